From an optimization exercise on the open Yosys and OpenROAD flow, aimed at a short achievable clock period and few clock cycles; shortcuts taken in it are not production practice.
The RTL was checked by simulation tests, not by an equivalence proof against the original design.
Order is by start time. A run may have started before the one above it ended, and the first run may already hold edits.
Some runs may be left out. An edit can pass the tests and still lose a function that they never use.
Power is estimated from default activity; no workload was simulated.

<file path="flow/run.sh">
#!/bin/bash
# synth_recipe.tcl (not shown) runs the flow's synth.tcl, then flattens the netlist and writes it again
# the make line also repeats each setting of config.mk as NAME=value (left out here)
make -C /OpenROAD-flow-scripts/flow DESIGN_CONFIG=/design/flow/config.mk WORK_HOME=/design/flow/orfs CLKGATE_MAP_FILE= SYNTH_SCRIPT=/design/flow/synth_recipe.tcl finish
</file>
<file path="flow/config.mk">
export PLATFORM = sky130hd
export DESIGN_NAME = belt_core
export DESIGN_NICKNAME = belt_core
export VERILOG_FILES = /design/flow/design.v
export SDC_FILE = /design/flow/constraint.sdc
export NUM_CORES = 4
export LEC_CHECK = 0
export CAP_MARGIN = 20
export CORE_MARGIN = 2
export CORE_UTILIZATION = 30
export PLACE_DENSITY = 0.5
export SETUP_SLACK_MARGIN = 5
export SLEW_MARGIN = 20
</file>
<file path="flow/constraint.sdc">
create_clock -name core_clock -period 10.0 [get_ports {clk}]
set_input_delay 2.0000 -clock core_clock [delete_from_list [all_inputs] [get_ports {clk}]]
set_output_delay 2.0000 -clock core_clock [all_outputs]
set_load 0.01 [all_outputs]
</file>
<file path="flow/design.v">
module belt_core (
    input  wire        clk,
    input  wire        rst,
    output wire        mem_req,
    output wire        mem_we,
    output wire [15:0] mem_addr,
    output wire [15:0] mem_wdata,
    input  wire        mem_ready,
    input  wire [15:0] mem_rdata,
    output wire        halted,
    output wire [1:0]  result,
    output wire [15:0] pc_o,
    output wire [15:0] sp_o
);
    localparam NE = 4;
    localparam EW = 2;                       
    localparam [2:0] K_IDLE  = 3'd0,
                     K_FETCH = 3'd1,
                     K_DRD   = 3'd2,         
                     K_DWR   = 3'd3,         
                     K_RA    = 3'd4,         
                     K_RRD   = 3'd5,         
                     K_FLW   = 3'd6;         
    localparam [2:0] ST_RUN  = 3'd0,
                     ST_RET  = 3'd1,         
                     ST_HFL  = 3'd2,         
                     ST_HALT = 3'd3;
    reg [2:0]  st;
    reg [1:0]  res_code;
    reg        req_r, we_r;
    reg [2:0]  kind;
    reg [15:0] addr_r, wdata_r;
    reg [15:0] sp, fa;
    reg [15:0] belt [0:15];
    localparam QD = 5;
    reg [15:0] qw [0:QD-1];
    reg [2:0]  qn;
    wire [15:0] q0 = qw[0];
    wire [15:0] q1 = qw[1];
    reg [15:0] dpc;
    reg        xv;                           
    reg        xs;                           
    reg [15:0] xir, xk, xpc, xnpc;           
    reg [15:0] xr, yr;                       
    reg        xc_alu, xc_mul, xc_div, xc_ld, xc_st, xc_br, xc_jx, xc_call,
               xc_ret, xc_retd, xc_halt, xc_pop, xc_push, xc_nop;
    reg [15:0]   ent   [0:NE*16-1];          
    reg [15:0]   ebase [0:NE-1];
    reg [11:0]   ebhm1 [0:NE-1];             
    reg [15:0]   dlt   [0:NE-1];             
    reg [3:0]    rfl   [0:NE-1];             
    reg [NE-1:0] evalid, edirty;
    reg [EW-1:0] eage  [0:NE-1];
    reg [15:0]   era   [0:NE-1];             
    reg [NE-1:0] era_v;
    reg          lw_v;                       
    reg [15:0]   lw_addr, lw_data;
    reg [NE-1:0] confv_r;                    
    reg          fl_act;
    reg [EW-1:0] fl_e;
    reg [3:0]    fl_j;
    reg          rp_v;
    reg [2:0]    rp_kind;
    reg [15:0]   rp_addr;
    reg          ret_hit;
    reg [EW-1:0] ret_e;
    reg [3:0]    ret_n;
    reg [3:0]    rcnt;
    reg        mul_busy, mul_b2;
    reg [15:0] mx, my;
    reg [63:0] mrows;
    reg        div_busy;
    reg [2:0]  dcnt;
    reg [15:0] dq, dy, dr;
    reg [17:0] d3;                           
    assign mem_req   = req_r;
    assign mem_we    = we_r;
    assign mem_addr  = addr_r;
    assign mem_wdata = wdata_r;
    assign halted    = (st == ST_HALT);
    assign result    = res_code;
    assign pc_o      = xpc;
    assign sp_o      = sp;
    integer i, e;
    reg [NE*16-1:0] base_p;
    reg [NE*12-1:0] bhm1_p;
    always @* for (e = 0; e < NE; e = e + 1) begin
        base_p[e*16 +: 16] = ebase[e];
        bhm1_p[e*12 +: 12] = ebhm1[e];
    end
    function [NE-1:0] dirty_at;
        input [15:0]      a;
        input             w;
        input [NE-1:0]    dirty;
        input [NE*16-1:0] bases;
        input [NE*12-1:0] bm1s;
        integer           n;
        reg   [15:0]      b;
        reg   [11:0]      bm1;
        begin
            for (n = 0; n < NE; n = n + 1) begin
                b   = bases[n*16 +: 16];
                bm1 = bm1s[n*12 +: 12];
                dirty_at[n] = dirty[n] &
                    (((a[15:4] == b[15:4]) && (a[3:0] <= b[3:0])) ||
                     ((a[15:4] == bm1)     && ((a[3:0] > b[3:0]) || (w && a[3:0] == b[3:0]))));
            end
        end
    endfunction
    function [3:0] dflags;                   
        input [15:0] d;
        begin
            dflags[0] = (d == 16'd0);
            dflags[1] = (d != 16'd0) && ((d[15:4] == 12'd0) ||
                                         ((d[15:4] == 12'hFFF) && (d[3:0] != 4'd0)));
            dflags[2] = (d == 16'd16);
            dflags[3] = (d[15:4] == 12'hFFF);        
        end
    endfunction
    wire          adv   = ~req_r | mem_ready;         
    wire          rd_k  = (kind == K_DRD) | (kind == K_RA) | (kind == K_RRD);
    wire [NE-1:0] confv = confv_r;                    
    wire          cf    = req_r & rd_k & (|confv);
    wire          done  = req_r & mem_ready & ~cf;
    wire          fdone = req_r & mem_ready & (kind == K_FETCH);
    reg [EW-1:0] conf_e;
    always @* begin
        conf_e = 0;
        for (e = NE - 1; e >= 0; e = e - 1)
            if (confv[e]) conf_e = e[EW-1:0];
    end
    reg [NE-1:0] c_exact, c_ovl, c_free, r_hit, c_era_clob;
    always @* begin
        for (e = 0; e < NE; e = e + 1) begin
            c_exact[e]    = evalid[e] & rfl[e][0];
            c_ovl[e]      = evalid[e] & rfl[e][1];
            c_free[e]     = ~evalid[e] | (c_ovl[e] & ~edirty[e]);
            r_hit[e]      = evalid[e] & rfl[e][2];
            c_era_clob[e] = rfl[e][3];
        end
    end
    reg [EW-1:0] exact_i, free_i, ovld_i, victim_i, hit_i;
    always @* begin
        exact_i = 0; free_i = 0; ovld_i = 0; victim_i = 0; hit_i = 0;
        for (e = NE - 1; e >= 0; e = e - 1) begin
            if (c_exact[e])              exact_i  = e[EW-1:0];
            if (c_free[e])               free_i   = e[EW-1:0];
            if (c_ovl[e] & edirty[e])    ovld_i   = e[EW-1:0];
            if (eage[e] == NE - 1)       victim_i = e[EW-1:0];
            if (r_hit[e])                hit_i    = e[EW-1:0];
        end
    end
    wire          any_ovld = |(c_ovl & edirty);
    wire          any_ex   = |c_exact;
    wire          any_free = |c_free;
    wire          call_fl  = any_ovld | (~any_ex & ~any_free & edirty[victim_i]);
    wire [EW-1:0] call_fle = any_ovld ? ovld_i : victim_i;
    wire [EW-1:0] call_tgt = any_ex ? exact_i : any_free ? free_i : victim_i;
    wire          ret_fast = (|r_hit) & era_v[hit_i];
    wire [3:0] x_fq = xir[3:0];
    wire [15:0] alu;
    wire        br_taken;
    belt_alu u_alu (.ir(xir), .xr(xr), .yr(yr), .xk(xk), .alu(alu), .br_taken(br_taken));
    wire [15:0] spp1 = sp + 16'd1;
    wire [15:0] spm1 = sp - 16'd1;
    wire [15:0] sp17 = sp + 16'd17;
    wire [15:0] st_addr = xc_push ? sp : yr;
    wire [15:0] st_off  = st_addr - xnpc;
    wire        st_smc  = (st_off[15:4] == 12'd0);
    wire x_pt = xc_ld | xc_st | xc_ret | xc_call | xc_br | xc_jx | xc_halt | xc_div;
    wire x_ok = xv & (st == ST_RUN) & ~fl_act & (adv | ~x_pt);
    wire x_ld_wait = xc_ld & xs;                            
    wire x_go      = x_ok & ~xs & ~(xc_call & call_fl) & ~(xc_ret & req_r & (kind == K_DWR)) &
                     ~(xc_div & (yr == 16'd0));
    wire x_callfl  = x_ok & adv & xc_call & call_fl & ~(req_r & (kind == K_DWR));
    wire x_halt    = x_ok & (xc_halt | (xc_div & ~xs & (yr == 16'd0)));
    wire ld_done   = done & (kind == K_DRD);
    wire mul_done  = mul_b2;
    wire div_done  = div_busy & (dcnt == 3'd0);
    wire x_fin = xv & ((x_go & (xc_alu | xc_st | xc_br | xc_jx | xc_call | xc_ret | xc_nop)) |
                       (xc_ld & ld_done) | (xc_mul & mul_done) | (xc_div & div_done));
    wire x_free = ~xv | x_fin;
    wire       x_brt   = x_go & xc_br & br_taken;
    wire       x_retf  = x_go & xc_ret & ret_fast & ~xc_retd;
    wire       x_rest  = x_go & xc_ret & ret_fast;        
    wire       x_smc   = x_go & xc_st & st_smc;
    wire       x_redir = x_brt | (x_go & xc_jx) | x_retf | x_smc;
    wire [15:0] x_T    = xc_br ? xk : xc_jx ? xr : xc_ret ? era[hit_i] : xnpc;
    wire [3:0] mn = q0[15:12];
    wire [3:0] sb = q0[11:8];
    wire [3:0] fp = q0[7:4];
    wire [3:0] fq = q0[3:0];
    reg dv;
    always @* begin
        case (mn)
            4'd1:    dv = (sb < 4'd3)  && (fq == 4'd0);
            4'd2:    dv = (sb < 4'd4)  && (fp == 4'd0) && (fq == 4'd0);
            4'd3:    dv = (sb < 4'd3);
            4'd4:    dv = (sb < 4'd10);
            4'd5:    dv = (sb < 4'd3);
            4'd6:    dv = (sb < 4'd3)  && (fq == 4'd0);
            4'd7:    dv = (sb < 4'd3)  && (fp == 4'd0) && (fq == 4'd0);
            default: dv = 1'b0;
        endcase
    end
    wire d_two  = dv & ((mn == 4'd1) | (mn == 4'd2) | (mn == 4'd5));
    wire k_av   = (qn >= 3'd2) | fdone;
    wire [15:0] k = (qn >= 3'd2) ? q1 : mem_rdata;
    wire [15:0] dpc1 = dpc + 16'd1;
    wire [15:0] dpc2 = dpc + 16'd2;
    wire d_jk   = dv & (mn == 4'd2) & (sb[1]);                  
    wire dc_alu  = dv & ((mn == 4'd1) | ((mn == 4'd2) & (sb == 4'd1)) |
                         ((mn == 4'd3) & (sb != 4'd2)) |
                         ((mn == 4'd4) & (sb != 4'd2) & (sb != 4'd3) & (sb != 4'd9)));
    wire dc_mul  = dv & (mn == 4'd4) & (sb == 4'd2);
    wire dc_div  = dv & (mn == 4'd4) & (sb == 4'd3);
    wire dc_pop  = dv & (mn == 4'd7) & (sb == 4'd1);
    wire dc_ld   = dv & (((mn == 4'd2) & (sb == 4'd0)) | ((mn == 4'd6) & (sb == 4'd0)) | dc_pop);
    wire dc_push = dv & (mn == 4'd6) & (sb == 4'd2);
    wire dc_st   = dv & (((mn == 4'd4) & (sb == 4'd9)) | dc_push);
    wire dc_br   = dv & (mn == 4'd5);
    wire dc_jx   = dv & (mn == 4'd6) & (sb == 4'd1);
    wire dc_call = dv & (mn == 4'd2) & (sb == 4'd2);
    wire dc_ret  = dv & (mn == 4'd3) & (sb == 4'd2);
    wire dc_nop  = dv & (((mn == 4'd2) & (sb == 4'd3)) | ((mn == 4'd7) & (sb == 4'd0)));
    wire dc_halt = ~dv | ((mn == 4'd7) & (sb == 4'd2));
    wire [NE-1:0] stalev = dirty_at(dpc, 1'b1, edirty, base_p, bhm1_p);
    reg  [EW-1:0] stale_e;
    always @* begin
        stale_e = 0;
        for (e = NE - 1; e >= 0; e = e - 1)
            if (stalev[e]) stale_e = e[EW-1:0];
    end
    wire d_ok    = (st == ST_RUN) & ~fl_act & adv & (qn != 3'd0);
    wire d_stale = d_ok & (|stalev);
    wire [11:0] sphm1  = sp[15:4] - 12'd1;
    wire        d_newfr = ((dpc[15:4] == sp[15:4]) && (dpc[3:0] <= sp[3:0])) ||
                          ((dpc[15:4] == sphm1) && (dpc[3:0] >= sp[3:0]));
    wire d_quiet = ~xv | (x_fin & (xc_alu | xc_mul | xc_div | xc_nop | xc_br | xc_ld));
    wire d_retf  = dc_ret & ret_fast & d_quiet & ~(req_r & (kind == K_DWR));
    wire d_go    = d_ok & ~(|stalev) & x_free & ~x_redir & ~(x_go & xc_ret) &
                   ~(x_go & xc_call & d_newfr) & (~d_two | k_av);
    wire d_stl_fl = d_stale & ~xv & ~(req_r & (kind == K_DWR));
    wire [15:0] prod, d_q;
    wire x_push_now = x_go & xc_alu;
    reg [15:0] pv;
    reg        do_push;
    always @* begin
        do_push = 1'b1;
        pv = alu;
        if (x_push_now)    pv = alu;
        else if (ld_done)  pv = mem_rdata;
        else if (mul_done) pv = prod;
        else if (div_done) pv = d_q;
        else               do_push = 1'b0;
    end
    wire [3:0]  fpm = fp - 4'd1;
    wire [3:0]  fqm = fq - 4'd1;
    wire [15:0] xr_n = do_push ? ((fp == 4'd0) ? pv : belt[fpm]) : belt[fp];
    wire [15:0] yr_n = do_push ? ((fq == 4'd0) ? pv : belt[fqm]) : belt[fq];
    wire [63:0] m1_rows;
    belt_mul1 u_mul1 (.mx(mx), .my(my), .rows(m1_rows));
    belt_mul2 u_mul2 (.mrows(mrows), .prod(prod));
    reg [3:0] d_lz;
    always @* begin
        d_lz = 4'd15;
        for (i = 0; i < 16; i = i + 1)
            if (yr[i]) d_lz = 4'd15 - i[3:0];
    end
    wire [2:0]  d_cyc = d_lz[3:1];                          
    wire [31:0] d_ini = {16'd0, xr} << {~d_lz[3:1], 1'b0};  
    wire [17:0] d_3y;
    belt_ks17 u_3y (.a({1'b0, yr}), .b({yr, 1'b0}), .cin(1'b0), .s(d_3y));
    wire [1:0]  d_dig;
    wire [15:0] d_r2;
    belt_div4 u_div4 (.dr(dr), .qb(dq[15:14]), .dy(dy), .d3(d3), .dig(d_dig), .rem(d_r2));
    assign d_q = {dq[13:0], d_dig};
    wire [1:0]  cons  = d_go ? (d_two ? 2'd2 : 2'd1) : 2'd0;
    wire [2:0]  avail = qn + {2'b0, fdone};
    reg [15:0] qw_c [0:3*QD-1];               
    integer c;
    always @* begin
        for (c = 0; c < 3; c = c + 1)
            for (i = 0; i < QD; i = i + 1) begin
                qw_c[c*QD+i] = mem_rdata;
                if (i + c < QD && i + c < qn)
                    qw_c[c*QD+i] = qw[i + c];
            end
    end
    reg [15:0] qw_n [0:QD-1];
    always @* begin
        for (i = 0; i < QD; i = i + 1)
            qw_n[i] = (cons == 2'd2) ? qw_c[2*QD+i] : (cons == 2'd1) ? qw_c[QD+i] : qw_c[i];
    end
    wire fl_last       = fl_act & done & (fl_j == 4'd15);
    wire fl_start_conf = ~fl_act & cf & mem_ready;
    wire fl_start_call = x_callfl;
    wire fl_start_hfl  = (st == ST_HFL) & ~fl_act & (|edirty);
    wire [NE-1:0] dirty_rest = edirty & ~({{(NE-1){1'b0}}, 1'b1} << fl_e);
    reg  [EW-1:0] hfl_e, rest_e;
    always @* begin
        hfl_e = 0; rest_e = 0;
        for (e = NE - 1; e >= 0; e = e - 1) begin
            if (edirty[e])     hfl_e  = e[EW-1:0];
            if (dirty_rest[e]) rest_e = e[EW-1:0];
        end
    end
    wire fl_chain = fl_last & (st == ST_HFL) & (|dirty_rest);
    wire fl_any   = fl_start_conf | d_stl_fl | fl_start_call | fl_start_hfl | fl_chain;
    wire [15:0] rs_pc = xv ? xnpc : dpc;
    wire ret_rrd_done = (st == ST_RET) & done & (kind == K_RRD);
    wire ret_ra_done  = (st == ST_RET) & done & (kind == K_RA);
    wire [4:0] ret_pos = {1'b0, rcnt} + {1'b0, ret_n};
    wire d_redir = d_go & (d_jk | d_retf);
    wire [15:0] T = x_redir ? x_T : fl_any ? rs_pc : d_retf ? era[hit_i] : k;
    wire redir  = x_redir | fl_any | d_redir;
    wire qdrop  = redir | (x_go & xc_ret & ~xc_retd);
    wire [2:0] qm2 = qn - 3'd2, qm1 = qn - 3'd1, qp1 = qn + 3'd1;
    reg  [2:0] qn_s;
    always @* begin
        case ({fdone, cons})
            {1'b0, 2'd0}, {1'b1, 2'd1}: qn_s = qn;
            {1'b0, 2'd1}, {1'b1, 2'd2}: qn_s = qm1;
            {1'b0, 2'd2}:               qn_s = qm2;
            default:                    qn_s = qp1;
        endcase
    end
    wire [2:0] qn_n = qdrop ? 3'd0 : qn_s;
    wire [15:0] fseq  = (req_r && kind == K_FETCH) ? addr_r + 16'd1 : fa;
    wire [15:0] fnext = redir ? T : fseq;
    wire        lwc_now  = done && kind == K_DWR;
    wire [15:0] lw_off   = sp - lw_addr;
    wire [15:0] st_off2  = sp - addr_r;
    wire        lw_in_fr = (lw_off[15:4] == 12'd0);       
    wire        st_in_fr = (st_off2[15:4] == 12'd0);
    wire [15:0] lwc_data = lwc_now ? wdata_r : lw_data;
    reg        x_acc;
    reg [2:0]  x_kind;
    reg [15:0] x_addr;
    always @* begin
        x_acc = 1'b0; x_kind = K_DRD; x_addr = xr;
        if (xc_ld) begin
            x_acc = 1'b1; x_kind = K_DRD;
            x_addr = (xir[15:12] == 4'd2) ? xk : xc_pop ? spp1 : xr;
        end else if (xc_st) begin
            x_acc = 1'b1; x_kind = K_DWR; x_addr = st_addr;
        end else if (xc_ret && !ret_fast) begin
            x_acc = 1'b1;
            if (|r_hit) begin x_kind = K_RA;  x_addr = sp17; end
            else        begin x_kind = K_RRD; x_addr = spp1; end
        end
    end
    reg          n_req, n_we;
    reg [2:0]    n_kind;
    reg [15:0]   n_addr, n_wdata;
    reg          n_halt;
    reg          n_rpdone;
    reg [EW-1:0] n_fle;
    reg          n_flstart;
    reg [NE-1:0] n_confv;
    wire [NE-1:0] x_confv   = dirty_at(x_addr, 1'b0, edirty, base_p, bhm1_p);
    wire [15:0]   addr_r1   = addr_r + 16'd1;
    wire [NE-1:0] rrd_confv = dirty_at(addr_r1, 1'b0, edirty, base_p, bhm1_p);
    always @* begin
        n_req = 1'b0; n_we = 1'b0; n_kind = K_IDLE; n_addr = fnext; n_wdata = wdata_r;
        n_halt = 1'b0; n_rpdone = 1'b0; n_fle = fl_e; n_flstart = 1'b0; n_confv = {NE{1'b0}};
        if (fl_act && !fl_last) begin
            n_req = 1'b1; n_we = 1'b1; n_kind = K_FLW;
            n_addr = addr_r + 16'd1; n_wdata = ent[{fl_e, fl_j + 4'd1}];
        end else if (fl_any) begin
            n_flstart = 1'b1;
            n_fle = fl_start_conf ? conf_e : d_stl_fl ? stale_e :
                    fl_start_call ? call_fle : fl_chain ? rest_e : hfl_e;
            n_req = 1'b1; n_we = 1'b1; n_kind = K_FLW;
            n_addr = ebase[n_fle] - 16'd15; n_wdata = ent[{n_fle, 4'd0}];
        end else if (st == ST_HFL) begin
            n_halt = 1'b1;
        end else if (fl_last && rp_v) begin
            n_rpdone = 1'b1;
            n_req = 1'b1; n_kind = rp_kind; n_addr = rp_addr;
        end else if (x_go & x_acc) begin
            n_req = 1'b1; n_we = (x_kind == K_DWR); n_kind = x_kind;
            n_addr = x_addr; n_wdata = xr;
            n_confv = (x_kind == K_DWR) ? {NE{1'b0}} : x_confv;
        end else if (ret_rrd_done) begin
            n_req = 1'b1; n_kind = (rcnt == 4'd15) ? K_RA : K_RRD;
            n_addr = addr_r + 16'd1;
            n_confv = rrd_confv;
        end else if (ret_ra_done) begin
            n_req = 1'b1; n_kind = K_FETCH; n_addr = mem_rdata;
        end else if ((st == ST_RUN) && !x_halt && !(x_go & xc_ret & !ret_fast) &&
                     (qdrop | (qn <= 3'd3) | ((qn == 3'd4) & ~fdone))) begin
            n_req = 1'b1; n_kind = K_FETCH; n_addr = fnext;
        end
    end
    reg [15:0] d_m1 [0:NE-1], d_p1 [0:NE-1], d_m16 [0:NE-1], d_p17 [0:NE-1];
    reg [3:0]  f_m1 [0:NE-1], f_p1 [0:NE-1], f_m16 [0:NE-1], f_p17 [0:NE-1];
    always @* begin
        for (e = 0; e < NE; e = e + 1) begin
            d_m1[e]  = dlt[e] + 16'd1;
            d_p1[e]  = dlt[e] - 16'd1;
            d_m16[e] = dlt[e] + 16'd16;
            d_p17[e] = dlt[e] - 16'd17;
            f_m1[e]  = dflags(d_m1[e]);
            f_p1[e]  = dflags(d_p1[e]);
            f_m16[e] = dflags(d_m16[e]);
            f_p17[e] = dflags(d_p17[e]);
        end
    end
    wire x_call = x_go & xc_call;
    wire dsp_m1  = x_go & xc_push;
    wire dsp_p1  = x_go & xc_pop;
    wire dsp_m16 = x_call;
    wire dsp_p17 = x_rest | ret_ra_done;
    always @(posedge clk) begin
        if (rst) begin
            st       <= ST_RUN;
            res_code <= 2'd0;
            req_r    <= 1'b1;
            we_r     <= 1'b0;
            kind     <= K_FETCH;
            addr_r   <= 16'h0000;
            wdata_r  <= 16'h0000;
            sp       <= 16'hFFFF;
            fa       <= 16'h0000;
            confv_r  <= {NE{1'b0}};
            dpc      <= 16'h0000;
            qn       <= 3'd0;
            xv       <= 1'b0;
            xs       <= 1'b0;
            xpc      <= 16'h0000;
            evalid   <= {NE{1'b0}};
            edirty   <= {NE{1'b0}};
            era_v    <= {NE{1'b0}};
            lw_v     <= 1'b0;
            for (e = 0; e < NE; e = e + 1)
                eage[e] <= e[EW-1:0];
            fl_act   <= 1'b0;
            fl_e     <= 0;
            fl_j     <= 4'd0;
            rp_v     <= 1'b0;
            ret_hit  <= 1'b0;
            mul_busy <= 1'b0;
            mul_b2   <= 1'b0;
            div_busy <= 1'b0;
            for (i = 0; i < 16; i = i + 1)
                belt[i] <= 16'h0000;
        end else begin
            if (do_push) begin
                for (i = 15; i > 0; i = i - 1)
                    belt[i] <= belt[i-1];
                belt[0] <= pv;
            end else if (ret_rrd_done) begin
                if (!ret_pos[4])
                    belt[ret_pos[3:0]] <= mem_rdata;
            end else if (ret_ra_done && ret_hit) begin
                for (i = 0; i < 16; i = i + 1)
                    if (i >= ret_n)
                        belt[i] <= ent[{ret_e, 4'd0} + i - ret_n];
            end else if (x_rest) begin
                for (i = 0; i < 16; i = i + 1)
                    if (i >= x_fq)
                        belt[i] <= ent[{hit_i, 4'd0} + i - x_fq];
            end
            if (d_go) begin
                xv      <= 1'b1;
                xs      <= 1'b0;
                xir     <= q0;
                xk      <= k;
                xpc     <= dpc;
                xnpc    <= d_jk ? k : d_two ? dpc2 : dpc1;
                xr      <= xr_n;
                yr      <= yr_n;
                xc_alu  <= dc_alu;
                xc_mul  <= dc_mul;
                xc_div  <= dc_div;
                xc_ld   <= dc_ld;
                xc_st   <= dc_st;
                xc_br   <= dc_br;
                xc_jx   <= dc_jx;
                xc_call <= dc_call;
                xc_ret  <= dc_ret;
                xc_retd <= d_retf;
                xc_halt <= dc_halt;
                xc_pop  <= dc_pop;
                xc_push <= dc_push;
                xc_nop  <= dc_nop;
            end else if (x_fin) begin
                xv <= 1'b0;
            end else if (x_go & (xc_ld | xc_mul | xc_div)) begin
                xs <= 1'b1;
            end
            if (x_go & xc_mul) begin
                mul_busy <= 1'b1; mx <= xr; my <= yr;
            end else
                mul_busy <= 1'b0;
            mul_b2 <= mul_busy;
            if (mul_busy) mrows <= m1_rows;
            if (x_go & xc_div) begin
                div_busy <= 1'b1; dy <= yr; d3 <= d_3y[17:0];
                dr <= d_ini[31:16]; dq <= d_ini[15:0]; dcnt <= d_cyc;
            end else if (div_busy) begin
                dq <= d_q; dr <= d_r2; dcnt <= dcnt - 3'd1;
                if (dcnt == 3'd0) div_busy <= 1'b0;
            end
            if (adv) begin
                qn <= qn_n;
                for (i = 0; i < QD; i = i + 1)
                    qw[i] <= qw_n[i];
                if (redir)
                    dpc <= T;
                else if (d_go)
                    dpc <= d_two ? dpc2 : dpc1;
            end
            if (dsp_m1)  sp <= spm1;
            if (dsp_p1)  sp <= spp1;
            if (dsp_m16) sp <= sp - 16'd16;
            if (dsp_p17) sp <= sp17;
            for (e = 0; e < NE; e = e + 1) begin
                if (dsp_m1)  begin dlt[e] <= d_m1[e];  rfl[e] <= f_m1[e];  end
                if (dsp_p1)  begin dlt[e] <= d_p1[e];  rfl[e] <= f_p1[e];  end
                if (dsp_m16) begin dlt[e] <= d_m16[e]; rfl[e] <= f_m16[e]; end
                if (dsp_p17) begin dlt[e] <= d_p17[e]; rfl[e] <= f_p17[e]; end
            end
            if (x_halt) begin
                res_code <= (xc_div & (yr == 16'd0)) ? 2'd3 : 2'd2;
                st       <= ST_HFL;
            end
            if (x_go & xc_ret & ~ret_fast) begin
                st      <= ST_RET;
                ret_hit <= |r_hit;
                ret_e   <= hit_i;
                ret_n   <= x_fq;
                rcnt    <= 4'd0;
            end
            if (ret_rrd_done) rcnt <= rcnt + 4'd1;
            if (ret_ra_done) begin
                st  <= ST_RUN;
                dpc <= mem_rdata;
            end
            if (done && kind == K_DWR) begin
                lw_v <= 1'b1; lw_addr <= addr_r; lw_data <= wdata_r;
                for (e = 0; e < NE; e = e + 1) begin
                    if (evalid[e] && ((ebase[e] - addr_r) & 16'hFFF0) == 16'd0)
                        ent[{e[EW-1:0], ~(ebase[e][3:0] - addr_r[3:0])}] <= wdata_r;
                    if (ebase[e] + 16'd1 == addr_r) begin
                        era[e] <= wdata_r; era_v[e] <= 1'b1;
                    end
                end
            end
            if (x_call) begin
                if (lwc_now ? st_in_fr : lw_in_fr) lw_v <= 1'b0;
                for (e = 0; e < NE; e = e + 1) begin
                    if (c_ovl[e] && !edirty[e]) evalid[e] <= 1'b0;
                    if (c_era_clob[e]) era_v[e] <= 1'b0;
                end
                for (i = 0; i < 16; i = i + 1)
                    ent[{call_tgt, 4'd0} + i] <= belt[i];
                ebase[call_tgt]  <= sp;
                ebhm1[call_tgt]  <= sp[15:4] - 12'd1;
                dlt[call_tgt]    <= 16'd16;
                rfl[call_tgt]    <= 4'b0100;
                evalid[call_tgt] <= 1'b1;
                edirty[call_tgt] <= 1'b1;
                era[call_tgt]    <= lwc_data;
                era_v[call_tgt]  <= lwc_now ? (addr_r == spp1) : (lw_v && (lw_addr == spp1));
            end
            if (x_call | (x_go & xc_ret & (|r_hit))) begin
                for (e = 0; e < NE; e = e + 1) begin
                    if (e[EW-1:0] == (x_call ? call_tgt : hit_i))
                        eage[e] <= 0;
                    else if (eage[e] < eage[x_call ? call_tgt : hit_i])
                        eage[e] <= eage[e] + 1'b1;
                end
            end
            if (fl_last) edirty[fl_e] <= 1'b0;
            if (adv) begin
                req_r   <= n_req;
                we_r    <= n_we;
                kind    <= n_kind;
                addr_r  <= n_addr;
                wdata_r <= n_wdata;
                confv_r <= n_confv;
                fa      <= fnext;
                if (n_halt) st <= ST_HALT;
                if (fl_last) fl_act <= 1'b0;
                if (n_rpdone) rp_v <= 1'b0;
                if (fl_act && !fl_last) fl_j <= fl_j + 4'd1;
                if (n_flstart) begin
                    fl_act <= 1'b1;
                    fl_j   <= 4'd0;
                    fl_e   <= n_fle;
                end
                if (fl_start_conf) begin
                    rp_v    <= 1'b1;
                    rp_kind <= kind;
                    rp_addr <= addr_r;
                end
            end
        end
    end
endmodule
module belt_ks17 (
    input  wire [16:0] a,
    input  wire [16:0] b,
    input  wire        cin,
    output wire [17:0] s
);
    function [17:0] ksadd;
        input [16:0] a, b;
        input        cin;
        reg   [16:0] gg, pp, g2, p2, pr;
        integer      n, d;
        begin
            pr = a ^ b;
            gg = a & b;
            pp = pr;
            gg[0] = gg[0] | (pp[0] & cin);
            for (d = 1; d < 17; d = d * 2) begin
                g2 = gg; p2 = pp;
                for (n = d; n < 17; n = n + 1) begin
                    g2[n] = gg[n] | (pp[n] & gg[n-d]);
                    p2[n] = pp[n] & pp[n-d];
                end
                gg = g2; pp = p2;
            end
            ksadd[0] = pr[0] ^ cin;
            for (n = 1; n < 17; n = n + 1)
                ksadd[n] = pr[n] ^ gg[n-1];
            ksadd[17] = gg[16];
        end
    endfunction
    assign s = ksadd(a, b, cin);
endmodule
module belt_ks19 (
    input  wire [18:0] a,
    input  wire [18:0] b,
    input  wire        cin,
    output wire [19:0] s
);
    function [19:0] ksadd19;
        input [18:0] a, b;
        input        cin;
        reg   [18:0] gg, pp, g2, p2, pr;
        integer      n, d;
        begin
            pr = a ^ b;
            gg = a & b;
            pp = pr;
            gg[0] = gg[0] | (pp[0] & cin);
            for (d = 1; d < 19; d = d * 2) begin
                g2 = gg; p2 = pp;
                for (n = d; n < 19; n = n + 1) begin
                    g2[n] = gg[n] | (pp[n] & gg[n-d]);
                    p2[n] = pp[n] & pp[n-d];
                end
                gg = g2; pp = p2;
            end
            ksadd19[0] = pr[0] ^ cin;
            for (n = 1; n < 19; n = n + 1)
                ksadd19[n] = pr[n] ^ gg[n-1];
            ksadd19[19] = gg[18];
        end
    endfunction
    assign s = ksadd19(a, b, cin);
endmodule
module belt_alu (
    input  wire [15:0] ir,
    input  wire [15:0] xr,
    input  wire [15:0] yr,
    input  wire [15:0] xk,
    output reg  [15:0] alu,
    output reg         br_taken
);
    wire [3:0] x_sb = ir[11:8];
    wire [3:0] x_fq = ir[3:0];
    wire [17:0] a_add, a_sub;
    belt_ks17 u_add (.a({1'b0, xr}), .b({1'b0, yr}), .cin(1'b0), .s(a_add));
    belt_ks17 u_sub (.a({1'b0, xr}), .b({1'b1, ~yr}), .cin(1'b1), .s(a_sub));    
    wire        x_eq_y = (xr == yr);
    always @* begin
        case (ir[15:12])
            4'd1: case (x_sb)
                      4'd0:    alu = xr & xk;
                      4'd1:    alu = xr | xk;
                      default: alu = xr ^ xk;
                  endcase
            4'd2: alu = xk;
            4'd3: alu = (x_sb == 4'd0) ? (xr << x_fq) : (xr >> x_fq);
            default: case (x_sb)
                      4'd0:    alu = a_add[15:0];
                      4'd1:    alu = a_sub[15:0];
                      4'd4:    alu = xr & yr;
                      4'd5:    alu = xr | yr;
                      4'd6:    alu = xr ^ yr;
                      4'd7:    alu = xr << yr[3:0];
                      default: alu = xr >> yr[3:0];
                  endcase
        endcase
    end
    always @* begin
        case (x_sb)
            4'd0:    br_taken = ~a_sub[17];
            4'd1:    br_taken = ~a_sub[17] | x_eq_y;
            default: br_taken = x_eq_y;
        endcase
    end
endmodule
module belt_div4 (
    input  wire [15:0] dr,
    input  wire [1:0]  qb,
    input  wire [15:0] dy,
    input  wire [17:0] d3,
    output wire [1:0]  dig,
    output wire [15:0] rem
);
    wire [18:0] d_sh = {1'b0, dr, qb};
    wire [19:0] d_t1, d_t2, d_t3;
    belt_ks19 u_t1 (.a(d_sh), .b(~{3'b0, dy}),       .cin(1'b1), .s(d_t1));
    belt_ks19 u_t2 (.a(d_sh), .b(~{2'b0, dy, 1'b0}), .cin(1'b1), .s(d_t2));
    belt_ks19 u_t3 (.a(d_sh), .b(~{1'b0, d3}),       .cin(1'b1), .s(d_t3));
    assign dig = d_t3[19] ? 2'd3 : d_t2[19] ? 2'd2 : d_t1[19] ? 2'd1 : 2'd0;
    assign rem = d_t3[19] ? d_t3[15:0] : d_t2[19] ? d_t2[15:0] :
                 d_t1[19] ? d_t1[15:0] : d_sh[15:0];
endmodule
module belt_mul1 (
    input  wire [15:0] mx,
    input  wire [15:0] my,
    output wire [63:0] rows
);
    wire [15:0] mpp0 = my[0] ? (mx << 0) : 16'd0;
    wire [15:0] mpp1 = my[1] ? (mx << 1) : 16'd0;
    wire [15:0] mpp2 = my[2] ? (mx << 2) : 16'd0;
    wire [15:0] mpp3 = my[3] ? (mx << 3) : 16'd0;
    wire [15:0] mpp4 = my[4] ? (mx << 4) : 16'd0;
    wire [15:0] mpp5 = my[5] ? (mx << 5) : 16'd0;
    wire [15:0] mpp6 = my[6] ? (mx << 6) : 16'd0;
    wire [15:0] mpp7 = my[7] ? (mx << 7) : 16'd0;
    wire [15:0] mpp8 = my[8] ? (mx << 8) : 16'd0;
    wire [15:0] mpp9 = my[9] ? (mx << 9) : 16'd0;
    wire [15:0] mpp10 = my[10] ? (mx << 10) : 16'd0;
    wire [15:0] mpp11 = my[11] ? (mx << 11) : 16'd0;
    wire [15:0] mpp12 = my[12] ? (mx << 12) : 16'd0;
    wire [15:0] mpp13 = my[13] ? (mx << 13) : 16'd0;
    wire [15:0] mpp14 = my[14] ? (mx << 14) : 16'd0;
    wire [15:0] mpp15 = my[15] ? (mx << 15) : 16'd0;
    wire [15:0] mca0_0s = mpp0 ^ mpp1 ^ mpp2;
    wire [15:0] mca0_0c_m = (mpp0 & mpp1) | (mpp0 & mpp2) | (mpp1 & mpp2);
    wire [15:0] mca0_0c = {mca0_0c_m[14:0], 1'b0};
    wire [15:0] mca0_1s = mpp3 ^ mpp4 ^ mpp5;
    wire [15:0] mca0_1c_m = (mpp3 & mpp4) | (mpp3 & mpp5) | (mpp4 & mpp5);
    wire [15:0] mca0_1c = {mca0_1c_m[14:0], 1'b0};
    wire [15:0] mca0_2s = mpp6 ^ mpp7 ^ mpp8;
    wire [15:0] mca0_2c_m = (mpp6 & mpp7) | (mpp6 & mpp8) | (mpp7 & mpp8);
    wire [15:0] mca0_2c = {mca0_2c_m[14:0], 1'b0};
    wire [15:0] mca0_3s = mpp9 ^ mpp10 ^ mpp11;
    wire [15:0] mca0_3c_m = (mpp9 & mpp10) | (mpp9 & mpp11) | (mpp10 & mpp11);
    wire [15:0] mca0_3c = {mca0_3c_m[14:0], 1'b0};
    wire [15:0] mca0_4s = mpp12 ^ mpp13 ^ mpp14;
    wire [15:0] mca0_4c_m = (mpp12 & mpp13) | (mpp12 & mpp14) | (mpp13 & mpp14);
    wire [15:0] mca0_4c = {mca0_4c_m[14:0], 1'b0};
    wire [15:0] mca1_0s = mca0_0s ^ mca0_0c ^ mca0_1s;
    wire [15:0] mca1_0c_m = (mca0_0s & mca0_0c) | (mca0_0s & mca0_1s) | (mca0_0c & mca0_1s);
    wire [15:0] mca1_0c = {mca1_0c_m[14:0], 1'b0};
    wire [15:0] mca1_1s = mca0_1c ^ mca0_2s ^ mca0_2c;
    wire [15:0] mca1_1c_m = (mca0_1c & mca0_2s) | (mca0_1c & mca0_2c) | (mca0_2s & mca0_2c);
    wire [15:0] mca1_1c = {mca1_1c_m[14:0], 1'b0};
    wire [15:0] mca1_2s = mca0_3s ^ mca0_3c ^ mca0_4s;
    wire [15:0] mca1_2c_m = (mca0_3s & mca0_3c) | (mca0_3s & mca0_4s) | (mca0_3c & mca0_4s);
    wire [15:0] mca1_2c = {mca1_2c_m[14:0], 1'b0};
    wire [15:0] mca2_0s = mca1_0s ^ mca1_0c ^ mca1_1s;
    wire [15:0] mca2_0c_m = (mca1_0s & mca1_0c) | (mca1_0s & mca1_1s) | (mca1_0c & mca1_1s);
    wire [15:0] mca2_0c = {mca2_0c_m[14:0], 1'b0};
    wire [15:0] mca2_1s = mca1_1c ^ mca1_2s ^ mca1_2c;
    wire [15:0] mca2_1c_m = (mca1_1c & mca1_2s) | (mca1_1c & mca1_2c) | (mca1_2s & mca1_2c);
    wire [15:0] mca2_1c = {mca2_1c_m[14:0], 1'b0};
    wire [15:0] mca3_0s = mca2_0s ^ mca2_0c ^ mca2_1s;
    wire [15:0] mca3_0c_m = (mca2_0s & mca2_0c) | (mca2_0s & mca2_1s) | (mca2_0c & mca2_1s);
    wire [15:0] mca3_0c = {mca3_0c_m[14:0], 1'b0};
    wire [15:0] mca3_1s = mca2_1c ^ mca0_4c ^ mpp15;
    wire [15:0] mca3_1c_m = (mca2_1c & mca0_4c) | (mca2_1c & mpp15) | (mca0_4c & mpp15);
    wire [15:0] mca3_1c = {mca3_1c_m[14:0], 1'b0};
    assign rows = {mca3_1c, mca3_1s, mca3_0c, mca3_0s};
endmodule
module belt_mul2 (
    input  wire [63:0] mrows,
    output wire [15:0] prod
);
    wire [15:0] mrow0 = mrows[15:0];
    wire [15:0] mrow1 = mrows[31:16];
    wire [15:0] mrow2 = mrows[47:32];
    wire [15:0] mrow3 = mrows[63:48];
    wire [15:0] mcb0_0s = mrow0 ^ mrow1 ^ mrow2;
    wire [15:0] mcb0_0c_m = (mrow0 & mrow1) | (mrow0 & mrow2) | (mrow1 & mrow2);
    wire [15:0] mcb0_0c = {mcb0_0c_m[14:0], 1'b0};
    wire [15:0] mcb1_0s = mcb0_0s ^ mcb0_0c ^ mrow3;
    wire [15:0] mcb1_0c_m = (mcb0_0s & mcb0_0c) | (mcb0_0s & mrow3) | (mcb0_0c & mrow3);
    wire [15:0] mcb1_0c = {mcb1_0c_m[14:0], 1'b0};
    wire [15:0] m2_s = mcb1_0s;
    wire [15:0] m2_c = mcb1_0c;
    wire [17:0] prod_s;
    belt_ks17 u_fin (.a({1'b0, m2_s}), .b({1'b0, m2_c}), .cin(1'b0), .s(prod_s));
    assign prod = prod_s[15:0];
endmodule
</file>
==> results of run 1 <==
-- final timing paths --
path / cells after the start / from / slack, ns / end
min reg2reg: 2 / fa[3] / 0.45 / fa[3]
max: 12 / xir[3] / 4.70 / belt[6][14]
min: 2 / fa[3] / 0.45 / fa[3]
max reg2reg: 12 / xir[3] / 4.70 / belt[6][14]
-- through the flow --
stage / setup WS, ns / util [%] / cells / cell area [µm²]
5_1_grt: 4.876 / 34.25 / 31673 / 276700
2_1_floorplan: 3.477 / - / 21390 / 244500
6_report: 4.704 / 34.31 / 31869 / 277200
4_1_cts: 4.785 / 33.90 / 31491 / 273900
3_3_place_gp: 1.521 / 32.12 / 30797 / 259600
3_5_place_dp: 1.576 / 32.16 / 30806 / 259900
-- layout make-up --
cell class | count | area share (%)
Timing Repair Buffer | 1379 | 5.326
Tap cell | 10790 | 4.870
Timing Repair inverter | 1 | 0.001805
Sequential cell | 2057 | 21.45
Multi-Input combinational cell | 16431 | 64.15
Inverter | 472 | 0.7004
Clock buffer | 339 | 2.667
Antenna cell | 238 | 0.2148
Clock inverter | 162 | 0.6151
-- synth_stat cells, types with 36 or more instances --
cell      count  area (µm²)
nand4_1     109       681.9
a221o_1      98       980.9
nand3_1     248        1241
nor2_1     1099        4125
xnor2_1     558        4887
fa_1         94        1882
edfxtp_1   1821       54680
o21ai_0     840        4204
xor2_1      344        3013
a311oi_1     39       341.6
and3_1       79       494.2
mux2i_1    1970       19720
or3_1        74       462.9
inv_1       451        1693
o41ai_1      45       394.1
ha_1        472        5906
a21o_1     1143        8581
o211ai_1    207        1554
nand2b_1     82       513.0
mux4_2     3610       81300
buf_1       733        2751
a211oi_1    260        1952
o32ai_1      38       332.8
nand2_1    1685        6325
o21a_1      113       848.3
buf_2        74       370.4
o31ai_1      37       277.8
a22o_1       36       315.3
o22ai_1      56       350.3
nor2b_1     120       750.7
a31oi_1     171        1070
mux2_2      523        5889
nor3_1      262        1311
a21oi_1     873        4369
and2_1      221        1383
a22oi_1      92       690.7
nor4_1      126       788.3
dfxtp_1     236        4725
o221ai_1     90       788.3
clkbuf_1   1625        6100
a221oi_1     64       560.5
-- state kept, by name, indices dropped and copies added, names as in the netlist, 17 cells and up, named ones only --
register and cells:
mrows 34, dlt 64, era 64, qw 80, belt 256, ebase 64
d3 17, ent 1024, ebhm1 48
-- cell families after synthesis --
kind of cell	Yosys count	share of synthesized area, %
buf+inv	2909	4.533
fa+ha+maj	567	3.202
simple gates	4279	8.021
mux	6107	43.94
flops	2057	24.40
xor+xnor	902	3.244
compound gates	4569	12.67
-- worst register-to-register path: stages, from the launching register on --
cell	delay, ns
edfxtp_1	0.62
bufinv_8	0.62
buf_8	0.53
ha_1	0.39
a21oi_1	0.17
xnor2_2	0.20
buf_4	0.48
buf_6	0.54
mux4_2	0.61
mux2i_1	0.55
nand2_1	0.13
o21ai_0	0.24
a221o_1	0.19
-- power breakdown --
part / leakage (nW) / internal (W) / switching [W]
Clock: 4.41 / 0.00592 / 0.00485
Combinational: 80.9 / 0.00660 / 0.0113
Sequential: 18.9 / 0.00998 / 0.00140
Total: 104 / 0.0225 / 0.0176
-- metal layers --
layer | routed length [µm] | vias up
met2 | 641500 | 24392
met3 | 262700 | 6295
met1 | 556000 | 122095
met5 | 2349 | -
li1 | - | 84499
met4 | 179500 | 106
-- repair_timing --
item | in CTS | in global routing
setup buffers | 160 | 120
gates resized for setup | 599 | 312
pin swaps | 57 | 49
gates cloned | 24 | 17
setup endpoints to repair | 3345 | 1663
==> qor.txt, run 1 <==
Outcome = finished clean
Vias per cell = 7.449
GRT overflow = 0
Gr usage total = 38.12%
Initial drt markers = 45573
CTS Buf Count = 276
Startpoint type of the worst setup path = flop
H-tree levels = 5
Tmin final = 5.296 ns
Most Used Layer, Global Route = met2
Yosys cell types = 113
DP HPWL = 1149000 µm
Largest net degree at the start of global routing = 118
Multi-input gate area = 0.1779 mm²
Peak supply drop = 149.8 µV
Met1 usage = 44.75%
Total Power = 0.04010 W
HP Class = reg -> reg
Register area share after synthesis = 24.40%
Most used DFF post-synth = edfxtp_1
Final hold vios = 0
Crit path kind = reg -> reg
Remaining DRCs = 0
Final GP Congestion = 1.069
Worst path slowest cell = edfxtp_1
Cells after synthesis = 21390
Crit-path max FO = 19
Worst slew pin tran = 1.287 ns
Part of the cycle the worst path needs = 52.96%
Drt total wl = 1642000 µm
Die Y = 904.9 µm
Worst EP required = 10.96 ns
Full die area = 0.8189 mm²
CTS tree = built
Die Wd = 904.9 µm
#FFs+latches synth = 2057
Yosys warns = 17
Commonest non-fill, non-tap cell in the layout = mux4_2
Setup TNS Final = 0 ns
Hold-fix buffers at CTS = 0
CP Cell Sequence = bufinv_8 > buf_8 > ha_1 > a21oi_1 > xnor2_2 > buf_4 > buf_6 > mux4_2 > mux2i_1 > nand2_1 > o21ai_0 > a221o_1
Share of layout cells above drive strength 1 = 31.64%
Core ar. = 0.8080 mm²
Port Buf Inserts = 87
CP endpoint kind = flop
First-pass GRT wire length = 2104000 µm
Initial Util = 30.13%
Met2 GRT Util = 50.97%
Arrival time worst endpoint = 6.25 ns
Vias in the first global route = 209711
Most frequent cells in the layout = mux4_2 (3610), mux2i_1 (1938), edfxtp_1 (1821), nand2_1 (1641), a21o_1 (1142)
Buf/Inv on CP = 4
CTS max path bufs = 4
Area Growth Syn to Fin = 13.86%
Sink Count = 2057
Syn_nets = 21975
Fraction of registers with async set or reset after synthesis = 0%
Post-synth EDFFs = 1821
Root buffer cell = clkbuf_16
Power density over the cells = 144.7 mW/mm²
# IOs = 88
Initial antenna violation count = 217
CTS clk-pin slew, worst paths = 0.07 ns
LEAKAGE = 104.1 nW
Max Cap Viol = 0
Relative slew slack = 13.75%
Fin. max-slew vios = 0
CP top delay family = buffers and inverters
Worst hold margin = 0.4476 ns
FMAX = 188.8 MHz
CP max stage delay = 0.62 ns
RSZ-0062 raised after global routing = true
# fillers = 80046
Final Skew = 0.1673 ns
Mapped Area = 0.2435 mm²
Antenna-violating nets left = 0
Finish-stage setup viols = 0
Nets = 21203
Cell Rows = 330
Avg Inst Size Synth = 11.38 µm²
Avg WL per Cell = 51.53 µm
DR vias = 237387
Clk Latency, worst-skew pair = 1.14 ns
GR met3 Demand/Resource = 19.05%
Sequential cell area = 0.05947 mm²
Drt pass-1 iters = 9
Testbench counts, summed over its fixed seeds: cycles 120,066.
==> run 2: changes to the inputs <==
==> flow/design.v (replaced) <==
module belt_core (
    input  wire        clk,
    input  wire        rst,
    output reg         mem_req,
    output reg         mem_we,
    output reg  [15:0] mem_addr,
    output reg  [15:0] mem_wdata,
    input  wire        mem_ready,
    input  wire [15:0] mem_rdata,
    output wire        halted,
    output wire [1:0]  result,
    output wire [15:0] pc_o,
    output wire [15:0] sp_o
);
    localparam [3:0] S_FETCH0 = 4'd0,
                     S_FETCH1 = 4'd1,
                     S_EXEC   = 4'd2,
                     S_LOAD   = 4'd3,
                     S_STORE  = 4'd4,
                     S_CALL   = 4'd5,
                     S_RET    = 4'd6,
                     S_DIV    = 4'd7,
                     S_HALT   = 4'd8;
    localparam [1:0] RES_STOP = 2'd2,
                     RES_FAIL = 2'd3;
    reg [3:0]  state;
    reg [15:0] pc;
    reg [15:0] sp;
    reg [15:0] ir0;
    reg [15:0] ir1;
    reg [15:0] belt [0:15];
    reg [4:0]  cnt;
    reg [1:0]  res_code;
    reg [15:0] maddr;
    reg [15:0] mdata;
    reg [16:0] div_rem;
    reg [15:0] div_quo;
    assign halted = (state == S_HALT);
    assign result = res_code;
    assign pc_o   = pc;
    assign sp_o   = sp;
    wire [3:0] op_main = ir0[15:12];
    wire [3:0] op_sub  = ir0[11:8];
    wire [3:0] op1     = ir0[7:4];
    wire [3:0] op2     = ir0[3:0];
    reg dec_valid;
    always @* begin
        case (op_main)
            4'd1:    dec_valid = (op_sub < 4'd3)  && (op2 == 4'd0);
            4'd2:    dec_valid = (op_sub < 4'd4)  && (op1 == 4'd0) && (op2 == 4'd0);
            4'd3:    dec_valid = (op_sub < 4'd3);
            4'd4:    dec_valid = (op_sub < 4'd10);
            4'd5:    dec_valid = (op_sub < 4'd3);
            4'd6:    dec_valid = (op_sub < 4'd3)  && (op2 == 4'd0);
            4'd7:    dec_valid = (op_sub < 4'd3)  && (op1 == 4'd0) && (op2 == 4'd0);
            default: dec_valid = 1'b0;
        endcase
    end
    wire [15:0] x = belt[op1];
    wire [15:0] y = belt[op2];
    wire [15:0] pc_plus1 = pc + 16'd1;
    wire [15:0] pc_plus2 = pc + 16'd2;
    reg [15:0] alu_out;
    always @* begin
        alu_out = 16'd0;
        case (op_main)
            4'd1: case (op_sub)
                      4'd0:    alu_out = x & ir1;
                      4'd1:    alu_out = x | ir1;
                      default: alu_out = x ^ ir1;
                  endcase
            4'd2: alu_out = ir1;
            4'd3: alu_out = (op_sub == 4'd0) ? (x << op2) : (x >> op2);
            4'd4: case (op_sub)
                      4'd0:    alu_out = x + y;
                      4'd1:    alu_out = x - y;
                      4'd2:    alu_out = x * y;
                      4'd4:    alu_out = x & y;
                      4'd5:    alu_out = x | y;
                      4'd6:    alu_out = x ^ y;
                      4'd7:    alu_out = x << y[3:0];
                      default: alu_out = x >> y[3:0];
                  endcase
            default: alu_out = 16'd0;
        endcase
    end
    reg br_taken;
    always @* begin
        case (op_sub)
            4'd0:    br_taken = (x <  y);
            4'd1:    br_taken = (x <= y);
            default: br_taken = (x == y);
        endcase
    end
    wire [16:0] div_shift = {div_rem[15:0], div_quo[15]};
    wire [16:0] div_trial = div_shift - {1'b0, y};
    wire        div_ge    = ~div_trial[16];
    wire [4:0]  ret_pos   = cnt + {1'b0, op2};
    always @* begin
        mem_req   = 1'b0;
        mem_we    = 1'b0;
        mem_addr  = 16'd0;
        mem_wdata = 16'd0;
        case (state)
            S_FETCH0: begin mem_req = 1'b1; mem_addr = pc; end
            S_FETCH1: begin mem_req = 1'b1; mem_addr = pc_plus1; end
            S_LOAD:   begin mem_req = 1'b1; mem_addr = maddr; end
            S_STORE:  begin mem_req = 1'b1; mem_we = 1'b1; mem_addr = maddr; mem_wdata = mdata; end
            S_CALL:   begin mem_req = 1'b1; mem_we = 1'b1; mem_addr = sp; mem_wdata = belt[4'd15 - cnt[3:0]]; end
            S_RET:    begin mem_req = 1'b1; mem_addr = sp + 16'd1; end
            default:  ;
        endcase
    end
    task automatic push(input [15:0] v);
        integer i;
        begin
            for (i = 15; i > 0; i = i - 1)
                belt[i] <= belt[i-1];
            belt[0] <= v;
        end
    endtask
    integer k;
    always @(posedge clk) begin
        if (rst) begin
            state    <= S_FETCH0;
            pc       <= 16'h0000;
            sp       <= 16'hFFFF;
            ir0      <= 16'd0;
            ir1      <= 16'd0;
            cnt      <= 5'd0;
            res_code <= 2'd0;
            maddr    <= 16'd0;
            mdata    <= 16'd0;
            div_rem  <= 17'd0;
            div_quo  <= 16'd0;
            for (k = 0; k < 16; k = k + 1)
                belt[k] <= 16'd0;
        end else begin
            case (state)
                S_FETCH0: if (mem_ready) begin
                    ir0   <= mem_rdata;
                    state <= S_FETCH1;
                end
                S_FETCH1: if (mem_ready) begin
                    ir1   <= mem_rdata;
                    state <= S_EXEC;
                end
                S_EXEC: begin
                    state <= S_FETCH0;
                    if (!dec_valid) begin
                        res_code <= RES_STOP;
                        state    <= S_HALT;
                    end else begin
                        case (op_main)
                            4'd1: begin
                                push(alu_out);
                                pc <= pc_plus2;
                            end
                            4'd2: case (op_sub)
                                4'd0: begin             
                                    maddr <= ir1;
                                    pc    <= pc_plus2;
                                    state <= S_LOAD;
                                end
                                4'd1: begin             
                                    push(alu_out);
                                    pc <= pc_plus2;
                                end
                                4'd2: begin             
                                    cnt   <= 5'd0;
                                    pc    <= ir1;
                                    state <= S_CALL;
                                end
                                default: pc <= ir1;     
                            endcase
                            4'd3: begin
                                if (op_sub == 4'd2) begin    
                                    cnt   <= 5'd0;
                                    state <= S_RET;
                                end else begin
                                    push(alu_out);
                                    pc <= pc_plus1;
                                end
                            end
                            4'd4: begin
                                if (op_sub == 4'd3) begin           
                                    if (y == 16'd0) begin
                                        res_code <= RES_FAIL;
                                        state    <= S_HALT;
                                    end else begin
                                        div_rem <= 17'd0;
                                        div_quo <= x;
                                        cnt     <= 5'd0;
                                        pc      <= pc_plus1;
                                        state   <= S_DIV;
                                    end
                                end else if (op_sub == 4'd9) begin  
                                    maddr <= y;
                                    mdata <= x;
                                    pc    <= pc_plus1;
                                    state <= S_STORE;
                                end else begin
                                    push(alu_out);
                                    pc <= pc_plus1;
                                end
                            end
                            4'd5: pc <= br_taken ? ir1 : pc_plus2;
                            4'd6: case (op_sub)
                                4'd0: begin             
                                    maddr <= x;
                                    pc    <= pc_plus1;
                                    state <= S_LOAD;
                                end
                                4'd1: pc <= x;          
                                default: begin          
                                    maddr <= sp;
                                    mdata <= x;
                                    sp    <= sp - 16'd1;
                                    pc    <= pc_plus1;
                                    state <= S_STORE;
                                end
                            endcase
                            default: case (op_sub)      
                                4'd0: pc <= pc_plus1;   
                                4'd1: begin             
                                    maddr <= sp + 16'd1;
                                    sp    <= sp + 16'd1;
                                    pc    <= pc_plus1;
                                    state <= S_LOAD;
                                end
                                default: begin          
                                    res_code <= RES_STOP;
                                    state    <= S_HALT;
                                end
                            endcase
                        endcase
                    end
                end
                S_LOAD: if (mem_ready) begin
                    push(mem_rdata);
                    state <= S_FETCH0;
                end
                S_STORE: if (mem_ready) begin
                    state <= S_FETCH0;
                end
                S_CALL: if (mem_ready) begin
                    sp  <= sp - 16'd1;
                    cnt <= cnt + 5'd1;
                    if (cnt == 5'd15)
                        state <= S_FETCH0;
                end
                S_RET: if (mem_ready) begin
                    sp  <= sp + 16'd1;
                    cnt <= cnt + 5'd1;
                    if (cnt == 5'd16) begin
                        pc    <= mem_rdata;
                        state <= S_FETCH0;
                    end else if (ret_pos < 5'd16) begin
                        belt[ret_pos[3:0]] <= mem_rdata;
                    end
                end
                S_DIV: begin
                    div_rem <= div_ge ? div_trial : div_shift;
                    div_quo <= {div_quo[14:0], div_ge};
                    cnt     <= cnt + 5'd1;
                    if (cnt == 5'd15) begin
                        push({div_quo[14:0], div_ge});
                        state <= S_FETCH0;
                    end
                end
                default: ;   
            endcase
        end
    end
endmodule
--- a/flow/config.mk
+++ b/flow/config.mk
@@ -8,6 +8,6 @@
 export CAP_MARGIN = 20
 export CORE_MARGIN = 2
-export CORE_UTILIZATION = 30
-export PLACE_DENSITY = 0.5
+export CORE_UTILIZATION = 40
+export PLACE_DENSITY = 0.6
 export SETUP_SLACK_MARGIN = 5
 export SLEW_MARGIN = 20
==> run 2 against run 1 <==
  * Largest cell class unchanged
  * Global-route usage is 2.0 points lower
  * Power decreased by 74%
  * Sequential cell count down 1654
  * Register-to-register slack worse by 1.7 ns
  * Combinational power decreased by 63%
  * Still clean on timing, DRC and antenna
  * Clock power fell by 83%
  * Die area fell by 88%
  * Routed wire length shrank 89%
  * Sequential share of layout area grew 1.7 points
==> qor.txt, run 2 <==
Cells after synthesis = 3976 (-81%)
Fraction of registers with async set or reset after synthesis = 0% (unchanged)
Peak supply drop = 421.6 µV (+180%)
Crit-path max FO = 7 (-12)
Most flop-heavy register = belt
Yosys top cell by area = edfxtp_1
Top-area cell type share of the netlist area = 20.77% (-13 points)
HP Class = reg -> reg
# fillers = 8211 (-90%)
Critical path depth = 25 (+13)
Area Growth Syn to Fin = 24.76%
DP HPWL = 111500 µm (-90%)
Tmin final = 7.002 ns (+1.706 ns)
CTS max path bufs = 3 (-1)
Post-synth EDFFs = 256 (-86%)
Largest net degree at the start of global routing = 83 (-30%)
Avg Inst Size Synth = 9.309 µm² (-18%)
Worst slew pin tran = 1.228 ns (-0.05920 ns)
Final GP Congestion = 1.018 (-4.8%)
RSZ-0062 raised after global routing = true
Arrival time worst endpoint = 7.45 ns (+1.20 ns)
Sink Count = 403 (-80%)
Finish-stage setup viols = 0 (unchanged)
Most frequent cells in the layout = nand2_1 (407), nor2_1 (315), buf_4 (283), edfxtp_1 (256), a21oi_1 (241)
Max Cap Viol = 0 (unchanged)
Capturing point of the worst reg2reg path = belt[0][15]
FF-to-FF path depth = 25 (+13)
CP top delay family = adder cells
Gr usage total = 36.11% (-2.0 points)
Yosys warns = 1 (-16)
Vias per cell = 6.857 (-7.9%)
Worst EP required = 10.45 ns (-0.51 ns)
CTS Buf Count = 48 (-83%)
First-pass GRT wire length = 248600 µm (-88%)
Drt total wl = 177500 µm (-89%)
Commonest non-fill, non-tap cell in the layout = nand2_1
Avg WL per Cell = 32.85 µm (-36%)
Non-Filler Instances = 5404 (-83%)
CTS clk-pin slew, worst paths = 0.07 ns (about the same)
Full die area = 0.09498 mm² (-88%)
# IOs = 88 (unchanged)
Remaining DRCs = 0 (unchanged)
Max reg flops = 256 (-75%)
Buf/Inv on CP = 10 (+6)
Sequential cell area = 0.01071 mm² (-82%)
Share of layout cells above drive strength 1 = 27.25% (-4.4 points)
Setup TNS Final = 0 ns (unchanged)
CP endpoint kind = flop
Die Wd = 308.2 µm (-66%)
Final hold vios = 0 (unchanged)
Initial drt markers = 6063 (-87%)
Root buffer cell = clkbuf_16
CTS tree = built
Nets = 4436 (-79%)
Crit path kind = reg -> reg
Relative slew slack = 17.08% (+3.3 points)
Syn_nets = 4236 (-81%)
Initial antenna violation count = 8 (-96%)
Fin. max-slew vios = 0 (unchanged)
Hold-fix buffers at CTS = 0 (unchanged)
Antenna-violating nets left = 0 (unchanged)
Count leader, synth = nand2_1
#FFs+latches synth = 403 (-80%)
Power density over the cells = 227.0 mW/mm² (+57%)
Mapped Area = 0.03701 mm² (-85%)
Reg-to-reg slack, setup = 3.00 ns (-1.71 ns)
FMAX = 142.8 MHz (-24%)
CP Capture Point = belt[0][15]
Synth top area cells = edfxtp_1 (21%), mux4_2 (14%), dfxtp_1 (8.0%)
Inst Count DP = 5017 (-84%)
H-tree levels = 2 (-3)
Startpoint type of the worst setup path = flop
Yosys cell types = 101 (-11%)
Synth top cells by count = nand2_1 (425), nor2_1 (337), clkbuf_1 (276), o21ai_0 (273), a21oi_1 (257)
Outcome = finished clean
Port Buf Inserts = 87 (unchanged)
Vias in the first global route = 34002 (-84%)
Die Y = 308.2 µm (-66%)
Cell Rows = 111 (-66%)
Drt pass-1 iters = 10 (+1)
GRT overflow = 0 (unchanged)
Part of the cycle the worst path needs = 70.02% (+17 points)
Multi-input gate area = 0.02569 mm² (-86%)
Initial Util = 40.38% (+10 points)
Clk Latency, worst-skew pair = 0.66 ns (-0.48 ns)
Final Skew = 0.05099 ns (-0.1164 ns)
CP max stage delay = 0.55 ns (-0.07 ns)
DR vias = 37057 (-84%)
LEAKAGE = 16.88 nW (-84%)
Core ar. = 0.09166 mm² (-89%)
Register area share after synthesis = 28.72% (+4.3 points)
Worst path slowest cell = fa_2
Most used DFF post-synth = edfxtp_1
[run 2: cell types whose count changed in the layout (fill, tap and decap cells not counted), moves of 325 or more]
cell      change
nor2_1      -745
a21o_1     -1120
buf_4       -603
xnor2_1     -404
nand2_1    -1234
a21oi_1     -583
mux4_2     -3374
mux2i_1    -1848
edfxtp_1   -1565
o21ai_0     -537
mux2_2      -514
ha_1        -325
[run 2: worst min path at each step]
| stage | from | endpoint | slack, ns | depth (start not counted) |
|---|---|---|---|---|
| final | res_code[1] | res_code[1] | 0.45 | 2 |
| after global routing | res_code[1] | res_code[1] | 0.47 | 2 |
| after CTS | res_code[1] | res_code[1] | 0.45 | 2 |
| after detailed placement | res_code[1] | res_code[1] | 0.44 | 2 |
| after global placement | ir0[12] | ir0[12] | 0.44 | 2 |
| after floorplan | div_rem[12] | div_rem[12] | 0.45 | 2 |
[run 2: tightest hold or removal path, cell delays in order (launching register included)]
cell and delay [ns]:
dfxtp_1 0.31, inv_1 0.05, a21oi_1 0.05
[run 2: cells by family (layout without fill, tap and decap cells)]
| kind of cell | count (synthesis) | in the layout | share of synthesized area, % |
|---|---|---|---|
| AOI/OAI and AO/OA | 1122 | 1123 | 20.31 |
| xor gates and xnor gates | 109 | 109 | 2.660 |
| adders and majority gates | 241 | 241 | 9.850 |
| buffers and inverters | 584 | 819 | 6.500 |
| DFF | 403 | 403 | 28.72 |
| muxes | 348 | 348 | 17.51 |
| other | 0 | 5 | 0 |
| and+or+nand+nor | 1169 | 1170 | 14.45 |
[run 2: layout make-up]
cell class	count	share of cell area (%)
well taps	1186	3.213
multi-input cells	2991	55.63
clock buffers	61	2.934
repair buffers	516	12.16
inverters	214	2.170
clock inverters	26	0.6259
flip-flops and latches	403	23.20
repair inverters	2	0.03522
diodes	5	0.02710
[run 2: power breakdown]
part | switching (W) | internal, W | total [W]
Sequential | 0.000134 | 0.00185 | 0.00199
Clock | 0.000821 | 0.00107 | 0.00189
Combinational | 0.00381 | 0.00280 | 0.00661
Total | 0.00476 | 0.00572 | 0.0105
[run 2: routing by layer]
metal	routed length, µm	global-route usage (%)	vias up
met2	72410	51.67	3168
met1	65800	47.78	17985
li1	-	-	15176
met4	11760	17.41	8
met3	27480	13.63	720
met5	52	0	-
[run 2: repair_timing]
item / in CTS / in global routing
gates cloned: 17 / 9
setup buffers: 189 / 80
pin swaps: 133 / 144
resized for setup: 418 / 187
endpoints found under the setup margin: 175 / 259
[run 2: through the flow]
step,worst slack [ns],utilization [%],hold slack (ns),power (W),cell area [µm²]
finish,2.998,50.38,0.4469,0.01048,46180
global route,2.796,50.36,0.4720,0.01090,46170
CTS,3.020,48.74,0.4501,0.009803,44680
detailed placement,1.603,42.78,0.4409,0.006849,39220
global placement,1.648,42.77,0.4420,0.006814,39200
floorplan,3.116,-,0.4456,0.005389,37310
Testbench counts for the RTL of run 2, summed over its fixed seeds: cycles 299,971.
==> run 3: changes to the inputs <==
--- a/flow/design.v
+++ b/flow/design.v
@@ -21,5 +21,6 @@
                      S_RET    = 4'd6,
                      S_DIV    = 4'd7,
-                     S_HALT   = 4'd8;
+                     S_HALT   = 4'd8,
+                     S_MUL    = 4'd9;
     localparam [1:0] RES_STOP = 2'd2,
                      RES_FAIL = 2'd3;
@@ -36,4 +37,5 @@
     reg [16:0] div_rem;
     reg [15:0] div_quo;
+    reg [15:0] mul_a, mul_b;
     assign halted = (state == S_HALT);
     assign result = res_code;
@@ -75,5 +77,4 @@
                       4'd0:    alu_out = x + y;
                       4'd1:    alu_out = x - y;
-                      4'd2:    alu_out = x * y;
                       4'd4:    alu_out = x & y;
                       4'd5:    alu_out = x | y;
@@ -195,4 +196,9 @@
                                         state   <= S_DIV;
                                     end
+                                end else if (op_sub == 4'd2) begin  
+                                    mul_a <= x;
+                                    mul_b <= y;
+                                    pc    <= pc_plus1;
+                                    state <= S_MUL;
                                 end else if (op_sub == 4'd9) begin  
                                     maddr <= y;
@@ -236,4 +242,8 @@
                         endcase
                     end
+                end
+                S_MUL: begin
+                    push(mul_a * mul_b);
+                    state <= S_FETCH0;
                 end
                 S_LOAD: if (mem_ready) begin
==> run 3 against run 2 <==
  * First-iteration DRC count increased by 2.4%
  * Final cell count shrank 1.2%
  * Clock skew down 0.0071 ns
  * Setup slack improved by 1.4 ns
  * Via count is 0.28% higher
  * Sequential cell count is 32 higher
  * Utilization shrank 3.2 points
  * Worst hold slack gained 0.029 ns
  * Sequential share of layout area increased by 2.9 points
  * Combinational power shrank 27%
  * Critical path depth fell by 5
  * Largest power group unchanged
  * Highest routed layer unchanged
==> qor.txt, run 3 <==
Gr usage total = 35.66% (-0.45 points)
# fillers = 8906 (+8.5%)
CP Cell Sequence = buf_4 > buf_6 > and2_4 > fa_1 > inv_1 > fa_1 > inv_1 > fa_1 > fa_1 > fa_1 > inv_1 > fa_1 > inv_2 > ha_4 > nand2_1 > a211o_1 > a21oi_2 > o21ai_1 > nand3b_1 > a41oi_2
H-tree levels = 2 (unchanged)
Most flop-heavy register = belt
DR vias = 37162 (+0.28%)
Worst setup margin = 4.443 ns (+1.445 ns)
Most frequent cells in the layout = nand2_1 (499), edfxtp_1 (288), nor2_1 (224), mux4_2 (223), a21oi_1 (222)
Max reg flops = 256 (unchanged)
Yosys warns = 1 (unchanged)
Final Util = 47.19% (-3.2 points)
Yosys top cell by area = edfxtp_1
CTS Buf Count = 51 (+6.3%)
Startpoint type of the worst setup path = flop
Register area share after synthesis = 30.40% (+1.7 points)
Crit-path max FO = 7 (unchanged)
Nets = 4289 (-3.3%)
Die Y = 312.8 µm (+1.5%)
Port Buf Inserts = 87 (unchanged)
Top-area cell type share of the netlist area = 22.68% (+1.9 points)
CTS tree = built
Remaining DRCs = 0 (unchanged)
Drt total wl = 180500 µm (+1.7%)
Avg Inst Size Synth = 9.571 µm² (+2.8%)
Crit path kind = reg -> reg
Vias per cell = 6.962 (+1.5%)
Most used DFF post-synth = edfxtp_1
Cells after synthesis = 3984 (+0.20%)
Final hold vios = 0 (unchanged)
Core ar. = 0.09473 mm² (+3.3%)
Reg-to-reg startpoint = mul_a[6]
Finish-stage setup viols = 0 (unchanged)
# IOs = 88 (unchanged)
Cell Rows = 113 (+1.8%)
Syn_nets = 4244 (+0.19%)
Die Wd = 312.8 µm (+1.5%)
Most Frequent Cell on Critical Path = fa_1
Fin. max-slew vios = 0 (unchanged)
Avg WL per Cell = 33.81 µm (+2.9%)
Worst hold path endpoint = div_quo[7]
Reg-to-reg slack, setup = 4.44 ns (+1.45 ns)
Sink Count = 435 (+7.9%)
Worst path slowest cell = fa_1
Mapped Area = 0.03813 mm² (+3.0%)
RSZ-0062 raised after global routing = true
Sequential fraction of design power = 26.1% (+7.2 points)
Max Cap Viol = 0 (unchanged)
Final Skew = 0.04390 ns (-0.007087 ns)
Worst EP required = 10.37 ns (-0.08 ns)
Outcome = finished clean
NetSw = 0.004329 W (-9.1%)
Crit path launch = mul_a[6]
#FFs+latches synth = 435 (+7.9%)
Power density over the cells = 207.1 mW/mm² (-8.8%)
Buf/Inv on CP = 6 (-4)
Post-synth EDFFs = 288 (+13%)
Drt pass-1 iters = 8 (-2)
Count leader, synth = nand2_1
CP max stage delay = 0.52 ns (-0.03 ns)
FMAX = 179.9 MHz (+26%)
Full die area = 0.09782 mm² (+3.0%)
Final GP Congestion = 1.031 (+1.2%)
Worst slew pin tran = 1.246 ns (+0.01811 ns)
Initial antenna violation count = 12 (+4)
Part of the cycle the worst path needs = 55.57% (-14 points)
Setup TNS Final = 0 ns (unchanged)
CTS max path bufs = 3 (unchanged)
Combinational power share = 52.3% (-11 points)
Pre-CTS WS = 3.203 ns (+1.601 ns)
Antenna-violating nets left = 0 (unchanged)
CTS clk-pin slew, worst paths = 0.07 ns (about the same)
DP HPWL = 120200 µm (+7.8%)
Net Sw Frac = 46.76% (+1.3 points)
Yosys cell types = 103 (+2.0%)
First-pass GRT wire length = 255400 µm (+2.7%)
GRT overflow = 0 (unchanged)
Share of layout cells above drive strength 1 = 22.09% (-5.2 points)
Arrival time worst endpoint = 5.93 ns (-1.52 ns)
CP top delay family = adder cells
Hold Path Stages = 2 (unchanged)
Initial drt markers = 6208 (+2.4%)
LEAKAGE = 16.57 nW (-1.8%)
Hold_sp = div_quo[6]
Peak supply drop = 162.7 µV (-61%)
CP endpoint kind = flop
Synth top cells by count = nand2_1 (506), edfxtp_1 (288), clkbuf_1 (264), a21oi_1 (231), nor2_1 (230)
Root buffer cell = clkbuf_16
Largest net degree at the start of global routing = 100 (+20%)
Vias in the first global route = 34723 (+2.1%)
Fraction of registers with async set or reset after synthesis = 0% (unchanged)
Tmin final = 5.557 ns (-1.445 ns)
Commonest non-fill, non-tap cell in the layout = nand2_1
Clk Latency, worst-skew pair = 0.67 ns (about the same)
Relative slew slack = 16.91% (-0.17 points)
Synth top area cells = edfxtp_1 (23%), mux4_2 (13%), dfxtp_1 (7.7%)
Area Growth Syn to Fin = 17.23%
Power Internal = 0.004929 W (-14%)
Capturing point of the worst reg2reg path = belt[0][15]
Clk network pwr share = 21.7% (+3.7 points)
HP Class = reg -> reg
FF-to-FF path depth = 20 (-20%)
Initial Util = 40.25% (-0.13 points)
## run 3: cell count changes in the layout (fill, tap and decap cells not counted), moves of 22 or more
cell,previous run,this run
a22oi_1,25,63
and2_1,16,76
buf_12,62,27
buf_4,283,184
edfxtp_1,256,288
nand2_1,407,499
nand2b_1,124,20
nand3_1,42,136
nor2_1,315,224
o211ai_1,44,22
o21ai_0,233,140
o221ai_1,14,46
## run 3: through the flow
stage	std cells	hold WS (ns)	instance area (µm²)	power, W
3_3_place_gp	5104	0.4704	40280	0.006659
5_1_grt	5335	0.5143	44690	0.009453
4_1_cts	5287	0.4765	43660	0.008827
6_report	5338	0.4758	44700	0.009259
3_5_place_dp	5105	0.4795	40310	0.006636
2_1_floorplan	3984	0.4469	38340	0.005003
## run 3: power groups by stage
stage / sequential, W / combinational (W) / clock (W)
after floorplan: 0.00223 / 0.00277 / 0
after global placement: 0.00244 / 0.00422 / 0
after detailed placement: 0.00244 / 0.00419 / 0
after CTS: 0.00239 / 0.00444 / 0.00200
after global routing: 0.00242 / 0.00498 / 0.00206
final: 0.00241 / 0.00484 / 0.00201
## run 3: layer usage
layer,vias up,global-route usage (%),share of wire (%)
met4,18,19.29,6.9
met1,18132,47.35,37
met2,3211,50.19,41
li1,15117,-,-
met5,-,0,0.11
met3,684,13.27,15
## run 3: worst max path at each step
| stage | end | slack (ns) | cells past startpoint |
|---|---|---|---|
| floorplan | belt[0][14] | 4.88 | 20 |
| global placement | belt[0][14] | 3.36 | 16 |
| detailed placement | belt[0][14] | 3.20 | 16 |
| CTS | belt[0][14] | 4.44 | 20 |
| global route | belt[0][14] | 4.25 | 19 |
| finish | belt[0][15] | 4.44 | 20 |
## run 3: cell families after synthesis
group / synth area share, %
muxes: 16.49
xor gates and xnor gates: 2.527
AOI/OAI and AO/OA: 20.07
buffers and inverters: 6.182
DFF: 30.40
adders and majority gates: 9.588
and+or+nand+nor: 14.75
## run 3: layout make-up
cell class	count	area [µm²]	area share [%]
Multi-Input combinational cell	2982	25330	56.66
Sequential cell	435	11680	26.12
Timing Repair Buffer	354	3575	7.997
Tap cell	1265	1583	3.541
Clock buffer	68	1445	3.233
Inverter	205	808.3	1.808
Clock inverter	25	276.5	0.6186
Antenna cell	4	10.01	0.02239
## run 3: timing repair
item / in CTS / in global routing
setup buffers: 84 / 43
endpoints found under the hold margin: 0 / 0
gates resized for setup: 240 / 141
pin swaps: 62 / 61
gates cloned: 5 / 2
endpoints found under the setup margin: 402 / 270
hold buffers: 0 / 0
## run 3: worst min-delay path: cells and delay by family, from the launching register on
family             cells  cell delay, ns
AOI/OAI and AO/OA      1            0.06
DFF                    1            0.34
and+or+nand+nor        1            0.06
Testbench counts for the RTL of run 3, summed over its fixed seeds: cycles 300,847.
==> run 4: changes to the inputs <==
--- a/flow/design.v
+++ b/flow/design.v
@@ -141,5 +141,6 @@
                 S_FETCH0: if (mem_ready) begin
                     ir0   <= mem_rdata;
-                    state <= S_FETCH1;
+                    state <= (mem_rdata[15:12] == 4'd1 || mem_rdata[15:12] == 4'd2 ||
+                              mem_rdata[15:12] == 4'd5) ? S_FETCH1 : S_EXEC;
                 end
                 S_FETCH1: if (mem_ready) begin
==> run 4 against run 3 <==
  * Die area decreased by 1.1%
  * Non-clock buffer count grew 50
  * Critical path type unchanged
  * Global-route usage shrank 1.1 points
  * Sequential power about the same
  * Synthesized cell count fell by 0.13%
  * Sequential cell count is the same
  * Largest power group unchanged
  * Register-to-register slack got worse by 0.21 ns
  * Worst hold slack got worse by 0.033 ns
  * Synthesized area is 1.1% lower
  * Sequential share of layout area decreased by 0.22 points
==> qor.txt, run 4 <==
Outcome = finished clean
Final hold vios = 0 (unchanged)
LEAKAGE = 16.40 nW (-1.0%)
Count leader, synth = nand2_1
Register area share after synthesis = 30.74% (+0.34 points)
Synth top cells by count = nand2_1 (513), edfxtp_1 (288), o21ai_0 (280), nor2_1 (260), clkbuf_1 (256)
Part of the cycle the worst path needs = 57.66% (+2.1 points)
Avg Inst Size Synth = 9.478 µm² (-0.98%)
H-tree levels = 2 (unchanged)
Adder-Cell Fraction of Synth Area = 9.668% (+0.080 points)
FMAX = 173.4 MHz (-3.6%)
Vias in the first global route = 34302 (-1.2%)
Hold-fix buffers at CTS = 0 (unchanged)
Gr usage total = 34.59% (-1.1 points)
Sink Count = 435 (unchanged)
Commonest non-fill, non-tap cell in the layout = nand2_1
Max reg flops = 256 (unchanged)
Worst EP required = 10.37 ns (about the same)
Most flop-heavy register = belt
CTS tree = built
Placed Area = 0.03990 mm² (-1.0%)
# IOs = 88 (unchanged)
Antenna-violating nets left = 0 (unchanged)
Final Instance Area = 0.04508 mm² (+0.84%)
Xor/xnor cell area share of the yosys netlist = 2.531% (+0.0049 points)
Top-area cell type share of the netlist area = 22.93% (+0.25 points)
Area Growth Syn to Fin = 19.53%
Max Cap Viol = 0 (unchanged)
HP Class = reg -> reg
Worst hold margin = 0.4431 ns (-0.03269 ns)
Cells after synthesis = 3979 (-0.13%)
Worst slew pin tran = 1.147 ns (-0.09927 ns)
Most frequent cells in the layout = nand2_1 (506), edfxtp_1 (288), o21ai_0 (251), nor2_1 (244), buf_4 (244)
CTS max path bufs = 3 (unchanged)
Simple logic cell fraction of the synthesized area = 13.54% (-1.2 points)
DR vias = 36858 (-0.82%)
Final Skew = 0.07199 ns (+0.02809 ns)
Cell Rows = 112 (-0.88%)
Peak supply drop = 149.1 µV (-8.3%)
Tmin final = 5.766 ns (+0.2089 ns)
Initial Util = 40.41% (+0.15 points)
Share of layout cells above drive strength 1 = 23.07% (+0.97 points)
Fin. max-slew vios = 0 (unchanged)
Core ar. = 0.09333 mm² (-1.5%)
Total Power = 0.01020 W (+10%)
#FFs+latches synth = 435 (unchanged)
Yosys top cell by area = edfxtp_1
GRT overflow = 0 (unchanged)
Relative slew slack = 23.07% (+6.2 points)
Full die area = 0.09675 mm² (-1.1%)
Root buffer cell = clkbuf_16
Port Buf Inserts = 87 (unchanged)
Initial drt markers = 5802 (-6.5%)
Yosys warns = 1 (unchanged)
Startpoint type of the worst setup path = flop
CTS Buf Count = 50 (-2.0%)
DP HPWL = 115000 µm (-4.3%)
Finish-stage setup viols = 0 (unchanged)
Remaining DRCs = 0 (unchanged)
Die Wd = 311.1 µm (-0.55%)
CTS clk-pin slew, worst paths = 0.07 ns (about the same)
Yosys cell types = 90 (-13%)
Post-synthesis compound-gate area fraction = 20.72% (+0.65 points)
Crit-path max FO = 4 (-3)
RSZ-0062 raised after global routing = true
Most used DFF post-synth = edfxtp_1
Drt pass-1 iters = 9 (+1)
Arrival time worst endpoint = 6.13 ns (+0.20 ns)
Largest family of logic cells by synthesized area = compound AO/OA/AOI/OAI gates
Setup TNS Final = 0 ns (unchanged)
Multiplexer share of the synthesized area = 16.74% (+0.25 points)
Crit path kind = reg -> reg
CP endpoint kind = flop
Vias per cell = 6.843 (-1.7%)
Initial antenna violation count = 6 (-6)
Power density over the cells = 226.3 mW/mm² (+9.2%)
Clk Latency, worst-skew pair = 0.69 ns (+0.02 ns)
Nets = 4346 (+1.3%)
Post-synth EDFFs = 288 (unchanged)
Drt total wl = 174200 µm (-3.5%)
Synth top area cells = edfxtp_1 (23%), mux4_2 (14%), dfxtp_1 (7.8%)
Fraction of registers with async set or reset after synthesis = 0% (unchanged)
Final GP Congestion = 1.025 (-0.60%)
First-pass GRT wire length = 246700 µm (-3.4%)
Largest net degree at the start of global routing = 82 (-18%)
Mapped Area = 0.03771 mm² (-1.1%)
Avg WL per Cell = 32.35 µm (-4.3%)
Die Y = 311.1 µm (-0.55%)
Syn_nets = 4239 (-0.12%)
==> run 4: worst paths after layout <==
| path | depth (start not counted) | from | end | slack (ns) |
|---|---|---|---|---|
| max reg2reg | 22 | mul_b[5] | belt[0][13] | 4.23 |
| min reg2reg | 2 | ir0[7] | flop | 0.44 |
| max | 22 | mul_b[5] | belt[0][13] | 4.23 |
| min | 2 | ir0[7] | flop | 0.44 |
==> run 4: what timing repair did <==
action                                 in CTS  in global routing
resized for setup                         237                137
pin swaps                                  47                 61
endpoints found under the hold margin       0                  0
setup endpoints to repair                 522                318
cloned                                     10                  5
setup buffers                             106                 85
==> run 4: cell type report <==
| class | instances | area, µm² |
|---|---|---|
| diodes | 5 | 12.51 |
| clock buffers | 67 | 1405 |
| clock inverters | 26 | 302.8 |
| fillers | 8673 | 48250 |
| inverters | 215 | 882.1 |
| multi-input cells | 2980 | 25210 |
| flip-flops and latches | 435 | 11670 |
| well taps | 1254 | 1569 |
| repair buffers | 404 | 4023 |
==> run 4: cell families after synthesis <==
logic type | after synthesis
AO/OA/AOI/OAI | 1148
XOR/XNOR | 109
adder cells (fa/ha/maj) | 241
buffers and inverters | 567
flip-flops | 435
multiplexers | 342
AND/OR/NAND/NOR | 1137
==> run 4: through the flow <==
stage	instances	setup WS, ns	utilization (%)
after floorplan	3979	4.903	-
after global placement	5080	3.670	42.74
after detailed placement	5081	3.469	42.75
after CTS	5290	4.371	46.84
after global routing	5382	4.144	48.29
final	5386	4.234	48.30
==> run 4: report_power, final <==
group	total, W	internal (W)	switching, W
sequential	0.00240	0.00213	0.000267
combinational	0.00583	0.00205	0.00378
clock	0.00197	0.00110	0.000870
total	0.0102	0.00528	0.00492
==> run 4: layer usage <==
metal	wire, µm	up-vias	GRT usage (%)
met1	64450	18120	46.16
met2	71710	2973	48.85
li1	-	15132	-
met5	34	-	0
met4	11920	6	19.36
met3	26110	627	11.77
==> run 4: worst max-delay path, stage by stage, from the launching register on <==
cell	delay, ns
edfxtp_1	0.44
buf_6	0.17
clkbuf_16	0.14
and2_4	0.15
fa_1	0.51
inv_2	0.04
fa_2	0.52
inv_2	0.04
ha_4	0.15
fa_1	0.49
fa_1	0.52
inv_1	0.05
fa_1	0.49
inv_2	0.05
ha_4	0.17
or3_1	0.36
o21ai_2	0.10
a21oi_4	0.07
a31oi_4	0.27
xor2_4	0.38
a21oi_2	0.14
a21oi_2	0.14
a22oi_1	0.07
Testbench counts for the RTL of run 4, summed over its fixed seeds: cycles 272,199.

## what the ideal ports hide
Ports are ideal in the flow. The routed layouts listed here were re-timed in OpenROAD. Step 1 sets driving cells, clkbuf_16 on the clock port and buf_2 on the other inputs (assumed; they add their load-dependent delay and slew). Step 2 times the ports against the registers' clock, not the clock port: input delays grow and output delays shrink by t, the midpoint of the rising clock arrivals with the driver on. Three values: no drivers, after step 1, after step 2; two values: the first two.
run | shift t [ns] | setup slack, ns | clock arrival spread, ns | cell pins on the clock port's net
run 1 | 1.197 | 4.704 / 4.704 / 3.647 | 0.180 / 0.180 | 1
run 2 | 0.703 | 2.998 / 2.998 / 2.998 | 0.052 / 0.051 | 1
run 3 | 0.723 | 4.443 / 4.443 / 4.194 | 0.046 / 0.046 | 1
run 4 | 0.721 | 4.234 / 4.234 / 4.234 | 0.072 / 0.072 | 1
After both steps setup and hold are still met in every run listed. The setup slack of run 1, which loses most, moves by 0.000 ns with the drivers and by -1.057 ns with both steps.
